Source: an optimization exercise on an open RTL-to-GDS flow (aim: small area, a short achievable clock period and few clock cycles). Production flows keep margins and buffers that such runs may drop. Where RTL was checked, it was by simulation tests only, not by an equivalence proof against the original. Runs are listed by start time; runs that overlapped did not see each other's results, and the first one shown may already differ from the original design. Some runs may be left out. An edit can pass the tests and still lose a function that they never use. Only the layout flow was run in run 1; the RTL was not checked for function there.

[design/flow/config.mk]
export PLATFORM = sky130hd
export DESIGN_NAME = mkse
export DESIGN_NICKNAME = mkse
export VERILOG_FILES = /design/flow/design.v
export SDC_FILE = /design/flow/constraint.sdc
export NUM_CORES = 4
export LEC_CHECK = 0
export CAP_MARGIN = 20
export CORE_MARGIN = 2
export CORE_UTILIZATION = 40
export SLEW_MARGIN = 20
[design/flow/constraint.sdc]
create_clock -name core_clock -period 10.0 [get_ports {clk}]
set_input_delay 2.0000 -clock core_clock [delete_from_list [all_inputs] [get_ports {clk}]]
set_output_delay 2.0000 -clock core_clock [all_outputs]
set_load 0.01 [all_outputs]
[design/flow/design.v]
module mkse_cell_step #(
    parameter TICK_W = 16
) (
    input  wire [2:0]        st,
    input  wire [TICK_W-1:0] t,
    input  wire              p,
    input  wire [TICK_W-1:0] now,
    input  wire [TICK_W-1:0] debounce,
    input  wire [TICK_W-1:0] rdelay,
    input  wire [TICK_W-1:0] rtime,
    output reg  [2:0]        st_n,
    output reg  [TICK_W-1:0] t_n,
    output reg               emit,
    output reg  [1:0]        kind
);
    localparam [2:0] S_RELEASED = 3'd0;
    localparam [2:0] S_PDEB     = 3'd1;
    localparam [2:0] S_PRESSED  = 3'd2;
    localparam [2:0] S_REPEAT   = 3'd3;
    localparam [2:0] S_RDEB     = 3'd4;
    localparam [1:0] K_PRESS   = 2'd0;
    localparam [1:0] K_RELEASE = 2'd1;
    localparam [1:0] K_REPEAT  = 2'd2;
    wire [TICK_W-1:0] diff = now - t;
    wire              due  = ~diff[TICK_W-1];
    always @(*) begin
        st_n = st;
        t_n  = t;
        emit = 1'b0;
        kind = K_PRESS;
        case (st)
            S_RELEASED: begin
                if (p) begin
                    st_n = S_PDEB;
                    t_n  = now + debounce;
                    emit = 1'b1;
                    kind = K_PRESS;
                end
            end
            S_PDEB: begin
                if (due) begin
                    st_n = S_PRESSED;
                    t_n  = t + rdelay;
                end
            end
            S_PRESSED, S_REPEAT: begin
                if (!p) begin
                    st_n = S_RDEB;
                    t_n  = t + debounce;
                    emit = 1'b1;
                    kind = K_RELEASE;
                end else if (due) begin
                    st_n = S_REPEAT;
                    t_n  = t + rtime;
                    emit = 1'b1;
                    kind = K_REPEAT;
                end
            end
            S_RDEB: begin
                if (due) begin
                    st_n = S_RELEASED;
                    t_n  = {TICK_W{1'b0}};
                end
            end
            default: ;
        endcase
    end
endmodule
module mkse (
    input  wire         clk,
    input  wire         rst_n,
    input  wire         cmd_valid,
    output wire         cmd_ready,
    input  wire [3:0]   cmd_op,
    input  wire [15:0]  cmd_now,
    output reg          rsp_valid,
    output reg  [2:0]   rsp_status,
    output reg          rsp_consumed,
    output reg  [7:0]   rsp_char,
    output reg  [8:0]   rsp_action,
    output reg  [6:0]   rsp_put_full_cnt,
    output reg  [3:0]   rsp_cfg_err,
    input  wire [15:0]  tick_in,
    output wire [7:0]   row_active,
    input  wire [7:0]   col_pressed,
    output wire         shift_ind,
    input  wire [3:0]   cfg_rows,
    input  wire [3:0]   cfg_cols,
    input  wire [6:0]   cfg_umap_len,
    input  wire [511:0] cfg_umap,
    input  wire         cfg_smap_present,
    input  wire [6:0]   cfg_smap_len,
    input  wire [511:0] cfg_smap,
    input  wire         cfg_shift_present,
    input  wire [7:0]   cfg_shift_char,
    input  wire         cfg_ind_present,
    input  wire [1:0]   cfg_policy,
    input  wire [15:0]  cfg_debounce,
    input  wire [15:0]  cfg_rdelay,
    input  wire [15:0]  cfg_rtime,
    input  wire [4:0]   cfg_qcap
);
    localparam TICK_W    = 16;
    localparam MAX_ROWS  = 8;
    localparam MAX_COLS  = 8;
    localparam MAX_CELLS = MAX_ROWS * MAX_COLS;
    localparam MAX_Q     = 16;
    localparam [3:0] OP_NOP         = 4'h0;
    localparam [3:0] OP_CONFIGURE   = 4'h1;
    localparam [3:0] OP_SCAN        = 4'h2;
    localparam [3:0] OP_SCAN_TICK   = 4'h3;
    localparam [3:0] OP_NEXT_KEY    = 4'h4;
    localparam [3:0] OP_NEXT_ACTION = 4'h5;
    localparam [3:0] OP_QUEUE_CLEAR = 4'h6;
    localparam [2:0] ST_OK        = 3'd0;
    localparam [2:0] ST_NONE      = 3'd1;
    localparam [2:0] ST_NOT_READY = 3'd2;
    localparam [2:0] ST_ILLEGAL   = 3'd3;
    localparam [2:0] ST_CFG_ERR   = 3'd4;
    localparam [1:0] POL_OFF     = 2'd0;
    localparam [1:0] POL_ONESHOT = 2'd1;
    localparam [1:0] POL_LOCK    = 2'd2;
    localparam [1:0] POL_HOLD    = 2'd3;
    localparam [1:0] K_RELEASE = 2'd1;
    reg        ready;
    reg        latch;
    reg        scanning;
    reg [3:0]  rows, cols;
    reg [7:0]  umap [0:MAX_CELLS-1];
    reg [7:0]  smap [0:MAX_CELLS-1];
    reg        shift_present;
    reg [7:0]  shift_char;
    reg        ind_present;
    reg [1:0]  policy;
    reg [15:0] debounce, rdelay, rtime;
    reg [4:0]  qcap;
    reg [2:0]  cell_st   [0:MAX_CELLS-1];
    reg [15:0] cell_next [0:MAX_CELLS-1];
    reg [8:0]  qbuf [0:MAX_Q-1];
    reg [3:0]  qin, qout;
    reg [2:0]  sc_r, sc_c;
    reg [5:0]  sc_i;
    reg [15:0] sc_now;
    reg [6:0]  sc_cnt;
    integer k;
    assign cmd_ready  = ~scanning;
    assign row_active = scanning ? (8'd1 << sc_r) : 8'd0;
    assign shift_ind  = ready & ind_present & latch;
    wire accept = cmd_valid & cmd_ready;
    wire [3:0] qin_inc  = (qin  + 4'd1 == qcap) ? 4'd0 : qin  + 4'd1;
    wire [3:0] qout_inc = (qout + 4'd1 == qcap) ? 4'd0 : qout + 4'd1;
    wire       q_empty  = (qin == qout);
    wire [7:0] cfg_n = cfg_rows * cfg_cols;
    reg  [3:0] cfg_code;
    always @(*) begin
        if (cfg_rows == 4'd0 || cfg_rows > MAX_ROWS)
            cfg_code = 4'd1;
        else if (cfg_cols == 4'd0 || cfg_cols > MAX_COLS)
            cfg_code = 4'd2;
        else if ({1'b0, cfg_umap_len} < cfg_n)
            cfg_code = 4'd3;
        else if (cfg_smap_present && {1'b0, cfg_smap_len} < cfg_n)
            cfg_code = 4'd4;
        else if (cfg_qcap < 5'd2 || cfg_qcap > MAX_Q)
            cfg_code = 4'd5;
        else if (cfg_debounce[15:14] != 2'b00 || cfg_rdelay[15:14] != 2'b00 ||
                 cfg_rtime[15:14] != 2'b00)
            cfg_code = 4'd6;
        else if (cfg_policy != POL_OFF && !cfg_shift_present)
            cfg_code = 4'd7;
        else if (cfg_policy != POL_OFF && !cfg_smap_present)
            cfg_code = 4'd8;
        else
            cfg_code = 4'd0;
    end
    wire [2:0]  step_st_n;
    wire [15:0] step_t_n;
    wire        step_emit;
    wire [1:0]  step_kind;
    mkse_cell_step #(.TICK_W(TICK_W)) u_step (
        .st       (cell_st[sc_i]),
        .t        (cell_next[sc_i]),
        .p        (col_pressed[sc_c]),
        .now      (sc_now),
        .debounce (debounce),
        .rdelay   (rdelay),
        .rtime    (rtime),
        .st_n     (step_st_n),
        .t_n      (step_t_n),
        .emit     (step_emit),
        .kind     (step_kind)
    );
    wire last_col  = ({1'b0, sc_c} == cols - 4'd1);
    wire last_row  = ({1'b0, sc_r} == rows - 4'd1);
    wire scan_full = step_emit && (qin_inc == qout);
    wire [8:0] head      = qbuf[qout];
    wire [5:0] head_idx  = head[8:3];
    wire [1:0] head_kind = head[1:0];
    wire [7:0] head_raw  = umap[head_idx];
    wire [7:0] head_shft = smap[head_idx];
    wire       head_is_shift = (policy != POL_OFF) && shift_present &&
                               (head_raw == shift_char);
    reg        res_has_char;
    reg [7:0]  res_char;
    reg        res_latch;
    always @(*) begin
        res_has_char = 1'b0;
        res_char     = 8'd0;
        res_latch    = latch;
        if (head_kind == K_RELEASE) begin
            if (policy == POL_HOLD && head_is_shift)
                res_latch = 1'b0;
        end else if (head_is_shift) begin
            if (policy == POL_ONESHOT || policy == POL_LOCK)
                res_latch = ~latch;
            else if (policy == POL_HOLD)
                res_latch = 1'b1;
        end else begin
            res_has_char = 1'b1;
            res_char     = (policy != POL_OFF && latch) ? head_shft : head_raw;
            if (policy == POL_ONESHOT)
                res_latch = 1'b0;
        end
    end
    always @(posedge clk) begin
        if (!rst_n) begin
            ready            <= 1'b0;
            latch            <= 1'b0;
            scanning         <= 1'b0;
            rsp_valid        <= 1'b0;
            rsp_status       <= 3'd0;
            rsp_consumed     <= 1'b0;
            rsp_char         <= 8'd0;
            rsp_action       <= 9'd0;
            rsp_put_full_cnt <= 7'd0;
            rsp_cfg_err      <= 4'd0;
        end else begin
            rsp_valid        <= 1'b0;
            if (accept) begin
                rsp_status       <= ST_OK;
                rsp_consumed     <= 1'b0;
                rsp_char         <= 8'd0;
                rsp_action       <= 9'd0;
                rsp_put_full_cnt <= 7'd0;
                rsp_cfg_err      <= 4'd0;
                if (cmd_op > OP_QUEUE_CLEAR) begin
                    rsp_valid  <= 1'b1;
                    rsp_status <= ST_ILLEGAL;
                end else if (cmd_op == OP_NOP) begin
                    rsp_valid  <= 1'b1;
                end else if (cmd_op == OP_CONFIGURE) begin
                    rsp_valid   <= 1'b1;
                    latch       <= 1'b0;
                    rsp_cfg_err <= cfg_code;
                    if (cfg_code != 4'd0) begin
                        ready      <= 1'b0;
                        rsp_status <= ST_CFG_ERR;
                    end else begin
                        ready      <= 1'b1;
                    end
                end else if (!ready) begin
                    rsp_valid  <= 1'b1;
                    rsp_status <= ST_NOT_READY;
                end else if (cmd_op == OP_SCAN || cmd_op == OP_SCAN_TICK) begin
                    scanning <= 1'b1;
                end else if (cmd_op == OP_NEXT_KEY) begin
                    rsp_valid <= 1'b1;
                    if (q_empty) begin
                        rsp_status <= ST_NONE;
                    end else begin
                        rsp_consumed <= 1'b1;
                        latch        <= res_latch;
                        if (res_has_char) begin
                            rsp_status <= ST_OK;
                            rsp_char   <= res_char;
                        end else begin
                            rsp_status <= ST_NONE;
                        end
                    end
                end else if (cmd_op == OP_NEXT_ACTION) begin
                    rsp_valid <= 1'b1;
                    if (q_empty) begin
                        rsp_status <= ST_NONE;
                    end else begin
                        rsp_consumed <= 1'b1;
                        rsp_action   <= head;
                    end
                end else begin
                    rsp_valid <= 1'b1;
                end
            end else if (scanning) begin
                if (last_col && last_row) begin
                    scanning         <= 1'b0;
                    rsp_valid        <= 1'b1;
                    rsp_status       <= ST_OK;
                    rsp_put_full_cnt <= sc_cnt + {6'd0, scan_full};
                end
            end
        end
    end
    always @(posedge clk) begin
        if (rst_n && accept) begin
            if (cmd_op == OP_CONFIGURE && cfg_code == 4'd0) begin
                rows          <= cfg_rows;
                cols          <= cfg_cols;
                shift_present <= cfg_shift_present;
                shift_char    <= cfg_shift_char;
                ind_present   <= cfg_ind_present;
                policy        <= cfg_policy;
                debounce      <= cfg_debounce;
                rdelay        <= cfg_rdelay;
                rtime         <= cfg_rtime;
                qcap          <= cfg_qcap;
                for (k = 0; k < MAX_CELLS; k = k + 1) begin
                    umap[k]      <= cfg_umap[8*k +: 8];
                    smap[k]      <= cfg_smap[8*k +: 8];
                    cell_st[k]   <= 3'd0;
                    cell_next[k] <= 16'd0;
                end
                qin  <= 4'd0;
                qout <= 4'd0;
            end else if (ready) begin
                case (cmd_op)
                    OP_SCAN, OP_SCAN_TICK: begin
                        sc_now <= (cmd_op == OP_SCAN) ? cmd_now : tick_in;
                        sc_r   <= 3'd0;
                        sc_c   <= 3'd0;
                        sc_i   <= 6'd0;
                        sc_cnt <= 7'd0;
                    end
                    OP_NEXT_KEY, OP_NEXT_ACTION: begin
                        if (!q_empty)
                            qout <= qout_inc;
                    end
                    OP_QUEUE_CLEAR: begin
                        qin  <= 4'd0;
                        qout <= 4'd0;
                    end
                    default: ;
                endcase
            end
        end else if (rst_n && scanning) begin
            cell_st[sc_i]   <= step_st_n;
            cell_next[sc_i] <= step_t_n;
            if (step_emit) begin
                qbuf[qin] <= {sc_i, latch, step_kind};
                qin       <= qin_inc;
                if (qin_inc == qout)
                    qout <= qout_inc;
            end
            if (scan_full)
                sc_cnt <= sc_cnt + 7'd1;
            sc_i <= sc_i + 6'd1;
            if (last_col) begin
                sc_c <= 3'd0;
                sc_r <= sc_r + 3'd1;
            end else begin
                sc_c <= sc_c + 3'd1;
            end
        end
    end
endmodule
[design/flow/run.sh]
#!/bin/bash
# synth_recipe.tcl (not shown) runs the flow's synth.tcl, then flattens the netlist and writes it again
# the make line also repeats each setting of config.mk as NAME=value (left out here)
make -C /OpenROAD-flow-scripts/flow DESIGN_CONFIG=/design/flow/config.mk WORK_HOME=/design/flow/orfs CLKGATE_MAP_FILE= SYNTH_SCRIPT=/design/flow/synth_recipe.tcl finish
==> results of run 1 <==
## critical path, stage by stage
cell and delay (ns):
clkdlybuf4s50_1 0.72, nand2_8 0.07, fa_1 0.56, inv_1 0.06
fa_1 0.51, fa_1 0.53, inv_1 0.06, ha_1 0.27
a21o_1 0.18, a21o_1 0.15, maj3_2 0.30, a21oi_2 0.14
o21a_1 0.12, o221ai_1 0.19, nor4_2 0.51, nand2_2 0.58
clkinvlp_4 0.88, buf_12 0.32, buf_12 0.37
## Yosys cell counts, types with 8 or more instances
| master | number |
|---|---|
| ha_1 | 118 |
| clkbuf_1 | 337 |
| a32oi_1 | 28 |
| and3_1 | 42 |
| o21bai_1 | 21 |
| nand2b_1 | 24 |
| a22o_1 | 101 |
| a221o_1 | 16 |
| edfxtp_1 | 2500 |
| nand3b_1 | 11 |
| and2_1 | 27 |
| a2111oi_0 | 19 |
| nor3b_1 | 9 |
| nor2_1 | 1379 |
| a32o_1 | 23 |
| o22ai_1 | 18 |
| mux2_2 | 40 |
| a222oi_1 | 8 |
| a21o_1 | 28 |
| o21ai_0 | 62 |
| buf_1 | 38 |
| a31oi_1 | 15 |
| o211ai_1 | 9 |
| fa_1 | 8 |
| nor2b_1 | 17 |
| a211oi_1 | 20 |
| nor3_1 | 89 |
| xnor2_1 | 58 |
| a22oi_1 | 206 |
| a21oi_1 | 108 |
| nand3_1 | 95 |
| nand2_1 | 272 |
| a221oi_1 | 80 |
| o221ai_1 | 8 |
| buf_2 | 113 |
| xor2_1 | 43 |
| nand4_1 | 66 |
| mux2i_1 | 27 |
| dfxtp_1 | 46 |
| nor4_1 | 51 |
| o21ai_1 | 13 |
| inv_1 | 76 |
| mux4_2 | 442 |
| or3_1 | 8 |
## cell families (layout without fill, tap and decap cells)
family | Yosys count | count (layout) | synth area share
AO/OA/AOI/OAI | 855 | 855 | 0.06049
buffers and inverters | 576 | 2040 | 0.02213
adder cells (fa/ha/maj) | 127 | 127 | 0.01537
AND/OR/NAND/NOR | 2129 | 2129 | 0.08450
flip-flops | 2546 | 2546 | 0.7094
XOR/XNOR | 102 | 102 | 0.008409
other | 0 | 109 | 0
multiplexers | 510 | 510 | 0.09975
## stage by stage
stage | utilization | instance area (um2) | hold WS, ns | cells
after floorplan | - | 107200 | 0.4666 | 6845
after global placement | 0.4661 | 124500 | 0.4402 | 11350
after detailed placement | 0.4664 | 124600 | 0.4467 | 11350
after CTS | 0.4996 | 133500 | 0.4582 | 11860
after global routing | 0.5007 | 133800 | 0.4846 | 11890
final | 0.5014 | 134000 | 0.4529 | 11970
## cell type report
class | count | area, um2 | area share
Antenna cell | 109 | 272.8 | 0.002036
Sequential cell | 2546 | 76010 | 0.5673
Inverter | 77 | 292.8 | 0.002185
Multi-Input combinational cell | 3723 | 29700 | 0.2217
Timing Repair Buffer | 1461 | 14370 | 0.1073
Clock inverter | 151 | 1414 | 0.01055
Tap cell | 3552 | 4444 | 0.03317
Clock buffer | 351 | 7462 | 0.05570
## registers in the layout, summed over array words and instances, names as in the netlist, 7 cells and up, named ones only
register	cells
sc_cnt	7
cell_st	192
rsp_char	8
rdelay	16
rtime	16
rsp_put_full_cnt	7
sc_now	16
cell_next	1024
debounce	16
shift_char	8
umap	512
rsp_action	9
smap	512
qbuf	144
## layer usage
| metal | GRT usage | part of all wire | vias to the layer above |
|---|---|---|---|
| met5 | 0.001053 | 0.0011 | - |
| met3 | 0.1490 | 0.14 | 1257 |
| met1 | 0.4758 | 0.36 | 38780 |
| li1 | - | - | 29260 |
| met4 | 0.2289 | 0.073 | 78 |
| met2 | 0.5279 | 0.43 | 6310 |
## worst paths after layout
path | slack, ns | end | start | cells after the start
setup / recovery | 1.78 | smap[44][1] | cfg_rows[0] | 19
hold / removal | 0.45 | rsp_cfg_err[2] | rsp_cfg_err[2] | 2
setup reg to reg | 1.95 | rsp_char[1] | flop | 17
hold reg to reg | 0.45 | rsp_cfg_err[2] | rsp_cfg_err[2] | 2
## layout by cell type (no fill, tap or decap), drive strengths merged, types with 42 or more instances in the layout
| cell | count |
|---|---|
| edfxtp | 2500 |
| nor2 | 1380 |
| clkdlybuf4s50 | 1201 |
| mux4 | 442 |
| clkbuf | 351 |
| nand2 | 272 |
| buf | 260 |
| a22oi | 206 |
| ha | 118 |
| clkinv | 117 |
| diode | 109 |
| a21oi | 109 |
| a22o | 101 |
| nand3 | 95 |
| nor3 | 89 |
| inv | 86 |
| a221oi | 83 |
| o21ai | 77 |
| nand4 | 66 |
| xnor2 | 58 |
| nor4 | 53 |
| dfxtp | 46 |
| xor2 | 44 |
| and3 | 42 |
==> results.yml, run 1 <==
cells_and_area:
  area_growth_pct: 25.05
  fill_cells: 22320
  fin_nets: 9379
  drive_gt1_frac: 0.1571
status:
  status: "no timing/DRC/antenna violations"
timing:
  rsz0062_at_grt: "no"
  clock_skew_ns: 0.06756
  period_share: 0.8224
  setup_violations: 0
  relSlewSlack: 0.1705
  tightestPinTransition_ns: 1.238
  fin_ws_ns: 1.776
  fin_crit_ns: 8.224
  hold_viol: 0
  drv_slew: 0
  setup_tns_ns: 0
  max_freq_mhz: 121.6
synthesis:
  syn-num-nets: 8130
  yosysSeqAreaShare: 0.7094
  syn_area_per_cell_um2: 15.65
  synth_seq_cells: 2546
  ys_warn_count: 6
  synthCells: 6845
  synthTopCellsByArea: "edfxtp_1 70%, mux4_2 9.3%, nor2_1 4.8%, a22oi_1 1.4%, ha_1 1.4%"
  yosys.area.top_type: "edfxtp_1"
  syn_area_um2: 107100
  synth_edf_count: 2500
  synth_cell_type_count: 93
  async_flop_share: 0
  yosysTopAreaCellShare: 0.7008
  synth-main-ff-cell: "edfxtp_1"
placed_design:
  gp_congestion: 1.056
  port_buffers: 1201
  hpwl_um: 389800
  place_ws_ns: 0.9430
routing:
  drtPass1Iterations: 8
  postRouteAntennaNets: 0
  drt_iter0_drc: 12820
  routed_wl_um: 518600
  drc: 0
  routed_via_density: 6.322
  num_vias: 75680
  wl_per_cell_um: 43.33
floorplan:
  start_util: 0.4009
  core_um2: 267200
  io_pins: 1202
  die-area_um2: 272000
  rows: 190
  die_w_um: 521.5
  die_h_um: 521.5
clock_network:
  tritoncts: "done"
  cts_made_buffers: 285
  worst_skew_pair.late_latency_ns: 0.90
  htree_levels: 5
  cts_root_buf: "clkbuf_16"
  cts_setup_buffers: 0
  clock-sinks: 2546
  cts_resized: 0
  cts.path.max_buffers: 4
  path_clk_slew_ns: 0.06
  postCtsHoldBufs: 0
global_route:
  grt_pass1_vias: 70050
  grt_max_degree: 165
  grt_pass1_wl_um: 664600
  grt_usage: 0.3719
  overflow: 0
  antenna_found_initial: 184
worst_hold_path:
  hp-class: "reg2reg"
worst_setup_path:
  worst-endpoint-required_ns: 10.47
  start_kind: "primary input"
  path_class: "in2reg"
  arrival_ns: 8.69
  endpoint_kind: "flop"
  worstPathMaxFanout: 73
flow_run:
  maxCapViolations: 0
Power of run 1 is not shown: the default activity estimate is doubtful for this run.
==> inputs of run 2 (changes only) <==
==> design/flow/design.v (replaced) <==
module mkse_cell_step (
    input  wire [1:0]  st,
    input  wire [15:0] t,
    input  wire        p,
    input  wire [15:0] now,
    input  wire [15:0] nowmd,    
    input  wire [15:0] dp,       
    input  wire [15:0] rt,       
    output wire [1:0]  st_n,
    output wire [15:0] t_n,
    output wire        emit,
    output wire [1:0]  kind
);
    wire s_rel  = (st == 2'd0);
    wire s_pdeb = (st == 2'd1);
    wire s_pr   = (st == 2'd2);
    wire s_rdeb = (st == 2'd3);
    wire [15:0] dnv = now - t;
    wire [15:0] ddv = nowmd - t;
    wire dn = ~dnv[15];
    wire dd = ~ddv[15];
    wire [15:0] adv = t + (s_pdeb ? dp : rt);
    reg [1:0]  st1;
    reg [15:0] t1;
    reg        e1;
    reg [1:0]  st0;
    reg [15:0] t0;
    reg        e0;
    always @(*) begin
        st1 = st; t1 = t; e1 = 1'b0;
        st0 = st; t0 = t; e0 = 1'b0;
        case (st)
            2'd0: begin
                st1 = 2'd1; t1 = now; e1 = 1'b1;
            end
            2'd1: begin
                if (dd) begin
                    st1 = 2'd2; t1 = adv;
                    st0 = 2'd2; t0 = adv;
                end
            end
            2'd2: begin
                if (dn) begin
                    t1 = adv; e1 = 1'b1;
                end
                st0 = 2'd3; e0 = 1'b1;
            end
            default: begin
                if (dd) begin
                    st1 = 2'd0;
                    st0 = 2'd0;
                end
            end
        endcase
    end
    assign st_n = p ? st1 : st0;
    assign t_n  = p ? t1 : t0;
    assign emit = p ? e1 : e0;
    assign kind = p ? (s_rel ? 2'd0 : 2'd2) : 2'd1;
endmodule
module mkse (
    input  wire         clk,
    input  wire         rst_n,
    input  wire         cmd_valid,
    output wire         cmd_ready,
    input  wire [3:0]   cmd_op,
    input  wire [15:0]  cmd_now,
    output reg          rsp_valid,
    output reg  [2:0]   rsp_status,
    output reg          rsp_consumed,
    output reg  [7:0]   rsp_char,
    output reg  [8:0]   rsp_action,
    output reg  [6:0]   rsp_put_full_cnt,
    output reg  [3:0]   rsp_cfg_err,
    input  wire [15:0]  tick_in,
    output wire [7:0]   row_active,
    input  wire [7:0]   col_pressed,
    output wire         shift_ind,
    input  wire [3:0]   cfg_rows,
    input  wire [3:0]   cfg_cols,
    input  wire [6:0]   cfg_umap_len,
    input  wire [511:0] cfg_umap,
    input  wire         cfg_smap_present,
    input  wire [6:0]   cfg_smap_len,
    input  wire [511:0] cfg_smap,
    input  wire         cfg_shift_present,
    input  wire [7:0]   cfg_shift_char,
    input  wire         cfg_ind_present,
    input  wire [1:0]   cfg_policy,
    input  wire [15:0]  cfg_debounce,
    input  wire [15:0]  cfg_rdelay,
    input  wire [15:0]  cfg_rtime,
    input  wire [4:0]   cfg_qcap
);
    localparam [2:0] ST_OK        = 3'd0;
    localparam [2:0] ST_NONE      = 3'd1;
    localparam [2:0] ST_NOT_READY = 3'd2;
    localparam [2:0] ST_ILLEGAL   = 3'd3;
    localparam [2:0] ST_CFG_ERR   = 3'd4;
    localparam [1:0] POL_OFF     = 2'd0;
    localparam [1:0] POL_ONESHOT = 2'd1;
    localparam [1:0] POL_LOCK    = 2'd2;
    localparam [1:0] POL_HOLD    = 2'd3;
    function automatic two_or_more(input [7:0] v);
        reg a0, a1, a2, a3, b0, b1;
        begin
            a0 = v[0] | v[1];  b0 = v[0] & v[1];
            a1 = v[2] | v[3];  b1 = v[2] & v[3];
            a2 = v[4] | v[5];
            a3 = v[6] | v[7];
            two_or_more = b0 | b1 | (v[4] & v[5]) | (v[6] & v[7]) |
                          ((a0 | a1) & (a2 | a3)) | (a0 & a1) | (a2 & a3);
        end
    endfunction
    reg         ready;
    reg         latch;
    reg         cmd_ready_r;
    reg         cfg1;           
    reg         scanning;
    reg         rowok;          
    reg  [7:0]  row_r;
    reg  [3:0]  rc;             
    reg  [5:0]  base;           
    reg  [15:0] now_r;
    reg  [3:0]  rows, cols;
    reg  [6:0]  ulen, slen;
    reg         spres, shpres, ind, big;
    reg  [1:0]  policy;
    reg  [7:0]  shift_char;
    reg  [4:0]  qcap;
    reg  [13:0] deb, rtm;
    reg  [14:0] dp;             
    reg  [3:0]  cap1;           
    reg  [7:0]  colmask, rowmask;
    reg  [511:0] umap, smap;
    reg  [143:0] qb;
    reg  [3:0]  qw, qr, qn;
    reg  [7:0]  pend;
    reg  [15:0] pkind;
    reg  [5:0]  pbase;
    assign cmd_ready  = cmd_ready_r;
    assign row_active = row_r;
    assign shift_ind  = ready & ind & latch;
    wire accept = cmd_valid & cmd_ready_r & rst_n;
    wire op_ill  = cmd_op[3] | (cmd_op[2:0] == 3'd7);
    wire op_nop  = (cmd_op == 4'd0);
    wire op_cfg  = (cmd_op == 4'd1);
    wire op_scan = (cmd_op[3:1] == 3'b001);
    wire op_deq  = (cmd_op[3:1] == 3'b010);
    wire op_nk   = (cmd_op == 4'd4);
    wire op_na   = (cmd_op == 4'd5);
    wire op_clr  = (cmd_op == 4'd6);
    wire [7:0] cfg_n = rows * cols;
    reg  [3:0] code;
    always @(*) begin
        if (rows == 4'd0 || rows > 4'd8)
            code = 4'd1;
        else if (cols == 4'd0 || cols > 4'd8)
            code = 4'd2;
        else if ({1'b0, ulen} < cfg_n)
            code = 4'd3;
        else if (spres && {1'b0, slen} < cfg_n)
            code = 4'd4;
        else if (qcap < 5'd2 || qcap > 5'd16)
            code = 4'd5;
        else if (big)
            code = 4'd6;
        else if (policy != POL_OFF && !shpres)
            code = 4'd7;
        else if (policy != POL_OFF && !spres)
            code = 4'd8;
        else
            code = 4'd0;
    end
    always @(posedge clk) begin
        if (accept && op_cfg) begin
            rows       <= cfg_rows;
            cols       <= cfg_cols;
            ulen       <= cfg_umap_len;
            slen       <= cfg_smap_len;
            spres      <= cfg_smap_present;
            shpres     <= cfg_shift_present;
            ind        <= cfg_ind_present;
            big        <= |{cfg_debounce[15:14], cfg_rdelay[15:14], cfg_rtime[15:14]};
            policy     <= cfg_policy;
            shift_char <= cfg_shift_char;
            qcap       <= cfg_qcap;
            deb        <= cfg_debounce[13:0];
            rtm        <= cfg_rtime[13:0];
            dp         <= {1'b0, cfg_rdelay[13:0]};
            umap       <= cfg_umap;
            smap       <= cfg_smap;
        end else if (cfg1) begin
            dp         <= dp + {1'b0, deb};
        end
    end
    integer k;
    always @(posedge clk) begin
        if (cfg1) begin
            cap1 <= qcap[3:0] - 4'd1;
            for (k = 0; k < 8; k = k + 1) begin
                colmask[k] <= (k < cols);
                rowmask[k] <= (k < rows);
            end
        end
    end
    wire [15:0] nowmd = now_r - {2'b00, deb};
    wire        anyrow = |row_r;
    wire [7:0]  emit;
    wire [15:0] kinds;
    genvar c;
    generate
        for (c = 0; c < 8; c = c + 1) begin : g_lane
            reg  [143:0] cl;
            wire [1:0]   st_n;
            wire [15:0]  t_n;
            wire         em;
            wire [1:0]   kd;
            mkse_cell_step u_step (
                .st    (cl[1:0]),
                .t     (cl[17:2]),
                .p     (col_pressed[c]),
                .now   (now_r),
                .nowmd (nowmd),
                .dp    ({1'b0, dp}),
                .rt    ({2'b00, rtm}),
                .st_n  (st_n),
                .t_n   (t_n),
                .emit  (em),
                .kind  (kd)
            );
            assign emit[c]         = em & colmask[c] & anyrow;
            assign kinds[2*c +: 2] = kd;
            integer r;
            always @(posedge clk) begin
                if (cfg1) begin
                    for (r = 0; r < 8; r = r + 1)
                        cl[18*r +: 2] <= 2'd0;
                end else if (rowok) begin
                    cl <= {t_n, st_n, cl[143:18]};
                end
            end
        end
    endgenerate
    wire       pv     = |pend;
    wire [7:0] pfirst = pend & (~pend + 8'd1);
    wire [7:0] prest  = pend & ~pfirst;
    reg  [2:0] plane;
    always @(*) begin
        plane = 3'd0;
        for (k = 7; k >= 0; k = k - 1)
            if (pend[k]) plane = k[2:0];
    end
    wire [5:0] pidx  = pbase + {3'd0, plane};
    wire [1:0] pkd   = pkind[2*plane +: 2];
    wire [8:0] entry = {pidx, latch, pkd};
    wire nf  = (qn == cap1);
    wire nf1 = ((qn + 4'd1) == cap1);
    wire q_empty = (qn == 4'd0);
    wire stall     = two_or_more(emit);
    wire prest_le1 = ~two_or_more(prest);
    wire drain     = scanning & ~rowok;
    wire fin       = rowok ? ((rc == 4'd7) & ~stall)
                           : (drain & (rc == 4'd8) & prest_le1);
    wire [7:0] pend_nx = rowok ? emit : prest;
    wire pend_nx_nz    = rowok ? |emit : |prest;
    wire full_now      = pv & nf;
    wire full_last     = fin & pend_nx_nz & (nf | (pv & nf1));
    wire start_scan = accept & ready & ~op_ill & op_scan;
    wire [8:0] head      = qb[9*qr +: 9];
    wire [5:0] head_idx  = head[8:3];
    wire [1:0] head_kind = head[1:0];
    wire [7:0] head_raw  = umap[8*head_idx +: 8];
    wire [7:0] head_shft = smap[8*head_idx +: 8];
    wire       head_is_shift = (policy != POL_OFF) && shpres &&
                               (head_raw == shift_char);
    reg        res_has_char;
    reg [7:0]  res_char;
    reg        res_latch;
    always @(*) begin
        res_has_char = 1'b0;
        res_char     = 8'd0;
        res_latch    = latch;
        if (head_kind == 2'd1) begin
            if (policy == POL_HOLD && head_is_shift)
                res_latch = 1'b0;
        end else if (head_is_shift) begin
            if (policy == POL_ONESHOT || policy == POL_LOCK)
                res_latch = ~latch;
            else if (policy == POL_HOLD)
                res_latch = 1'b1;
        end else begin
            res_has_char = 1'b1;
            res_char     = (policy != POL_OFF && latch) ? head_shft : head_raw;
            if (policy == POL_ONESHOT)
                res_latch = 1'b0;
        end
    end
    wire deq = accept & ready & ~op_ill & op_deq & ~q_empty;
    always @(posedge clk) begin
        if (!rst_n) begin
            ready       <= 1'b0;
            latch       <= 1'b0;
            cmd_ready_r <= 1'b1;
            cfg1        <= 1'b0;
            scanning    <= 1'b0;
            rowok       <= 1'b0;
            row_r       <= 8'd0;
            pend        <= 8'd0;
            rsp_valid   <= 1'b0;
        end else begin
            cfg1      <= accept & op_cfg;
            rsp_valid <= 1'b0;
            pend      <= pend_nx;
            if (cfg1) begin
                ready       <= (code == 4'd0);
                latch       <= 1'b0;
                cmd_ready_r <= 1'b1;
                rsp_valid   <= 1'b1;
            end else if (accept) begin
                if (op_ill || op_nop) begin
                    rsp_valid <= 1'b1;
                end else if (op_cfg) begin
                    cmd_ready_r <= 1'b0;
                end else if (!ready) begin
                    rsp_valid <= 1'b1;
                end else if (op_scan) begin
                    cmd_ready_r <= 1'b0;
                    scanning    <= 1'b1;
                    rowok       <= 1'b1;
                    row_r       <= 8'd1;
                end else begin
                    rsp_valid <= 1'b1;
                    if (op_nk && !q_empty)
                        latch <= res_latch;
                end
            end else if (scanning) begin
                if (rowok) begin
                    row_r <= {row_r[6:0], 1'b0} & rowmask;
                    rowok <= ~stall & (rc != 4'd7);
                end else begin
                    rowok <= prest_le1 & (rc != 4'd8);
                end
                if (fin) begin
                    scanning    <= 1'b0;
                    rsp_valid   <= 1'b1;
                    cmd_ready_r <= ~pend_nx_nz;
                end
            end else if (pv) begin
                cmd_ready_r <= ~|prest;
            end
        end
    end
    always @(posedge clk) begin
        if (cmd_ready_r)
            now_r <= cmd_op[0] ? tick_in : cmd_now;
        if (start_scan) begin
            rc   <= 4'd0;
            base <= 6'd0;
        end else if (rowok) begin
            rc   <= rc + 4'd1;
            base <= base + {2'b00, cols};
        end
        if (rowok) begin
            pkind <= kinds;
            pbase <= base;
        end
    end
    always @(posedge clk) begin
        if (cfg1 || (accept && ready && op_clr)) begin
            qw <= 4'd0;
            qr <= 4'd0;
            qn <= 4'd0;
        end else if (pv) begin
            qb[9*qw +: 9] <= entry;
            qw <= qw + 4'd1;
            if (nf)
                qr <= qr + 4'd1;
            else
                qn <= qn + 4'd1;
        end else if (deq) begin
            qr <= qr + 4'd1;
            qn <= qn - 4'd1;
        end
    end
    always @(posedge clk) begin
        rsp_status       <= 3'd0;
        rsp_consumed     <= 1'b0;
        rsp_char         <= 8'd0;
        rsp_action       <= 9'd0;
        rsp_cfg_err      <= 4'd0;
        rsp_put_full_cnt <= 7'd0;
        if (cfg1) begin
            rsp_cfg_err <= code;
            rsp_status  <= (code != 4'd0) ? ST_CFG_ERR : ST_OK;
        end else if (accept) begin
            if (op_ill)
                rsp_status <= ST_ILLEGAL;
            else if (op_nop || op_cfg)
                rsp_status <= ST_OK;
            else if (!ready)
                rsp_status <= ST_NOT_READY;
            else if (op_deq) begin
                if (q_empty)
                    rsp_status <= ST_NONE;
                else begin
                    rsp_consumed <= 1'b1;
                    if (op_na) begin
                        rsp_action <= head;
                    end else if (res_has_char) begin
                        rsp_char <= res_char;
                    end else begin
                        rsp_status <= ST_NONE;
                    end
                end
            end
        end else if (scanning) begin
            rsp_put_full_cnt <= rsp_put_full_cnt + {6'd0, full_now} + {6'd0, full_last};
        end
    end
endmodule
==> results.yml, run 2 <==
status:
  status: "no timing/DRC/antenna violations"
global_route:
  grt_usage: 0.2949
  antenna_found_initial: 151
  grt_max_degree: 206
  grt_pass1_vias: 75770
  overflow: 0
  grt_pass1_wl_um: 592200
worst_setup_path:
  crit_top_cell: "a21oi_1"
  path_buf_inv: 4
  crit_slowest_cell: "xnor2_2"
  crit_cells: 28
  start_kind: "flop"
  rrSetupSlack_ns: 2.67
  critPathLaunch: "now_r[0]"
  reg2reg_from: "now_r[0]"
  arrival_ns: 7.94
  worst-endpoint-required_ns: 10.61
  worstPathMaxFanout: 15
  worst-r2r-cell-count: 28
  endpoint: "g_lane[6].cl[137]"
  max_stage_delay_ns: 0.81
  critPathTopFamily: "compound AO/OA/AOI/OAI gates"
  rr_endpoint: "g_lane[6].cl[137]"
  endpoint_kind: "flop"
  path_class: "reg2reg"
routing:
  drtPass1Iterations: 6
  wl_per_cell_um: 31.57
  routed_via_density: 5.753
  num_vias: 79480
  postRouteAntennaNets: 0
  drc: 0
  drt_iter0_drc: 10180
  routed_wl_um: 436100
clock_network:
  path_clk_slew_ns: 0.06
  worst_skew_pair.late_latency_ns: 0.91
  htree_levels: 5
  tritoncts: "done"
  clock-sinks: 2538
  cts_root_buf: "clkbuf_16"
  cts_resized: 0
  cts_setup_buffers: 0
  postCtsHoldBufs: 0
  cts_made_buffers: 285
  cts.path.max_buffers: 4
floorplan:
  core_um2: 281600
  die_w_um: 535.2
  rows: 195
  die-area_um2: 286400
  die_h_um: 535.2
  io_pins: 1202
  start_util: 0.4009
timing:
  rsz0062_at_grt: "no"
  max_freq_mhz: 136.4
  setup_violations: 0
  clock_skew_ns: 0.06044
  tightestPinTransition_ns: 1.450
  fin_crit_ns: 7.330
  relSlewSlack: 0.02954
  period_share: 0.7330
  drv_slew: 0
  hold_viol: 0
cells_and_area:
  top_register: "g_lane.cl"
  largest_reg_flops: 1152
  area_growth_pct: 23.30
  final_cell_mix: "2332 x edfxtp_1, 1200 x clkdlybuf4s50_1, 1156 x nand2_1, 553 x nor2_1, 455 x mux2i_1"
  mostFrequentLayoutCell: "edfxtp_1"
  drive_gt1_frac: 0.09025
  top_regs: "g_lane.cl x1152, smap x512, umap x512"
  fill_cells: 24380
  postLayoutCellArea_um2: 139200
  fin_nets: 11360
placed_design:
  gp_congestion: 0.9627
  port_buffers: 1201
  placed_cell_area_um2: 129700
  hpwl_um: 310900
synthesis:
  syn_area_um2: 112900
  yosys.area.top_type: "edfxtp_1"
  synthCells: 8499
  yosysTopAreaCellShare: 0.6204
  ys_warn_count: 2
  synthTopCellsByArea: "edfxtp_1 62%, ha_1 4.6%, mux2i_1 4.1%, nand2_1 3.8%, dfxtp_1 3.7%"
  synth.most_common_cell: "edfxtp_1"
  yosysSeqAreaShare: 0.6570
  synth_cell_type_count: 85
  syn-num-nets: 10090
  synth_seq_cells: 2538
  async_flop_share: 0
  synth_edf_count: 2332
  syn_area_per_cell_um2: 13.28
  synth-main-ff-cell: "edfxtp_1"
  ys_top_cells_by_count: "2332 x edfxtp_1, 1156 x nand2_1, 563 x nor2_1, 458 x mux2i_1, 418 x ha_1"
flow_run:
  maxCapViolations: 0
worst_hold_path:
  hp-class: "reg2reg"
  hold_depth: 0
-- run 2: cell type report --
cell class	count	area [um2]	area share
sequential	2538	74160	0.5329
multi-input combinational	5250	36190	0.2601
timing repair buffer	1393	13650	0.09810
clock buffer	372	7767	0.05582
tap	3743	4683	0.03365
clock inverter	148	1406	0.01011
inverter	293	1107	0.007957
antenna	78	195.2	0.001403
-- run 2: how the worst min path moves through the flow --
stage                      startpoint                 to  slack [ns]
finish              g_lane[2].cl[117]   g_lane[2].cl[99]        0.39
global route         g_lane[1].cl[32]   g_lane[1].cl[14]        0.39
floorplan           g_lane[0].cl[118]  g_lane[0].cl[100]        0.40
CTS                 g_lane[2].cl[117]   g_lane[2].cl[99]        0.38
global placement     g_lane[4].cl[60]   g_lane[4].cl[42]        0.40
detailed placement  g_lane[0].cl[135]  g_lane[0].cl[117]        0.40
-- run 2: routing by layer --
metal,vias to the layer above,GRT usage,routed length (um)
li1,34720,-,-
met1,39750,0.3804,170000
met2,4105,0.4778,206400
met3,864,0.06161,38710
met4,46,0.1336,20730
met5,-,0,305
-- run 2: through the flow --
step | hold slack (ns) | worst slack [ns] | utilization | setup TNS, ns | std cells
2_1_floorplan | 0.4003 | -6.501 | - | -6656.91 | 8499
3_3_place_gp | 0.4002 | 2.533 | 0.4607 | 0 | 13220
3_5_place_dp | 0.4045 | 2.674 | 0.4607 | 0 | 13220
4_1_cts | 0.3791 | 2.669 | 0.4933 | 0 | 13740
5_1_grt | 0.3924 | 2.116 | 0.4940 | 0 | 13780
6_report | 0.3929 | 2.670 | 0.4943 | 0 | 13820
-- run 2: cells by family (layout without fill, tap and decap cells) --
| kind of cell | count (synthesis) | after routing | share of synthesized area |
|---|---|---|---|
| AO/OA/AOI/OAI | 1609 | 1609 | 0.09369 |
| XOR/XNOR | 190 | 190 | 0.01474 |
| adder cells (fa/ha/maj) | 436 | 436 | 0.04944 |
| buffers and inverters | 711 | 2206 | 0.02512 |
| flip-flops | 2538 | 2538 | 0.6570 |
| multiplexers | 665 | 665 | 0.07005 |
| other | 0 | 78 | 0 |
| AND/OR/NAND/NOR | 2350 | 2350 | 0.08997 |
-- run 2: worst register-to-register path: cells and delay by family (launching register included) --
kind                       cells  cell delay [ns]
and+or+nand+nor                1             0.49
AOI/OAI and AO/OA             16             2.99
xor gates and xnor gates       3             1.22
DFF                            1             0.37
adders and majority gates      3             0.82
muxes                          1             0.44
buffers and inverters          4             0.75
Testbench counts for the RTL of run 2, summed over its fixed seeds: cycles 48,921.
Power of run 2 is not shown: the default activity estimate is doubtful for this run.
==> inputs of run 3 (changes only) <==
--- a/design/flow/design.v
+++ b/design/flow/design.v
@@ -4,58 +4,64 @@
     input  wire        p,
     input  wire [15:0] now,
     input  wire [15:0] nowmd,    
-    input  wire [15:0] dp,       
-    input  wire [15:0] rt,       
+    input  wire [14:0] dp,       
+    input  wire [13:0] rt,       
     output wire [1:0]  st_n,
     output wire [15:0] t_n,
     output wire        emit,
     output wire [1:0]  kind
 );
+    function automatic ge15(input [14:0] a, input [14:0] b);
+        reg [15:0] g, q;
+        integer s, i;
+        begin
+            g = {1'b0, a & ~b};
+            g[0] = a[0] | ~b[0];
+            q = {1'b1, a | ~b};
+            for (s = 1; s < 16; s = s * 2)
+                for (i = 0; i < 16; i = i + 2 * s) begin
+                    g[i] = g[i + s] | (q[i + s] & g[i]);
+                    q[i] = q[i + s] & q[i];
+                end
+            ge15 = g[0];
+        end
+    endfunction
+    function automatic [15:0] add16(input [15:0] a, input [15:0] b);
+        reg [15:0] g, q, x;
+        integer s, i;
+        begin
+            x = a ^ b;
+            g = a & b;
+            q = x;
+            for (s = 1; s < 16; s = s * 2)
+                for (i = 0; i < 16; i = i + 1)
+                    if ((i / s) % 2 == 1) begin
+                        g[i] = g[i] | (q[i] & g[(i / s) * s - 1]);
+                        q[i] = q[i] & q[(i / s) * s - 1];
+                    end
+            add16 = x ^ {g[14:0], 1'b0};
+        end
+    endfunction
     wire s_rel  = (st == 2'd0);
     wire s_pdeb = (st == 2'd1);
     wire s_pr   = (st == 2'd2);
-    wire s_rdeb = (st == 2'd3);
-    wire [15:0] dnv = now - t;
-    wire [15:0] ddv = nowmd - t;
-    wire dn = ~dnv[15];
-    wire dd = ~ddv[15];
-    wire [15:0] adv = t + (s_pdeb ? dp : rt);
-    reg [1:0]  st1;
-    reg [15:0] t1;
-    reg        e1;
-    reg [1:0]  st0;
-    reg [15:0] t0;
-    reg        e0;
+    wire [15:0] cn  = st[0] ? nowmd : now;
+    wire        due = cn[15] ^ t[15] ^ ge15(cn[14:0], t[14:0]);
+    wire [15:0] adv  = add16(t, st[0] ? {1'b0, dp} : {2'b00, rt});
+    wire [15:0] base = s_rel ? now : t;
+    wire        upd  = due & (s_pdeb | (s_pr & p));
+    reg [1:0] st1, st0;
     always @(*) begin
-        st1 = st; t1 = t; e1 = 1'b0;
-        st0 = st; t0 = t; e0 = 1'b0;
         case (st)
-            2'd0: begin
-                st1 = 2'd1; t1 = now; e1 = 1'b1;
-            end
-            2'd1: begin
-                if (dd) begin
-                    st1 = 2'd2; t1 = adv;
-                    st0 = 2'd2; t0 = adv;
-                end
-            end
-            2'd2: begin
-                if (dn) begin
-                    t1 = adv; e1 = 1'b1;
-                end
-                st0 = 2'd3; e0 = 1'b1;
-            end
-            default: begin
-                if (dd) begin
-                    st1 = 2'd0;
-                    st0 = 2'd0;
-                end
-            end
+            2'd0: begin st1 = 2'd1;                st0 = 2'd0;                end
+            2'd1: begin st1 = due ? 2'd2 : 2'd1;  st0 = due ? 2'd2 : 2'd1;  end
+            2'd2: begin st1 = 2'd2;                st0 = 2'd3;                end
+            default: begin st1 = due ? 2'd0 : 2'd3; st0 = due ? 2'd0 : 2'd3; end
         endcase
     end
     assign st_n = p ? st1 : st0;
-    assign t_n  = p ? t1 : t0;
-    assign emit = p ? e1 : e0;
+    assign t_n  = upd ? adv : base;
+    assign emit = p ? (s_rel | (s_pr & due)) : s_pr;
     assign kind = p ? (s_rel ? 2'd0 : 2'd2) : 2'd1;
 endmodule
 module mkse (
@@ -122,6 +128,8 @@
     reg  [3:0]  rc;             
     reg  [5:0]  base;           
     reg  [15:0] now_r;
+    reg  [15:0] nowmd_r;        
+    reg         shind_r;
     reg  [3:0]  rows, cols;
     reg  [6:0]  ulen, slen;
     reg         spres, shpres, ind, big;
@@ -135,13 +143,34 @@
     reg  [511:0] umap, smap;
     reg  [143:0] qb;
     reg  [3:0]  qw, qr, qn;
+    reg  [8:0]  hd;             
     reg  [7:0]  pend;
     reg  [15:0] pkind;
     reg  [5:0]  pbase;
     assign cmd_ready  = cmd_ready_r;
     assign row_active = row_r;
-    assign shift_ind  = ready & ind & latch;
+    assign shift_ind  = shind_r;
     wire accept = cmd_valid & cmd_ready_r & rst_n;
+    wire cfg_load = cmd_valid & cmd_ready_r & op_cfg;
+    wire [15:0] now_in = cmd_op[0] ? tick_in : cmd_now;
+    function automatic [15:0] sub16(input [15:0] a, input [15:0] b);
+        reg [15:0] g, q, x, nb;
+        integer s, i;
+        begin
+            nb = ~b;
+            x = a ^ nb;
+            g = a & nb;
+            g[0] = a[0] | nb[0];
+            q = x;
+            for (s = 1; s < 16; s = s * 2)
+                for (i = 0; i < 16; i = i + 1)
+                    if ((i / s) % 2 == 1) begin
+                        g[i] = g[i] | (q[i] & g[(i / s) * s - 1]);
+                        q[i] = q[i] & q[(i / s) * s - 1];
+                    end
+            sub16 = x ^ {g[14:0], 1'b1};
+        end
+    endfunction
     wire op_ill  = cmd_op[3] | (cmd_op[2:0] == 3'd7);
     wire op_nop  = (cmd_op == 4'd0);
     wire op_cfg  = (cmd_op == 4'd1);
@@ -173,7 +202,7 @@
             code = 4'd0;
     end
     always @(posedge clk) begin
-        if (accept && op_cfg) begin
+        if (cfg_load) begin
             rows       <= cfg_rows;
             cols       <= cfg_cols;
             ulen       <= cfg_umap_len;
@@ -204,7 +233,6 @@
             end
         end
     end
-    wire [15:0] nowmd = now_r - {2'b00, deb};
     wire        anyrow = |row_r;
     wire [7:0]  emit;
     wire [15:0] kinds;
@@ -221,9 +249,9 @@
                 .t     (cl[17:2]),
                 .p     (col_pressed[c]),
                 .now   (now_r),
-                .nowmd (nowmd),
-                .dp    ({1'b0, dp}),
-                .rt    ({2'b00, rtm}),
+                .nowmd (nowmd_r),
+                .dp    (dp),
+                .rt    (rtm),
                 .st_n  (st_n),
                 .t_n   (t_n),
                 .emit  (em),
@@ -265,9 +293,17 @@
     wire [7:0] pend_nx = rowok ? emit : prest;
     wire pend_nx_nz    = rowok ? |emit : |prest;
     wire full_now      = pv & nf;
-    wire full_last     = fin & pend_nx_nz & (nf | (pv & nf1));
+    wire nfx           = nf | (pv & nf1);
+    wire one_emit      = |emit & ~stall;
+    wire one_rest      = |prest & prest_le1;
+    wire full_last     = nfx & (rowok ? ((rc == 4'd7) & one_emit)
+                                      : ((rc == 4'd8) & one_rest));
+    wire [6:0] cnt_a   = rsp_put_full_cnt + {6'd0, full_now};
+    wire [6:0] cnt_b   = rsp_put_full_cnt + {6'd0, full_now} + 7'd1;
     wire start_scan = accept & ready & ~op_ill & op_scan;
-    wire [8:0] head      = qb[9*qr +: 9];
+    wire [8:0] head      = hd;
+    wire [3:0] qr1       = qr + 4'd1;
+    wire [8:0] second    = qb[9*qr1 +: 9];
     wire [5:0] head_idx  = head[8:3];
     wire [1:0] head_kind = head[1:0];
     wire [7:0] head_raw  = umap[8*head_idx +: 8];
@@ -297,6 +333,10 @@
         end
     end
     wire deq = accept & ready & ~op_ill & op_deq & ~q_empty;
+    wire deq_nk = accept & ready & op_nk & ~q_empty;
+    wire latch_nx = deq_nk ? res_latch : latch;
+    always @(posedge clk)
+        shind_r <= rst_n & ~cfg1 & ready & ind & latch_nx;
     always @(posedge clk) begin
         if (!rst_n) begin
             ready       <= 1'b0;
@@ -352,8 +392,10 @@
         end
     end
     always @(posedge clk) begin
-        if (cmd_ready_r)
-            now_r <= cmd_op[0] ? tick_in : cmd_now;
+        if (cmd_ready_r) begin
+            now_r   <= now_in;
+            nowmd_r <= sub16(now_in, {2'b00, deb});
+        end
         if (start_scan) begin
             rc   <= 4'd0;
             base <= 6'd0;
@@ -375,12 +417,17 @@
             qb[9*qw +: 9] <= entry;
             qw <= qw + 4'd1;
             if (nf)
-                qr <= qr + 4'd1;
+                qr <= qr1;
             else
                 qn <= qn + 4'd1;
+            if (q_empty || (nf && cap1 == 4'd1))
+                hd <= entry;
+            else if (nf)
+                hd <= second;
         end else if (deq) begin
-            qr <= qr + 4'd1;
+            qr <= qr1;
             qn <= qn - 4'd1;
+            hd <= second;
         end
     end
     always @(posedge clk) begin
@@ -415,7 +462,7 @@
                 end
             end
         end else if (scanning) begin
-            rsp_put_full_cnt <= rsp_put_full_cnt + {6'd0, full_now} + {6'd0, full_last};
+            rsp_put_full_cnt <= full_last ? cnt_b : cnt_a;
         end
     end
 endmodule
==> design/flow/flow/run.sh (new file) <==
#!/bin/bash
# Layout flow: the standard ORFS flow (standard.sh, synthesis unchanged)
# with two knobs changed: the port buffers are buf_2 cells instead of the
# resizer's default pick, and setup repair aims for a larger slack margin.
# make's full output goes to flow_make.log in the work folder; ORFS keeps
# each step's own log under orfs/logs.
set -euo pipefail
bash standard.sh \
    SETUP_SLACK_MARGIN=6.5 \
    "BUFFER_PORTS_ARGS=-buffer_cell sky130_fd_sc_hd__buf_2" \
    finish > flow_make.log 2>&1
==> design/flow/standard.sh (new file) <==
#!/bin/bash
# synth_recipe.tcl (not shown) runs the flow's synth.tcl, then flattens the netlist and writes it again
# the make line also repeats each setting of config.mk as NAME=value (left out here)
make -C /OpenROAD-flow-scripts/flow DESIGN_CONFIG=/design/flow/config.mk WORK_HOME=/design/flow/orfs CLKGATE_MAP_FILE= SYNTH_SCRIPT=/design/flow/synth_recipe.tcl "${@:-finish}"
--- a/design/flow/config.mk
+++ b/design/flow/config.mk
@@ -7,5 +7,5 @@
 export LEC_CHECK = 0
 export CAP_MARGIN = 20
 export CORE_MARGIN = 2
-export CORE_UTILIZATION = 40
+export CORE_UTILIZATION = 55
 export SLEW_MARGIN = 20
removed: design/flow/run.sh
==> results.yml, run 3 <==
status:
  status: "no timing/DRC/antenna violations"
floorplan:
  core_um2: 190200
  die_h_um: 441.5
  die-area_um2: 194900
  die_w_um: 441.5
  io_pins: 1202
  start_util: 0.5535
  rows: 160
synthesis:
  syn_area_per_cell_um2: 16.93
  async_flop_share: 0
  synthCells: 6216
  ys_warn_count: 2
  synthTopCellsByArea: "edfxtp_1 67%, mux4_2 8.0%, dfxtp_1 3.9%, mux2i_1 3.5%, ha_1 2.2%"
  syn-num-nets: 7604
  synth_cell_type_count: 80
  ys_top_cells_by_count: "2357 x edfxtp_1, 424 x nor2_1, 375 x mux4_2, 373 x mux2i_1, 331 x nand2_1"
  synth_seq_cells: 2564
  syn_area_um2: 105300
  synth-main-ff-cell: "edfxtp_1"
  yosysTopAreaCellShare: 0.6724
  synth_edf_count: 2357
  yosys.area.top_type: "edfxtp_1"
  synth.most_common_cell: "edfxtp_1"
  yosysSeqAreaShare: 0.7117
global_route:
  grt_pass1_vias: 61850
  overflow: 0
  grt_usage: 0.3344
  antenna_found_initial: 138
  grt_pass1_wl_um: 453700
  grt_max_degree: 186
timing:
  max_freq_mhz: 231.7
  tightestPinTransition_ns: 1.137
  rsz0062_at_grt: "yes"
  fin_crit_ns: 4.316
  period_share: 0.4316
  hold_viol: 0
  relSlewSlack: 0.2423
  drv_slew: 0
  setup_violations: 0
  setup_tns_ns: 0
  clock_skew_ns: 0.05374
placed_design:
  port_buffers: 1201
  hpwl_um: 223400
  placed_cells: 9745
  gp_congestion: 0.9900
routing:
  num_vias: 64540
  drc: 0
  drt_iter0_drc: 8227
  routed_wl_um: 331600
  drtPass1Iterations: 8
  routed_via_density: 6.077
  postRouteAntennaNets: 0
  wl_per_cell_um: 31.23
clock_network:
  tritoncts: "done"
  cts.path.max_buffers: 4
  path_clk_slew_ns: 0.06
  clock-sinks: 2564
  worst_skew_pair.late_latency_ns: 0.94
  htree_levels: 5
  cts_root_buf: "clkbuf_16"
  cts_made_buffers: 284
flow_run:
  maxCapViolations: 0
cells_and_area:
  top_register: "g_lane.cl"
  top_regs: "g_lane.cl x1152, smap x512, umap x512"
  drive_gt1_frac: 0.3608
  mostFrequentLayoutCell: "edfxtp_1"
  area_growth_pct: 23.34
  fin_nets: 9217
  largest_reg_flops: 1152
  final-instance-count-excl-fill: 10620
  final_cell_mix: "2357 x edfxtp_1, 1188 x buf_2, 396 x nor2_1, 375 x mux4_2, 351 x mux2i_1"
worst_setup_path:
  path_class: "reg2reg"
  worst-endpoint-required_ns: 10.81
  worstPathMaxFanout: 8
  start_kind: "flop"
  arrival_ns: 5.12
  endpoint_kind: "flop"
worst_hold_path:
  hp-class: "reg2reg"
-- run 3: layout make-up --
class | instances | area (um2)
multi-input combinational | 3208 | 30490
timing repair buffer | 1617 | 11450
timing repair inverter | 1 | 5.005
clock buffer | 354 | 7715
inverter | 153 | 580.6
sequential | 2564 | 74980
fill | 12920 | 60350
tap | 2511 | 3142
clock inverter | 135 | 1290
antenna | 77 | 192.7
-- run 3: critical path, stage by stage (launching register included) --
cell,delay [ns]
edfxtp_1,0.36
buf_6,0.16
buf_16,0.21
buf_16,0.17
buf_12,0.11
buf_6,0.09
mux4_2,0.52
mux4_2,0.54
mux4_2,0.57
xor2_2,0.28
a2111oi_4,0.08
buf_6,0.15
buf_4,0.13
buf_6,0.11
a21oi_1,0.14
nor2_1,0.07
o311a_1,0.31
and3_1,0.18
-- run 3: path summary, 6_finish.rpt --
check                           slack, ns  depth (start not counted)                 to         startpoint
worst min register to register       0.39                          0  g_lane[6].cl[112]  g_lane[6].cl[130]
worst min-delay path                 0.39                          0  g_lane[6].cl[112]  g_lane[6].cl[130]
worst max register to register       5.68                         17            shind_r              hd[3]
worst max-delay path                 5.68                         17            shind_r              hd[3]
-- run 3: logic make-up after synthesis --
| kind of cell | after synthesis | share of synthesized area |
|---|---|---|
| flops | 2564 | 0.7117 |
| simple gates | 1108 | 0.04723 |
| mux | 894 | 0.1313 |
| compound gates | 819 | 0.04934 |
| buf+inv | 445 | 0.01697 |
| fa+ha+maj | 234 | 0.03076 |
| xor+xnor | 152 | 0.01265 |
-- run 3: timing repair --
item | in CTS | in global routing
setup buffers | 204 | 57
hold buffers | 0 | 0
resized for setup | 464 | 218
setup endpoints to repair | 1643 | 488
gates cloned | 45 | 2
pin swaps | 156 | 168
-- run 3: metal layers --
metal,GRT usage,vias up,share of wire,routed length [um]
met5,0,-,0.0012,406
met4,0.1075,66,0.038,12650
met3,0.09455,710,0.11,35600
met2,0.5093,3527,0.46,152400
met1,0.4701,32620,0.39,130500
li1,-,27620,-,-
-- run 3: stage by stage --
stage                     cell area [um2]  utilization  hold slack [ns]  setup slack [ns]
after floorplan                    105300            -           0.4003            -9.297
after detailed placement           114300       0.6012           0.4045             4.197
final                              129800       0.6827           0.3922             5.684
after CTS                          128200       0.6742           0.3827             5.843
after global routing               129700       0.6822           0.3797             5.643
after global placement             114300       0.6010           0.4002             4.156
Testbench counts for the RTL of run 3, summed over its fixed seeds: cycles 48,921.
Power of run 3 is not shown: the default activity estimate is doubtful for this run.
==> inputs of run 4 (changes only) <==
--- a/design/flow/design.v
+++ b/design/flow/design.v
@@ -45,8 +45,9 @@
     wire s_rel  = (st == 2'd0);
     wire s_pdeb = (st == 2'd1);
     wire s_pr   = (st == 2'd2);
-    wire [15:0] cn  = st[0] ? nowmd : now;
-    wire        due = cn[15] ^ t[15] ^ ge15(cn[14:0], t[14:0]);
+    wire        due_n = now[15] ^ t[15] ^ ge15(now[14:0], t[14:0]);
+    wire        due_d = nowmd[15] ^ t[15] ^ ge15(nowmd[14:0], t[14:0]);
+    wire        due   = st[0] ? due_d : due_n;
     wire [15:0] adv  = add16(t, st[0] ? {1'b0, dp} : {2'b00, rt});
     wire [15:0] base = s_rel ? now : t;
     wire        upd  = due & (s_pdeb | (s_pr & p));
@@ -121,12 +122,14 @@
     reg         ready;
     reg         latch;
     reg         cmd_ready_r;
-    reg         cfg1;           
     reg         scanning;
-    reg         rowok;          
+    reg         clr;            
+    reg  [2:0]  clrcnt;
+    reg  [2:0]  hrow;           
+    reg  [7:0]  rdone;          
     reg  [7:0]  row_r;
-    reg  [3:0]  rc;             
-    reg  [5:0]  base;           
+    wire        cfg1 = clr & (clrcnt == 3'd7);    
+    wire        proc;           
     reg  [15:0] now_r;
     reg  [15:0] nowmd_r;        
     reg         shind_r;
@@ -144,6 +147,7 @@
     reg  [143:0] qb;
     reg  [3:0]  qw, qr, qn;
     reg  [8:0]  hd;             
+    reg  [7:0]  hdh, hdl;       
     reg  [7:0]  pend;
     reg  [15:0] pkind;
     reg  [5:0]  pbase;
@@ -180,26 +184,27 @@
     wire op_na   = (cmd_op == 4'd5);
     wire op_clr  = (cmd_op == 4'd6);
     wire [7:0] cfg_n = rows * cols;
-    reg  [3:0] code;
+    reg  [3:0] code_c;
+    reg  [3:0] code;            
     always @(*) begin
         if (rows == 4'd0 || rows > 4'd8)
-            code = 4'd1;
+            code_c = 4'd1;
         else if (cols == 4'd0 || cols > 4'd8)
-            code = 4'd2;
+            code_c = 4'd2;
         else if ({1'b0, ulen} < cfg_n)
-            code = 4'd3;
+            code_c = 4'd3;
         else if (spres && {1'b0, slen} < cfg_n)
-            code = 4'd4;
+            code_c = 4'd4;
         else if (qcap < 5'd2 || qcap > 5'd16)
-            code = 4'd5;
+            code_c = 4'd5;
         else if (big)
-            code = 4'd6;
+            code_c = 4'd6;
         else if (policy != POL_OFF && !shpres)
-            code = 4'd7;
+            code_c = 4'd7;
         else if (policy != POL_OFF && !spres)
-            code = 4'd8;
+            code_c = 4'd8;
         else
-            code = 4'd0;
+            code_c = 4'd0;
     end
     always @(posedge clk) begin
         if (cfg_load) begin
@@ -225,6 +230,7 @@
     end
     integer k;
     always @(posedge clk) begin
+        code <= code_c;
         if (cfg1) begin
             cap1 <= qcap[3:0] - 4'd1;
             for (k = 0; k < 8; k = k + 1) begin
@@ -233,7 +239,6 @@
             end
         end
     end
-    wire        anyrow = |row_r;
     wire [7:0]  emit;
     wire [15:0] kinds;
     genvar c;
@@ -257,17 +262,12 @@
                 .emit  (em),
                 .kind  (kd)
             );
-            assign emit[c]         = em & colmask[c] & anyrow;
+            assign emit[c]         = em & colmask[c];
             assign kinds[2*c +: 2] = kd;
-            integer r;
-            always @(posedge clk) begin
-                if (cfg1) begin
-                    for (r = 0; r < 8; r = r + 1)
-                        cl[18*r +: 2] <= 2'd0;
-                end else if (rowok) begin
-                    cl <= {t_n, st_n, cl[143:18]};
-                end
-            end
+            wire [15:0] t7  = proc ? t_n : cl[17:2];
+            wire [1:0]  st7 = clr ? 2'd0 : (proc ? st_n : cl[1:0]);
+            always @(posedge clk)
+                cl <= {t7, st7, cl[143:18]};
         end
     endgenerate
     wire       pv     = |pend;
@@ -285,19 +285,26 @@
     wire nf  = (qn == cap1);
     wire nf1 = ((qn + 4'd1) == cap1);
     wire q_empty = (qn == 4'd0);
-    wire stall     = two_or_more(emit);
+    wire [7:0] rowbit    = 8'd1 << hrow;
+    wire [7:0] rowbit_nx = {rowbit[6:0], rowbit[7]};
+    wire [7:0] below     = rowbit - 8'd1;
+    wire cand      = scanning & ~|(rdone & rowbit);
+    wire lower_ok  = &(rdone | ~below);
     wire prest_le1 = ~two_or_more(prest);
-    wire drain     = scanning & ~rowok;
-    wire fin       = rowok ? ((rc == 4'd7) & ~stall)
-                           : (drain & (rc == 4'd8) & prest_le1);
-    wire [7:0] pend_nx = rowok ? emit : prest;
-    wire pend_nx_nz    = rowok ? |emit : |prest;
+    wire cap_ok    = ~|prest;
+    wire full_ok   = lower_ok & cap_ok;
+    wire no_emit   = ~|emit;
+    assign proc    = cand & (full_ok | no_emit);
+    wire take      = cand & full_ok;
+    wire stall     = two_or_more(emit);
+    wire [7:0] rdone_nx = rdone | (proc ? rowbit : 8'd0);
+    wire [7:0] pend_nx  = take ? emit : prest;
+    wire pend_nx_nz     = take ? ~no_emit : |prest;
+    wire pend_nx_le1    = take ? ~stall : prest_le1;
+    wire fin            = scanning & (&rdone_nx) & pend_nx_le1;
     wire full_now      = pv & nf;
     wire nfx           = nf | (pv & nf1);
-    wire one_emit      = |emit & ~stall;
-    wire one_rest      = |prest & prest_le1;
-    wire full_last     = nfx & (rowok ? ((rc == 4'd7) & one_emit)
-                                      : ((rc == 4'd8) & one_rest));
+    wire full_last     = nfx & fin & pend_nx_nz;
     wire [6:0] cnt_a   = rsp_put_full_cnt + {6'd0, full_now};
     wire [6:0] cnt_b   = rsp_put_full_cnt + {6'd0, full_now} + 7'd1;
     wire start_scan = accept & ready & ~op_ill & op_scan;
@@ -306,81 +313,86 @@
     wire [8:0] second    = qb[9*qr1 +: 9];
     wire [5:0] head_idx  = head[8:3];
     wire [1:0] head_kind = head[1:0];
-    wire [7:0] head_raw  = umap[8*head_idx +: 8];
-    wire [7:0] head_shft = smap[8*head_idx +: 8];
-    wire       head_is_shift = (policy != POL_OFF) && shpres &&
-                               (head_raw == shift_char);
-    reg        res_has_char;
-    reg [7:0]  res_char;
-    reg        res_latch;
+    reg  [7:0] head_raw, head_shft;
+    reg  [7:0] ru, rs;
+    integer mr, mc, mb;
     always @(*) begin
-        res_has_char = 1'b0;
-        res_char     = 8'd0;
-        res_latch    = latch;
-        if (head_kind == 2'd1) begin
-            if (policy == POL_HOLD && head_is_shift)
-                res_latch = 1'b0;
-        end else if (head_is_shift) begin
-            if (policy == POL_ONESHOT || policy == POL_LOCK)
-                res_latch = ~latch;
-            else if (policy == POL_HOLD)
-                res_latch = 1'b1;
-        end else begin
-            res_has_char = 1'b1;
-            res_char     = (policy != POL_OFF && latch) ? head_shft : head_raw;
-            if (policy == POL_ONESHOT)
-                res_latch = 1'b0;
+        for (mb = 0; mb < 8; mb = mb + 1) begin
+            for (mr = 0; mr < 8; mr = mr + 1) begin
+                ru[mr] = 1'b0;
+                rs[mr] = 1'b0;
+                for (mc = 0; mc < 8; mc = mc + 1) begin
+                    ru[mr] = ru[mr] | (hdl[mc] & umap[8*(8*mr+mc)+mb]);
+                    rs[mr] = rs[mr] | (hdl[mc] & smap[8*(8*mr+mc)+mb]);
+                end
+            end
+            head_raw[mb]  = |(hdh & ru);
+            head_shft[mb] = |(hdh & rs);
         end
     end
+    wire       is_rel    = (head_kind == 2'd1);
+    wire       shk_en    = (policy != POL_OFF) & shpres;
+    wire       head_is_shift = shk_en & (head_raw == shift_char);
+    wire       lat_s = is_rel ? ((policy == POL_HOLD) ? 1'b0 : latch)
+                              : ((policy == POL_ONESHOT || policy == POL_LOCK) ? ~latch :
+                                 (policy == POL_HOLD) ? 1'b1 : latch);
+    wire       lat_n = (~is_rel && policy == POL_ONESHOT) ? 1'b0 : latch;
+    wire [7:0] res_char = (policy != POL_OFF && latch) ? head_shft : head_raw;
+    wire       res_latch = head_is_shift ? lat_s : lat_n;
     wire deq = accept & ready & ~op_ill & op_deq & ~q_empty;
     wire deq_nk = accept & ready & op_nk & ~q_empty;
-    wire latch_nx = deq_nk ? res_latch : latch;
+    wire latch_s = deq_nk ? lat_s : latch;
+    wire latch_n = deq_nk ? lat_n : latch;
+    wire latch_nx = head_is_shift ? latch_s : latch_n;
+    wire sh_g = rst_n & ~cfg1 & ready & ind;
     always @(posedge clk)
-        shind_r <= rst_n & ~cfg1 & ready & ind & latch_nx;
+        shind_r <= head_is_shift ? (sh_g & latch_s) : (sh_g & latch_n);
     always @(posedge clk) begin
         if (!rst_n) begin
             ready       <= 1'b0;
             latch       <= 1'b0;
             cmd_ready_r <= 1'b1;
-            cfg1        <= 1'b0;
+            clr         <= 1'b0;
             scanning    <= 1'b0;
-            rowok       <= 1'b0;
             row_r       <= 8'd0;
             pend        <= 8'd0;
             rsp_valid   <= 1'b0;
+            hrow        <= 3'd0;
         end else begin
-            cfg1      <= accept & op_cfg;
+            hrow      <= hrow + 3'd1;
             rsp_valid <= 1'b0;
             pend      <= pend_nx;
-            if (cfg1) begin
-                ready       <= (code == 4'd0);
-                latch       <= 1'b0;
-                cmd_ready_r <= 1'b1;
-                rsp_valid   <= 1'b1;
+            rdone     <= rdone_nx;
+            row_r     <= 8'd0;
+            if (clr) begin
+                clrcnt <= clrcnt + 3'd1;
+                if (cfg1) begin
+                    clr         <= 1'b0;
+                    ready       <= (code == 4'd0);
+                    latch       <= 1'b0;
+                    cmd_ready_r <= 1'b1;
+                    rsp_valid   <= 1'b1;
+                end
             end else if (accept) begin
                 if (op_ill || op_nop) begin
                     rsp_valid <= 1'b1;
                 end else if (op_cfg) begin
                     cmd_ready_r <= 1'b0;
+                    clr         <= 1'b1;
+                    clrcnt      <= 3'd0;
                 end else if (!ready) begin
                     rsp_valid <= 1'b1;
                 end else if (op_scan) begin
                     cmd_ready_r <= 1'b0;
                     scanning    <= 1'b1;
-                    rowok       <= 1'b1;
-                    row_r       <= 8'd1;
+                    rdone       <= ~rowmask;
+                    row_r       <= rowbit_nx & rowmask;
                 end else begin
                     rsp_valid <= 1'b1;
-                    if (op_nk && !q_empty)
-                        latch <= res_latch;
+                    latch     <= latch_nx;
                 end
             end else if (scanning) begin
-                if (rowok) begin
-                    row_r <= {row_r[6:0], 1'b0} & rowmask;
-                    rowok <= ~stall & (rc != 4'd7);
-                end else begin
-                    rowok <= prest_le1 & (rc != 4'd8);
-                end
+                row_r <= rowbit_nx & ~rdone;
                 if (fin) begin
                     scanning    <= 1'b0;
                     rsp_valid   <= 1'b1;
@@ -394,18 +406,11 @@
     always @(posedge clk) begin
         if (cmd_ready_r) begin
             now_r   <= now_in;
-            nowmd_r <= sub16(now_in, {2'b00, deb});
-        end
-        if (start_scan) begin
-            rc   <= 4'd0;
-            base <= 6'd0;
-        end else if (rowok) begin
-            rc   <= rc + 4'd1;
-            base <= base + {2'b00, cols};
+            nowmd_r <= cmd_op[0] ? sub16(tick_in, {2'b00, deb}) : sub16(cmd_now, {2'b00, deb});
         end
-        if (rowok) begin
+        if (take) begin
             pkind <= kinds;
-            pbase <= base;
+            pbase <= {3'd0, hrow} * {2'b00, cols};
         end
     end
     always @(posedge clk) begin
@@ -420,49 +425,49 @@
                 qr <= qr1;
             else
                 qn <= qn + 4'd1;
-            if (q_empty || (nf && cap1 == 4'd1))
-                hd <= entry;
-            else if (nf)
-                hd <= second;
+            if (q_empty || (nf && cap1 == 4'd1)) begin
+                hd  <= entry;
+                hdh <= 8'd1 << entry[8:6];
+                hdl <= 8'd1 << entry[5:3];
+            end else if (nf) begin
+                hd  <= second;
+                hdh <= 8'd1 << second[8:6];
+                hdl <= 8'd1 << second[5:3];
+            end
         end else if (deq) begin
             qr <= qr1;
             qn <= qn - 4'd1;
-            hd <= second;
+            hd  <= second;
+            hdh <= 8'd1 << second[8:6];
+            hdl <= 8'd1 << second[5:3];
         end
     end
-    always @(posedge clk) begin
-        rsp_status       <= 3'd0;
-        rsp_consumed     <= 1'b0;
-        rsp_char         <= 8'd0;
-        rsp_action       <= 9'd0;
-        rsp_cfg_err      <= 4'd0;
-        rsp_put_full_cnt <= 7'd0;
-        if (cfg1) begin
-            rsp_cfg_err <= code;
-            rsp_status  <= (code != 4'd0) ? ST_CFG_ERR : ST_OK;
-        end else if (accept) begin
+    reg [2:0] st_early;
+    always @(*) begin
+        st_early = ST_OK;
+        if (cfg1)
+            st_early = (code != 4'd0) ? ST_CFG_ERR : ST_OK;
+        else if (accept) begin
             if (op_ill)
-                rsp_status <= ST_ILLEGAL;
+                st_early = ST_ILLEGAL;
             else if (op_nop || op_cfg)
-                rsp_status <= ST_OK;
+                st_early = ST_OK;
             else if (!ready)
-                rsp_status <= ST_NOT_READY;
-            else if (op_deq) begin
-                if (q_empty)
-                    rsp_status <= ST_NONE;
-                else begin
-                    rsp_consumed <= 1'b1;
-                    if (op_na) begin
-                        rsp_action <= head;
-                    end else if (res_has_char) begin
-                        rsp_char <= res_char;
-                    end else begin
-                        rsp_status <= ST_NONE;
-                    end
-                end
-            end
-        end else if (scanning) begin
-            rsp_put_full_cnt <= full_last ? cnt_b : cnt_a;
+                st_early = ST_NOT_READY;
+            else if (op_deq && q_empty)
+                st_early = ST_NONE;
         end
     end
+    wire nk_case = ~cfg1 & deq_nk;               
+    wire ch_en   = nk_case & ~is_rel;
+    wire na_case = ~cfg1 & accept & ready & op_na & ~q_empty;
+    always @(posedge clk) begin
+        rsp_status   <= nk_case ? {2'b00, is_rel | head_is_shift} : st_early;
+        rsp_consumed <= ~cfg1 & deq;
+        rsp_char     <= (ch_en & ~head_is_shift) ? res_char : 8'd0;
+        rsp_action   <= na_case ? head : 9'd0;
+        rsp_cfg_err  <= cfg1 ? code : 4'd0;
+        rsp_put_full_cnt <= (~cfg1 & ~accept & scanning) ?
+                            (full_last ? cnt_b : cnt_a) : 7'd0;
+    end
 endmodule
==> results.yml, run 4 <==
global_route:
  grt_pass1_vias: 64320
  overflow: 0
  antenna_found_initial: 167
  grt_pass1_wl_um: 487600
  grt_max_degree: 100
  grt_usage: 0.4037
placed_design:
  place_ws_ns: 4.265
  hpwl_um: 245600
  gp_congestion: 0.9885
  placed_cells: 9946
  port_buffers: 1201
worst_setup_path:
  arrival_ns: 4.93
  start_kind: "flop"
  endpoint_kind: "flop"
  critPathTopFamily: "compound AO/OA/AOI/OAI gates"
  worst-endpoint-required_ns: 10.79
  rrSetupSlack_ns: 5.86
  path_buf_inv: 6
  max_stage_delay_ns: 0.52
  path_cells: "buf_4 > buf_16 > a222oi_1 > a211oi_4 > o21ai_2 > a21boi_2 > o31a_1 > nor4_4 > buf_6 > buf_6 > nand3_2 > a2111o_1 > buf_4 > buf_6 > a21oi_4 > a21boi_1 > o21a_1"
  worst-r2r-cell-count: 17
  crit_top_cell: "buf_6"
  crit_slowest_cell: "a222oi_1"
  worstPathMaxFanout: 6
  path_class: "reg2reg"
  reg2reg_from: "now_r[3]"
  rr_endpoint: "scanning"
cells_and_area:
  largest_reg_flops: 1152
  area_growth_pct: 27.03
  top_regs: "g_lane.cl x1152, smap x512, umap x512"
  mostFrequentLayoutCell: "edfxtp_1"
  final-instance-count-excl-fill: 10830
  final_cell_mix: "1361 x edfxtp_1, 1197 x dfxtp_1, 1175 x buf_2, 580 x a22oi_1, 366 x nand2_1"
  top_register: "g_lane.cl"
  drive_gt1_frac: 0.3249
  final_util: 0.7022
  fin_nets: 9756
timing:
  relSlewSlack: 0.2161
  period_share: 0.4140
  drv_slew: 0
  max_freq_mhz: 241.5
  hold_viol: 0
  setup_tns_ns: 0
  fin_ws_ns: 5.860
  clock_skew_ns: 0.06026
  fin_crit_ns: 4.140
  tightestPinTransition_ns: 1.171
  rsz0062_at_grt: "yes"
  setup_violations: 0
synthesis:
  yosys.area.top_type: "edfxtp_1"
  synth_comb_area_leader: "compound AO/OA/AOI/OAI gates"
  yosys.area_share.adder: 0.04466
  synth_mux_area_frac: 0.02947
  ys_warn_count: 2
  synthCells: 6742
  synth_seq_cells: 2588
  synthTopCellsByArea: "edfxtp_1 44%, dfxtp_1 26%, a22oi_1 4.8%, ha_1 2.8%, mux2_2 1.6%"
  syn_area_per_cell_um2: 13.88
  synth_edf_count: 1361
  yosysSeqAreaShare: 0.6992
  synth-compound-area-share: 0.1222
  synth_xor_area_frac: 0.01750
  async_flop_share: 0
  yosysTopAreaCellShare: 0.4367
  synth-main-ff-cell: "edfxtp_1"
  ys_top_cells_by_count: "1361 x edfxtp_1, 1227 x dfxtp_1, 600 x a22oi_1, 375 x nand2_1, 277 x nor2_1"
  syn_area_um2: 93580
  synth.most_common_cell: "edfxtp_1"
  syn-num-nets: 8158
  synth_cell_type_count: 90
  synthSimpleGateAreaFrac: 0.06355
status:
  status: "no timing/DRC/antenna violations"
floorplan:
  io_pins: 1202
  die_w_um: 416.5
  rows: 151
  start_util: 0.5528
  die-area_um2: 173500
  die_h_um: 416.5
  core_um2: 169300
routing:
  routed_via_density: 6.335
  drc: 0
  wl_per_cell_um: 33.51
  drtPass1Iterations: 8
  drt_iter0_drc: 9797
  routed_wl_um: 362900
  num_vias: 68610
  postRouteAntennaNets: 0
worst_hold_path:
  hold_depth: 0
  hp-start: "g_lane[0].cl[46]"
  whs_endpoint: "g_lane[0].cl[28]"
  hp-class: "reg2reg"
flow_run:
  maxCapViolations: 0
clock_network:
  path_clk_slew_ns: 0.07
  cts_made_buffers: 276
  worst_skew_pair.late_latency_ns: 0.94
  clock-sinks: 2588
  cts.path.max_buffers: 4
  cts_root_buf: "clkbuf_16"
  postCtsHoldBufs: 0
  tritoncts: "done"
  htree_levels: 5
-- run 4: cell types whose count changed in the layout (fill, tap and decap cells not counted), moves of 87 or more --
cell / before / now
dfxtp_1: 184 / 1197
edfxtp_1: 2357 / 1361
a22oi_1: 28 / 580
mux4_2: 375 / 44
mux2i_1: 351 / 28
nor2_1: 396 / 219
nand4_1: 15 / 146
o22ai_1: 25 / 112
-- run 4: timing repair --
action	in CTS	in global routing
resized for setup	669	354
gates cloned	50	7
setup endpoints to repair	1585	996
pin swaps	155	158
setup buffers	219	57
-- run 4: layout make-up --
| class | instances | area [um2] |
|---|---|---|
| antenna | 81 | 202.7 |
| fill | 11820 | 50410 |
| timing repair inverter | 3 | 22.52 |
| timing repair buffer | 1634 | 11670 |
| sequential | 2588 | 65520 |
| clock inverter | 76 | 559.3 |
| clock buffer | 393 | 8008 |
| inverter | 253 | 1041 |
| tap | 2218 | 2775 |
| multi-input combinational | 3584 | 29080 |
-- run 4: cells by family after synthesis --
kind of cell / after synthesis
buffers and inverters: 575
AND/OR/NAND/NOR: 1217
flip-flops: 2588
AO/OA/AOI/OAI: 1655
multiplexers: 204
XOR/XNOR: 187
adder cells (fa/ha/maj): 316
-- run 4: worst max path at each step --
stage / start / to / slack, ns / cells past startpoint
3_3_place_gp: col_pressed[3] / g_lane[0].cl[143] / 4.36 / 15
2_1_floorplan: cmd_op[1] / dp[13] / 4.10 / 6
5_1_grt: now_r[3] / rsp_put_full_cnt[5] / 5.70 / 16
6_report: now_r[3] / scanning / 5.86 / 17
3_5_place_dp: col_pressed[3] / g_lane[0].cl[131] / 4.26 / 13
4_1_cts: cmd_now[0] / nowmd_r[15] / 5.93 / 16
-- run 4: worst register-to-register path, stage by stage, from the launching register on --
cell      delay (ns)
edfxtp_1        0.46
buf_4           0.20
buf_16          0.15
a222oi_1        0.52
a211oi_4        0.18
o21ai_2         0.22
a21boi_2        0.10
o31a_1          0.35
nor4_4          0.17
buf_6           0.15
buf_6           0.12
nand3_2         0.06
a2111o_1        0.52
buf_4           0.18
buf_6           0.11
a21oi_4         0.23
a21boi_1        0.11
o21a_1          0.17
-- run 4: per-stage QoR --
stage,instance area (um2),hold WS [ns]
floorplan,93650,0.3096
global placement,102100,0.3095
detailed placement,102100,0.3121
CTS,116500,0.2903
global route,118800,0.2950
finish,118900,0.2880
-- run 4: per-layer routing --
| metal | GRT usage | up-vias | share of wire |
|---|---|---|---|
| met2 | 0.5957 | 4979 | 0.44 |
| met1 | 0.5385 | 33750 | 0.37 |
| li1 | - | 28720 | - |
| met5 | 0 | - | 0.0013 |
| met4 | 0.2118 | 72 | 0.060 |
| met3 | 0.1238 | 1085 | 0.13 |
Testbench counts for the RTL of run 4, summed over its fixed seeds: cycles 50,403.
Power of run 4 is not shown: the default activity estimate is doubtful for this run.
==> inputs of run 5 (changes only) <==
--- a/design/flow/design.v
+++ b/design/flow/design.v
@@ -300,11 +300,18 @@
     wire [7:0] rdone_nx = rdone | (proc ? rowbit : 8'd0);
     wire [7:0] pend_nx  = take ? emit : prest;
     wire pend_nx_nz     = take ? ~no_emit : |prest;
-    wire pend_nx_le1    = take ? ~stall : prest_le1;
-    wire fin            = scanning & (&rdone_nx) & pend_nx_le1;
+    wire others_done   = &(rdone | rowbit);
+    wire one_prest     = |prest & prest_le1;
+    wire rest_case     = rdone[hrow] | cand;    
+    wire fin_take      = scanning & others_done & take;
+    wire fin_rest      = scanning & others_done & ~take & prest_le1;
+    wire fin           = (fin_take & ~stall) |
+                         (fin_rest & (rdone[hrow] | (cand & no_emit)));
     wire full_now      = pv & nf;
     wire nfx           = nf | (pv & nf1);
-    wire full_last     = nfx & fin & pend_nx_nz;
+    wire one_emit      = ~no_emit & ~stall;
+    wire full_last     = nfx & ((fin_take & one_emit) |
+                                (fin_rest & one_prest & (rdone[hrow] | (cand & no_emit))));
     wire [6:0] cnt_a   = rsp_put_full_cnt + {6'd0, full_now};
     wire [6:0] cnt_b   = rsp_put_full_cnt + {6'd0, full_now} + 7'd1;
     wire start_scan = accept & ready & ~op_ill & op_scan;
==> design/flow/flow/run.sh (replaced) <==
#!/bin/bash
# Layout flow: the standard ORFS flow (standard.sh, synthesis unchanged)
# with two knobs changed: the port buffers are buf_1 cells instead of the
# resizer's default pick, and setup repair aims for a larger slack margin.
# make's full output goes to flow_make.log in the work folder; ORFS keeps
# each step's own log under orfs/logs.
set -euo pipefail
bash standard.sh \
    SETUP_SLACK_MARGIN=6.5 \
    "BUFFER_PORTS_ARGS=-buffer_cell sky130_fd_sc_hd__buf_1" \
    finish > flow_make.log 2>&1
==> results.yml, run 5 <==
worst_setup_path:
  path_cells: "buf_12 > buf_4 > inv_4 > a211oi_2 > nor4_4 > o2111ai_2 > nand4_1 > a41oi_4 > buf_4 > nor3_4 > nand4_1 > a2111o_2 > buf_6 > a211oi_2 > mux2i_1"
  path_buf_inv: 5
  crit_slowest_cell: "a2111o_2"
  critPathTopFamily: "compound AO/OA/AOI/OAI gates"
  start_kind: "flop"
  worstPathMaxFanout: 4
  endpoint_kind: "flop"
  arrival_ns: 4.82
  max_stage_delay_ns: 0.62
  worst-endpoint-required_ns: 10.84
  path_class: "reg2reg"
  rrSetupSlack_ns: 6.02
cells_and_area:
  final_cell_mix: "1361 x edfxtp_1, 1198 x dfxtp_1, 1171 x buf_1, 576 x a22oi_1, 349 x nand2_1"
  multi_input_area_um2: 28860
  final_util: 0.6942
  drive_gt1_frac: 0.1856
  mostFrequentLayoutCell: "edfxtp_1"
  final-instance-count-excl-fill: 10840
  postLayoutCellArea_um2: 117500
  top_register: "g_lane.cl"
  fill_cells: 12040
  fin_nets: 9770
  seqCellArea_um2: 65510
  area_growth_pct: 25.37
  top_regs: "g_lane.cl x1152, smap x512, umap x512"
  largest_reg_flops: 1152
floorplan:
  rows: 151
  die-area_um2: 173800
  core_um2: 169300
  die_w_um: 416.8
  start_util: 0.5537
  io_pins: 1202
  die_h_um: 416.8
routing:
  drc: 0
  routed_via_density: 6.344
  routed_wl_um: 366800
  drtPass1Iterations: 7
  drt_iter0_drc: 10460
  postRouteAntennaNets: 0
  num_vias: 68780
  wl_per_cell_um: 33.83
timing:
  relSlewSlack: 0.2175
  period_share: 0.3978
  setup_violations: 0
  setup_tns_ns: 0
  drv_slew: 0
  fin_crit_ns: 3.978
  tightestPinTransition_ns: 1.174
  rsz0062_at_grt: "yes"
  hold_viol: 0
  max_freq_mhz: 251.4
  clock_skew_ns: 0.07752
clock_network:
  cts.path.max_buffers: 4
  postCtsHoldBufs: 0
  htree_levels: 5
  tritoncts: "done"
  path_clk_slew_ns: 0.06
  worst_skew_pair.late_latency_ns: 0.97
  cts_made_buffers: 274
  clock-sinks: 2588
  cts_root_buf: "clkbuf_16"
synthesis:
  yosys.area.top_type: "edfxtp_1"
  ys_warn_count: 2
  synth.most_common_cell: "edfxtp_1"
  ys_top_cells_by_count: "1361 x edfxtp_1, 1227 x dfxtp_1, 633 x a22oi_1, 364 x nand2_1, 250 x nor2_1"
  synth_cell_type_count: 93
  synth-main-ff-cell: "edfxtp_1"
  async_flop_share: 0
  synthCells: 6699
  yosysTopAreaCellShare: 0.4360
  syn_area_um2: 93740
  synthTopCellsByArea: "edfxtp_1 44%, dfxtp_1 26%, a22oi_1 5.1%, ha_1 2.8%, mux2_2 1.5%"
  synth_edf_count: 1361
  syn_area_per_cell_um2: 13.99
  syn-num-nets: 8115
  yosysSeqAreaShare: 0.6980
  synth_seq_cells: 2588
global_route:
  grt_usage: 0.4056
  grt_max_degree: 153
  antenna_found_initial: 108
  grt_pass1_wl_um: 489700
  grt_pass1_vias: 63760
  overflow: 0
placed_design:
  hpwl_um: 257000
  placed_cell_area_um2: 101000
  gp_congestion: 1.002
  port_buffers: 1201
  placed_cells: 9932
worst_hold_path:
  hp-class: "reg2reg"
status:
  status: "no timing/DRC/antenna violations"
flow_run:
  maxCapViolations: 0
## run 5: cell count changes in the layout (fill, tap and decap cells not counted), moves of 30 or more
cell and delta:
a21oi_2 -53, a22oi_2 +37, buf_2 -1164, o22ai_2 -31
o22ai_1 -30, buf_1 +1171
## run 5: timing repair
| item | CTS | global route |
|---|---|---|
| gates cloned | 37 | 14 |
| pin swaps | 179 | 140 |
| endpoints found under the hold margin | 0 | 0 |
| setup buffers | 233 | 79 |
| resized for setup | 646 | 302 |
| setup endpoints to repair | 1587 | 880 |
## run 5: area by class of cell
type | instances | area share
Antenna cell | 74 | 0.001576
Clock buffer | 376 | 0.06681
Clock inverter | 96 | 0.006505
Inverter | 265 | 0.009550
Multi-Input combinational cell | 3547 | 0.2456
Sequential cell | 2588 | 0.5574
Tap cell | 2218 | 0.02361
Timing Repair Buffer | 1677 | 0.08890
Timing Repair inverter | 1 | 0.00007453
## run 5: routing by layer
metal / share of wire / wire (um) / GRT usage
met5: 0.0010 / 379 / 0
met4: 0.053 / 19390 / 0.1891
met3: 0.14 / 50730 / 0.1429
met2: 0.43 / 157500 / 0.5853
met1: 0.38 / 138700 / 0.5499
## run 5: worst paths after layout
path,start,end,depth (start not counted)
worst max-delay path,now_r[0],rsp_put_full_cnt[5],15
worst min-delay path,g_lane[2].cl[142],g_lane[2].cl[124],0
worst max register to register,now_r[0],rsp_put_full_cnt[5],15
worst min register to register,g_lane[2].cl[142],g_lane[2].cl[124],0
## run 5: stage by stage
stage               setup slack, ns  hold slack (ns)
floorplan                     3.948           0.3096
global placement              4.048           0.3095
detailed placement            4.044           0.3121
CTS                           6.048           0.2759
global route                  5.966           0.2698
finish                        6.022           0.2796
## run 5: cell families (layout without fill, tap and decap cells)
family	after synthesis	in the layout	share of synthesized area
adders and majority gates	323	323	0.04530
DFF	2588	2588	0.6980
buffers and inverters	570	2415	0.02323
xor gates and xnor gates	185	185	0.01729
muxes	217	217	0.03098
other	0	74	0
AOI/OAI and AO/OA	1604	1606	0.1211
and+or+nand+nor	1212	1216	0.06410
Testbench counts for the RTL of run 5, summed over its fixed seeds: cycles 50,403.
Power of run 5 is not shown: the default activity estimate is doubtful for this run.
==> inputs of run 6 (changes only) <==
--- a/design/flow/design.v
+++ b/design/flow/design.v
@@ -183,7 +183,8 @@
     wire op_nk   = (cmd_op == 4'd4);
     wire op_na   = (cmd_op == 4'd5);
     wire op_clr  = (cmd_op == 4'd6);
-    wire [7:0] cfg_n = rows * cols;
+    reg  [7:0] cfg_n;           
+    always @(posedge clk) cfg_n <= rows * cols;
     reg  [3:0] code_c;
     reg  [3:0] code;            
     always @(*) begin
==> results.yml, run 6 <==
timing:
  setup_violations: 0
  tightestPinTransition_ns: 1.180
  fin_crit_ns: 4.055
  max_freq_mhz: 246.6
  fin_ws_ns: 5.945
  relSlewSlack: 0.2131
  hold_viol: 0
  clock_skew_ns: 0.06406
  setup_tns_ns: 0
  rsz0062_at_grt: "yes"
  drv_slew: 0
  period_share: 0.4055
global_route:
  grt_usage: 0.3965
  grt_pass1_wl_um: 479200
  grt_use_met2: 0.5759
  grt_max_degree: 149
  grt_pass1_vias: 62680
  overflow: 0
  use_met1: 0.5279
  antenna_found_initial: 123
  met3_usage: 0.1550
  busiest_layer: "met2"
cells_and_area:
  fill_cells: 12280
  top_register: "g_lane.cl"
  drive_gt1_frac: 0.1633
  final_cell_mix: "1361 x edfxtp_1, 1209 x dfxtp_1, 1159 x buf_1, 578 x a22oi_1, 337 x nand2_1"
  top_regs: "g_lane.cl x1152, smap x512, umap x512"
  fin_nets: 9613
  largest_reg_flops: 1152
  area_growth_pct: 23.06
  mostFrequentLayoutCell: "edfxtp_1"
worst_setup_path:
  worstPathMaxFanout: 13
  arrival_ns: 4.81
  endpoint_kind: "flop"
  path_class: "reg2reg"
  start_kind: "flop"
  worst-endpoint-required_ns: 10.76
synthesis:
  synthCells: 6664
  yosysSeqAreaShare: 0.7015
  async_flop_share: 0
  ys_top_cells_by_count: "1361 x edfxtp_1, 1235 x dfxtp_1, 608 x a22oi_1, 344 x nand2_1, 253 x nor2_1"
  synth_cell_type_count: 95
  synth-main-ff-cell: "edfxtp_1"
  synth_seq_cells: 2596
  syn-num-nets: 8080
  synth_edf_count: 1361
  syn_area_um2: 93510
  synthTopCellsByArea: "edfxtp_1 44%, dfxtp_1 26%, a22oi_1 4.9%, ha_1 2.8%, mux2_2 1.4%"
  ys_warn_count: 2
  yosysTopAreaCellShare: 0.4371
  synth.most_common_cell: "edfxtp_1"
  yosys.area.top_type: "edfxtp_1"
  syn_area_per_cell_um2: 14.03
clock_network:
  cts.path.max_buffers: 4
  htree_levels: 5
  clock-sinks: 2596
  path_clk_slew_ns: 0.06
  postCtsHoldBufs: 0
  worst_skew_pair.late_latency_ns: 0.93
  tritoncts: "done"
  cts_root_buf: "clkbuf_16"
  cts_made_buffers: 276
placed_design:
  port_buffers: 1201
  gp_congestion: 1.023
  place_ws_ns: 4.160
  hpwl_um: 251900
worst_hold_path:
  hp-class: "reg2reg"
routing:
  routed_wl_um: 356500
  num_vias: 67120
  drtPass1Iterations: 12
  routed_via_density: 6.280
  drc: 0
  wl_per_cell_um: 33.35
  postRouteAntennaNets: 0
  drt_iter0_drc: 9439
floorplan:
  die_w_um: 416.3
  core_um2: 169100
  io_pins: 1202
  rows: 151
  die-area_um2: 173300
  start_util: 0.5530
  die_h_um: 416.3
flow_run:
  maxCapViolations: 0
status:
  status: "no timing/DRC/antenna violations"
[run 6: kinds of logic (layout without fill, tap and decap cells)]
kind of cell / after synthesis / in the layout / synth area share
AOI/OAI and AO/OA: 1646 / 1653 / 0.1228
xor gates and xnor gates: 189 / 189 / 0.01770
adders and majority gates: 315 / 315 / 0.04464
buffers and inverters: 567 / 2289 / 0.02391
DFF: 2596 / 2596 / 0.7015
muxes: 196 / 196 / 0.02871
other: 0 / 75 / 0
and+or+nand+nor: 1155 / 1158 / 0.06076
[run 6: final cells by class]
cell class | count | area [um2] | area share
Antenna cell | 75 | 187.7 | 0.001631
Sequential cell | 2596 | 65660 | 0.5706
Clock inverter | 105 | 922.1 | 0.008013
Timing Repair inverter | 1 | 5.005 | 0.00004349
Timing Repair Buffer | 1552 | 8833 | 0.07676
Clock buffer | 372 | 7839 | 0.06812
Multi-Input combinational cell | 3511 | 27790 | 0.2415
Tap cell | 2218 | 2775 | 0.02412
Inverter | 259 | 1061 | 0.009220
[run 6: worst max-delay path, cell delays in order, from the launching register on]
cell	delay [ns]
edfxtp_1	0.38
buf_4	0.23
nor2_4	0.30
a222oi_1	0.17
o211ai_1	0.54
and3_1	0.27
a211o_1	0.17
a21bo_2	0.24
and4bb_4	0.39
a31oi_4	0.17
buf_6	0.20
buf_16	0.13
a211o_4	0.31
a222oi_1	0.40
[run 6: what timing repair did]
item                       in CTS  in global routing
resized for setup             479                262
setup buffers                 148                 71
setup endpoints to repair    1554                865
gates cloned                   26                  8
hold endpoints to repair        0                  0
pin swaps                     135                 86
[run 6: worst paths after layout]
| check | start | to | slack, ns | depth (start not counted) |
|---|---|---|---|---|
| worst max-delay path | now_r[1] | g_lane[7].cl[131] | 5.94 | 13 |
| worst min-delay path | g_lane[0].cl[84] | g_lane[0].cl[66] | 0.29 | 0 |
| worst max register to register | now_r[1] | g_lane[7].cl[131] | 5.94 | 13 |
| worst min register to register | g_lane[0].cl[84] | g_lane[0].cl[66] | 0.29 | 0 |
[run 6: through the flow]
stage,cells,hold WS (ns),util,instance area (um2)
4_1_cts,10530,0.2927,0.6683,113000
3_5_place_dp,9883,0.3121,0.5944,100500
5_1_grt,10660,0.2982,0.6801,115000
3_3_place_gp,9882,0.3095,0.5943,100500
2_1_floorplan,6664,0.3096,-,93580
6_report,10690,0.2937,0.6805,115100
[run 6: per-layer routing]
metal / share of wire / vias to the layer above
met2: 0.43 / 4842
met3: 0.14 / 928
met1: 0.38 / 32930
li1: - / 28370
met5: 0.00084 / -
met4: 0.051 / 52
Testbench counts for the RTL of run 6, summed over its fixed seeds: cycles 50,403.
Power of run 6 is not shown: the default activity estimate is doubtful for this run.
==> inputs of run 7 (changes only) <==
--- a/design/flow/config.mk
+++ b/design/flow/config.mk
@@ -8,4 +8,7 @@
 export CAP_MARGIN = 20
 export CORE_MARGIN = 2
 export CORE_UTILIZATION = 55
+export CTS_CLUSTER_DIAMETER = 80
+export CTS_CLUSTER_SIZE = 25
 export SLEW_MARGIN = 20
+export TNS_END_PERCENT = 10
==> results.yml, run 7 <==
global_route:
  met3_usage: 0.1313
  grt_max_degree: 188
  antenna_found_initial: 111
  grt_use_met2: 0.5563
  grt_pass1_wl_um: 464600
  grt_pass1_vias: 60820
  overflow: 0
  busiest_layer: "met2"
  grt_usage: 0.3843
  use_met1: 0.5298
cells_and_area:
  drive_gt1_frac: 0.1302
  final_cell_mix: "1361 x edfxtp_1, 1224 x dfxtp_1, 1197 x buf_1, 571 x a22oi_1, 339 x nand2_1"
  seqCellArea_um2: 65620
  top_register: "g_lane.cl"
  mostFrequentLayoutCell: "edfxtp_1"
  fin_nets: 9455
  area_growth_pct: 17.61
  largest_reg_flops: 1152
  multi_input_area_um2: 27450
  top_regs: "g_lane.cl x1152, smap x512, umap x512"
  final-instance-count-excl-fill: 10420
  fill_cells: 12830
routing:
  postRouteAntennaNets: 0
  drc: 0
  wl_per_cell_um: 33.21
  num_vias: 65560
  routed_wl_um: 346100
  drtPass1Iterations: 7
  routed_via_density: 6.291
  drt_iter0_drc: 9858
synthesis:
  ys_warn_count: 2
  synthTopCellsByArea: "edfxtp_1 44%, dfxtp_1 26%, a22oi_1 4.9%, ha_1 2.8%, mux2_2 1.4%"
  syn_area_per_cell_um2: 14.03
  synthCells: 6664
  yosys.area.top_type: "edfxtp_1"
  async_flop_share: 0
  synth.most_common_cell: "edfxtp_1"
  syn-num-nets: 8080
  yosysTopAreaCellShare: 0.4371
  synth_cell_type_count: 95
  synth_edf_count: 1361
  syn_area_um2: 93510
  synth-main-ff-cell: "edfxtp_1"
  synth_seq_cells: 2596
  ys_top_cells_by_count: "1361 x edfxtp_1, 1235 x dfxtp_1, 608 x a22oi_1, 344 x nand2_1, 253 x nor2_1"
  yosysSeqAreaShare: 0.7015
worst_setup_path:
  endpoint_kind: "flop"
  worst-r2r-cell-count: 16
  reg2reg_from: "now_r[12]"
  start_kind: "primary input"
  critPathLaunch: "tick_in[0]"
  worst-endpoint-required_ns: 10.57
  endpoint: "nowmd_r[15]"
  worstPathMaxFanout: 3
  arrival_ns: 4.55
  rrSetupSlack_ns: 6.03
  rr_endpoint: "g_lane[7].cl[130]"
  path_class: "in2reg"
floorplan:
  die_w_um: 416.3
  die_h_um: 416.3
  start_util: 0.5530
  core_um2: 169100
  rows: 151
  io_pins: 1202
  die-area_um2: 173300
timing:
  drv_slew: 0
  whs_ns: 0.3167
  setup_tns_ns: 0
  setup_violations: 0
  hold_viol: 0
  period_share: 0.3979
  rsz0062_at_grt: "yes"
  fin_crit_ns: 3.979
  max_freq_mhz: 251.3
  tightestPinTransition_ns: 1.143
  clock_skew_ns: 0.04384
  relSlewSlack: 0.2349
clock_network:
  htree_levels: 4
  cts_made_buffers: 138
  clock-sinks: 2596
  worst_skew_pair.late_latency_ns: 0.84
  postCtsHoldBufs: 0
  path_clk_slew_ns: 0.10
  cts.path.max_buffers: 3
  tritoncts: "done"
  cts_root_buf: "clkbuf_16"
placed_design:
  port_buffers: 1201
  gp_congestion: 0.9552
  hpwl_um: 247200
  placed_cells: 9879
status:
  status: "no timing/DRC/antenna violations"
flow_run:
  maxCapViolations: 0
worst_hold_path:
  hp-class: "reg2reg"
[run 7: cell counts after synthesis]
No cell type changed its count.
[run 7: area by class of cell]
class | count | area share
Antenna cell | 67 | 0.001525
Clock buffer | 176 | 0.03337
Clock inverter | 60 | 0.007509
Inverter | 259 | 0.009830
Multi-Input combinational cell | 3509 | 0.2496
Sequential cell | 2596 | 0.5967
Tap cell | 2218 | 0.02523
Timing Repair Buffer | 1534 | 0.07624
Timing Repair inverter | 1 | 0.00004551
[run 7: cell families (layout without fill, tap and decap cells)]
logic type                 Yosys count  after routing  synth area share
xor gates and xnor gates           189            189           0.01770
muxes                              196            196           0.02871
and+or+nand+nor                   1155           1158           0.06076
buffers and inverters              567           2030           0.02391
other                                0             67                 0
AOI/OAI and AO/OA                 1646           1651            0.1228
adders and majority gates          315            315           0.04464
DFF                               2596           2596            0.7015
[run 7: per-layer routing]
| layer | routed length (um) | part of all wire |
|---|---|---|
| met5 | 283 | 0.00082 |
| met4 | 15970 | 0.046 |
| met3 | 46610 | 0.13 |
| met2 | 149000 | 0.43 |
| met1 | 134200 | 0.39 |
[run 7: repair_timing]
| item | CTS | global route |
|---|---|---|
| setup endpoints to repair | 1371 | 1290 |
| pin swaps | 112 | 89 |
| resized for setup | 289 | 270 |
| setup buffers | 119 | 84 |
| hold endpoints to repair | 0 | 0 |
| gates cloned | 20 | 11 |
[run 7: critical path, stage by stage]
cell      delay (ns)
buf_8           0.10
inv_4           0.05
ha_4            0.12
fa_2            0.20
nor2b_1         0.05
o21ai_1         0.18
a21boi_1        0.09
o21a_1          0.18
o21a_1          0.19
o21a_1          0.20
o31a_1          0.28
o2111a_1        0.29
o21a_1          0.22
nor3_2          0.16
xnor2_1         0.14
mux2i_1         0.09
[run 7: how the worst min path moves through the flow]
stage / from / end / slack [ns] / cells after the start
after floorplan: g_lane[0].cl[18] / g_lane[0].cl[0] / 0.31 / 0
after global placement: g_lane[1].cl[84] / g_lane[1].cl[66] / 0.31 / 0
after detailed placement: g_lane[0].cl[55] / g_lane[0].cl[37] / 0.31 / 0
after CTS: g_lane[4].cl[47] / g_lane[4].cl[29] / 0.32 / 0
after global routing: g_lane[5].cl[53] / g_lane[5].cl[35] / 0.32 / 0
final: g_lane[5].cl[53] / g_lane[5].cl[35] / 0.32 / 0
[run 7: through the flow]
stage / cell area [um2] / utilization / setup slack [ns]
2_1_floorplan: 93560 / - / 4.087
3_3_place_gp: 100500 / 0.5943 / 4.275
3_5_place_dp: 100500 / 0.5943 / 4.202
4_1_cts: 107800 / 0.6374 / 5.996
5_1_grt: 109900 / 0.6501 / 5.930
6_report: 110000 / 0.6504 / 6.021
Power of run 7 is not shown: the default activity estimate is doubtful for this run.
==> inputs of run 8 (changes only) <==
--- a/design/flow/design.v
+++ b/design/flow/design.v
@@ -2,55 +2,21 @@
     input  wire [1:0]  st,
     input  wire [15:0] t,
     input  wire        p,
+    input  wire        due,      
     input  wire [15:0] now,
-    input  wire [15:0] nowmd,    
-    input  wire [14:0] dp,       
-    input  wire [13:0] rt,       
     output wire [1:0]  st_n,
-    output wire [15:0] t_n,
+    output wire [15:0] t_n,      
+    output wire [1:0]  addsel,
     output wire        emit,
     output wire [1:0]  kind
 );
-    function automatic ge15(input [14:0] a, input [14:0] b);
-        reg [15:0] g, q;
-        integer s, i;
-        begin
-            g = {1'b0, a & ~b};
-            g[0] = a[0] | ~b[0];
-            q = {1'b1, a | ~b};
-            for (s = 1; s < 16; s = s * 2)
-                for (i = 0; i < 16; i = i + 2 * s) begin
-                    g[i] = g[i + s] | (q[i + s] & g[i]);
-                    q[i] = q[i + s] & q[i];
-                end
-            ge15 = g[0];
-        end
-    endfunction
-    function automatic [15:0] add16(input [15:0] a, input [15:0] b);
-        reg [15:0] g, q, x;
-        integer s, i;
-        begin
-            x = a ^ b;
-            g = a & b;
-            q = x;
-            for (s = 1; s < 16; s = s * 2)
-                for (i = 0; i < 16; i = i + 1)
-                    if ((i / s) % 2 == 1) begin
-                        g[i] = g[i] | (q[i] & g[(i / s) * s - 1]);
-                        q[i] = q[i] & q[(i / s) * s - 1];
-                    end
-            add16 = x ^ {g[14:0], 1'b0};
-        end
-    endfunction
     wire s_rel  = (st == 2'd0);
     wire s_pdeb = (st == 2'd1);
     wire s_pr   = (st == 2'd2);
-    wire        due_n = now[15] ^ t[15] ^ ge15(now[14:0], t[14:0]);
-    wire        due_d = nowmd[15] ^ t[15] ^ ge15(nowmd[14:0], t[14:0]);
-    wire        due   = st[0] ? due_d : due_n;
-    wire [15:0] adv  = add16(t, st[0] ? {1'b0, dp} : {2'b00, rt});
-    wire [15:0] base = s_rel ? now : t;
-    wire        upd  = due & (s_pdeb | (s_pr & p));
+    assign t_n = s_rel ? now : t;
+    wire [1:0] add1 = s_rel ? 2'd3 : ((s_pdeb & due) ? 2'd1 : ((s_pr & due) ? 2'd2 : 2'd0));
+    wire [1:0] add0 = (s_pdeb & due) ? 2'd1 : (s_pr ? 2'd3 : 2'd0);
+    assign addsel = p ? add1 : add0;
     reg [1:0] st1, st0;
     always @(*) begin
         case (st)
@@ -61,7 +27,6 @@
         endcase
     end
     assign st_n = p ? st1 : st0;
-    assign t_n  = upd ? adv : base;
     assign emit = p ? (s_rel | (s_pr & due)) : s_pr;
     assign kind = p ? (s_rel ? 2'd0 : 2'd2) : 2'd1;
 endmodule
@@ -131,18 +96,18 @@
     wire        cfg1 = clr & (clrcnt == 3'd7);    
     wire        proc;           
     reg  [15:0] now_r;
-    reg  [15:0] nowmd_r;        
     reg         shind_r;
     reg  [3:0]  rows, cols;
     reg  [6:0]  ulen, slen;
+    reg         qbad;           
     reg         spres, shpres, ind, big;
     reg  [1:0]  policy;
     reg  [7:0]  shift_char;
-    reg  [4:0]  qcap;
     reg  [13:0] deb, rtm;
-    reg  [14:0] dp;             
+    reg  [13:0] rdl;            
     reg  [3:0]  cap1;           
-    reg  [7:0]  colmask, rowmask;
+    wire [7:0]  colmask = ~(8'hFF << cols);
+    wire [7:0]  rowmask = ~(8'hFF << rows);
     reg  [511:0] umap, smap;
     reg  [143:0] qb;
     reg  [3:0]  qw, qr, qn;
@@ -157,24 +122,6 @@
     wire accept = cmd_valid & cmd_ready_r & rst_n;
     wire cfg_load = cmd_valid & cmd_ready_r & op_cfg;
     wire [15:0] now_in = cmd_op[0] ? tick_in : cmd_now;
-    function automatic [15:0] sub16(input [15:0] a, input [15:0] b);
-        reg [15:0] g, q, x, nb;
-        integer s, i;
-        begin
-            nb = ~b;
-            x = a ^ nb;
-            g = a & nb;
-            g[0] = a[0] | nb[0];
-            q = x;
-            for (s = 1; s < 16; s = s * 2)
-                for (i = 0; i < 16; i = i + 1)
-                    if ((i / s) % 2 == 1) begin
-                        g[i] = g[i] | (q[i] & g[(i / s) * s - 1]);
-                        q[i] = q[i] & q[(i / s) * s - 1];
-                    end
-            sub16 = x ^ {g[14:0], 1'b1};
-        end
-    endfunction
     wire op_ill  = cmd_op[3] | (cmd_op[2:0] == 3'd7);
     wire op_nop  = (cmd_op == 4'd0);
     wire op_cfg  = (cmd_op == 4'd1);
@@ -183,10 +130,13 @@
     wire op_nk   = (cmd_op == 4'd4);
     wire op_na   = (cmd_op == 4'd5);
     wire op_clr  = (cmd_op == 4'd6);
-    reg  [7:0] cfg_n;           
-    always @(posedge clk) cfg_n <= rows * cols;
+    reg  [7:0] cfg_n;
     reg  [3:0] code_c;
-    reg  [3:0] code;            
+    reg  [3:0] code;
+    always @(posedge clk) begin
+        cfg_n <= rows * cols;
+        code  <= code_c;
+    end
     always @(*) begin
         if (rows == 4'd0 || rows > 4'd8)
             code_c = 4'd1;
@@ -196,7 +146,7 @@
             code_c = 4'd3;
         else if (spres && {1'b0, slen} < cfg_n)
             code_c = 4'd4;
-        else if (qcap < 5'd2 || qcap > 5'd16)
+        else if (qbad)
             code_c = 4'd5;
         else if (big)
             code_c = 4'd6;
@@ -213,62 +163,80 @@
             cols       <= cfg_cols;
             ulen       <= cfg_umap_len;
             slen       <= cfg_smap_len;
+            qbad       <= (cfg_qcap < 5'd2) || (cfg_qcap > 5'd16);
+            cap1       <= cfg_qcap[3:0] - 4'd1;
             spres      <= cfg_smap_present;
             shpres     <= cfg_shift_present;
             ind        <= cfg_ind_present;
             big        <= |{cfg_debounce[15:14], cfg_rdelay[15:14], cfg_rtime[15:14]};
             policy     <= cfg_policy;
             shift_char <= cfg_shift_char;
-            qcap       <= cfg_qcap;
             deb        <= cfg_debounce[13:0];
             rtm        <= cfg_rtime[13:0];
-            dp         <= {1'b0, cfg_rdelay[13:0]};
+            rdl        <= cfg_rdelay[13:0];
             umap       <= cfg_umap;
             smap       <= cfg_smap;
-        end else if (cfg1) begin
-            dp         <= dp + {1'b0, deb};
         end
     end
     integer k;
-    always @(posedge clk) begin
-        code <= code_c;
-        if (cfg1) begin
-            cap1 <= qcap[3:0] - 4'd1;
-            for (k = 0; k < 8; k = k + 1) begin
-                colmask[k] <= (k < cols);
-                rowmask[k] <= (k < rows);
-            end
-        end
-    end
     wire [7:0]  emit;
     wire [15:0] kinds;
+    function automatic ge8(input [7:0] a, input [7:0] b);
+        reg [7:0] g, q;
+        integer s, i;
+        begin
+            g = a & ~b;
+            g[0] = a[0] | ~b[0];
+            q = a | ~b;
+            for (s = 1; s < 8; s = s * 2)
+                for (i = 0; i < 8; i = i + 2 * s) begin
+                    g[i] = g[i + s] | (q[i + s] & g[i]);
+                    q[i] = q[i + s] & q[i];
+                end
+            ge8 = g[0];
+        end
+    endfunction
+    wire [15:0] now_sel = cmd_ready_r ? now_in : now_r;
     genvar c;
     generate
         for (c = 0; c < 8; c = c + 1) begin : g_lane
             reg  [143:0] cl;
+            reg  [1:0]   add7;
+            reg          lo_r;          
+            wire [15:0]  t1s = cl[35:20];
+            always @(posedge clk)
+                lo_r <= ge8(now_sel[7:0], t1s[7:0]);
+            wire [15:0]  t0s = cl[17:2];
+            wire         due_c = now_r[15] ^ t0s[15] ^
+                                 ge8({now_r[14:8], lo_r}, {t0s[14:8], 1'b1});
             wire [1:0]   st_n;
             wire [15:0]  t_n;
+            wire [1:0]   an;
             wire         em;
             wire [1:0]   kd;
             mkse_cell_step u_step (
-                .st    (cl[1:0]),
-                .t     (cl[17:2]),
-                .p     (col_pressed[c]),
-                .now   (now_r),
-                .nowmd (nowmd_r),
-                .dp    (dp),
-                .rt    (rtm),
-                .st_n  (st_n),
-                .t_n   (t_n),
-                .emit  (em),
-                .kind  (kd)
+                .st     (cl[1:0]),
+                .t      (cl[17:2]),
+                .p      (col_pressed[c]),
+                .due    (due_c),
+                .now    (now_r),
+                .st_n   (st_n),
+                .t_n    (t_n),
+                .addsel (an),
+                .emit   (em),
+                .kind   (kd)
             );
             assign emit[c]         = em & colmask[c];
             assign kinds[2*c +: 2] = kd;
             wire [15:0] t7  = proc ? t_n : cl[17:2];
             wire [1:0]  st7 = clr ? 2'd0 : (proc ? st_n : cl[1:0]);
-            always @(posedge clk)
-                cl <= {t7, st7, cl[143:18]};
+            wire [13:0] iv  = (add7 == 2'd1) ? rdl : (add7 == 2'd2) ? rtm :
+                              (add7 == 2'd3) ? deb : 14'd0;
+            wire [15:0] t6  = cl[143:128] + {2'b00, iv};
+            always @(posedge clk) begin
+                add7 <= proc ? an : 2'd0;
+                cl   <= {t7, st7, t6, cl[127:126], cl[125:18]};
+            end
         end
     endgenerate
     wire       pv     = |pend;
@@ -280,8 +248,17 @@
         for (k = 7; k >= 0; k = k - 1)
             if (pend[k]) plane = k[2:0];
     end
-    wire [5:0] pidx  = pbase + {3'd0, plane};
-    wire [1:0] pkd   = pkind[2*plane +: 2];
+    reg  [5:0] pidx;
+    reg  [1:0] pkd;
+    always @(*) begin
+        pidx = 6'd0;
+        pkd  = 2'd0;
+        for (k = 0; k < 8; k = k + 1)
+            if (pfirst[k]) begin
+                pidx = pidx | (pbase + k[5:0]);
+                pkd  = pkd | pkind[2*k +: 2];
+            end
+    end
     wire [8:0] entry = {pidx, latch, pkd};
     wire nf  = (qn == cap1);
     wire nf1 = ((qn + 4'd1) == cap1);
@@ -414,7 +391,6 @@
     always @(posedge clk) begin
         if (cmd_ready_r) begin
             now_r   <= now_in;
-            nowmd_r <= cmd_op[0] ? sub16(tick_in, {2'b00, deb}) : sub16(cmd_now, {2'b00, deb});
         end
         if (take) begin
             pkind <= kinds;
==> results.yml, run 8 <==
routing:
  routed_via_density: 6.132
  wl_per_cell_um: 32.57
  routed_wl_um: 323200
  postRouteAntennaNets: 0
  num_vias: 60850
  drt_iter0_drc: 9399
  drc: 0
  drtPass1Iterations: 6
worst_setup_path:
  critPathLaunch: "cmd_op[0]"
  rrSetupSlack_ns: 6.21
  start_kind: "primary input"
  arrival_ns: 4.61
  rr_endpoint: "g_lane[1].cl[133]"
  worst-endpoint-required_ns: 10.72
  reg2reg_from: "now_r[10]"
  worst-r2r-cell-count: 16
  worstPathMaxFanout: 8
  path_class: "in2reg"
  endpoint: "g_lane[6].lo_r"
  endpoint_kind: "flop"
floorplan:
  start_util: 0.5535
  rows: 148
  die_h_um: 408.7
  die_w_um: 408.7
  core_um2: 162800
  io_pins: 1202
  die-area_um2: 167000
timing:
  max_freq_mhz: 256.9
  setup_tns_ns: 0
  period_share: 0.3892
  setup_violations: 0
  fin_crit_ns: 3.892
  relSlewSlack: 0.2363
  hold_viol: 0
  rsz0062_at_grt: "yes"
  tightestPinTransition_ns: 1.146
  drv_slew: 0
  clock_skew_ns: 0.03391
clock_network:
  worst_skew_pair.late_latency_ns: 0.80
  htree_levels: 4
  postCtsHoldBufs: 0
  clock-sinks: 2583
  cts_root_buf: "clkbuf_16"
  tritoncts: "done"
  cts.path.max_buffers: 3
  path_clk_slew_ns: 0.10
  cts_made_buffers: 134
synthesis:
  synth-main-ff-cell: "edfxtp_1"
  synth.most_common_cell: "edfxtp_1"
  synth_seq_cells: 2583
  syn_area_um2: 90090
  yosysTopAreaCellShare: 0.4390
  ys_top_cells_by_count: "1317 x edfxtp_1, 1266 x dfxtp_1, 604 x a22oi_1, 365 x nand2_1, 279 x o21ai_0"
  yosys.area.top_type: "edfxtp_1"
  synthCells: 6202
  ys_warn_count: 2
  synthTopCellsByArea: "edfxtp_1 44%, dfxtp_1 28%, a22oi_1 5.0%, mux2_2 2.9%, ha_1 2.4%"
  synth_edf_count: 1317
  syn_area_per_cell_um2: 14.53
  async_flop_share: 0
  synth_cell_type_count: 96
  yosysSeqAreaShare: 0.7203
  syn-num-nets: 7550
cells_and_area:
  top_regs: "g_lane.cl x1152, smap x512, umap x512"
  final_cell_mix: "1317 x edfxtp_1, 1250 x dfxtp_1, 1192 x buf_1, 564 x a22oi_1, 360 x nand2_1"
  largest_reg_flops: 1152
  top_register: "g_lane.cl"
  mostFrequentLayoutCell: "edfxtp_1"
  area_growth_pct: 18.07
  fin_nets: 8946
  postLayoutCellArea_um2: 106400
  drive_gt1_frac: 0.1530
status:
  status: "no timing/DRC/antenna violations"
global_route:
  overflow: 0
  grt_max_degree: 167
  grt_usage: 0.3656
  grt_pass1_wl_um: 427600
  antenna_found_initial: 89
  grt_pass1_vias: 55970
placed_design:
  port_buffers: 1201
  hpwl_um: 229600
  placed_cell_area_um2: 96980
  gp_congestion: 0.9740
worst_hold_path:
  hp-class: "reg2reg"
flow_run:
  maxCapViolations: 0
## run 8: final cells by class
class | instances | area, um2
tap | 2175 | 2721
inverter | 116 | 461.7
multi-input combinational | 3197 | 25170
sequential | 2583 | 64920
clock buffer | 176 | 3628
fill | 12210 | 56410
timing repair buffer | 1566 | 8722
antenna | 57 | 142.6
clock inverter | 53 | 593.1
## run 8: how the worst min path moves through the flow
stage                           from          endpoint  cells after the start  slack (ns)
floorplan           g_lane[0].cl[18]   g_lane[0].cl[0]                      0        0.31
global placement    g_lane[1].cl[86]  g_lane[1].cl[68]                      0        0.31
detailed placement  g_lane[0].cl[32]  g_lane[0].cl[14]                      0        0.31
CTS                 g_lane[3].cl[40]  g_lane[3].cl[22]                      0        0.32
global route        g_lane[3].cl[19]   g_lane[3].cl[1]                      0        0.33
finish              g_lane[2].cl[67]  g_lane[2].cl[49]                      0        0.32
## run 8: kinds of logic after synthesis
group	after synthesis	synth area share
compound gates	1458	0.1118
xor+xnor	191	0.01857
fa+ha+maj	232	0.03229
simple gates	1011	0.05540
mux	305	0.04315
buf+inv	422	0.01850
flops	2583	0.7203
## run 8: timing repair
| action | in CTS | in global routing |
|---|---|---|
| setup endpoints to repair | 1587 | 1427 |
| setup buffers | 102 | 134 |
| resized for setup | 324 | 269 |
| cloned | 13 | 18 |
| pin swaps | 61 | 193 |
## run 8: metal layers
layer	vias up	wire length [um]	global-route usage	share of wire
met5	-	186	0	0.00058
met4	28	13540	0.1283	0.042
met3	582	35040	0.08247	0.11
met2	3651	144100	0.5550	0.45
met1	30440	130300	0.5200	0.40
li1	26150	-	-	-
## run 8: through the flow
| step | cells | hold WS [ns] | util | worst slack [ns] |
|---|---|---|---|---|
| floorplan | 6202 | 0.3096 | - | -27.64 |
| global placement | 9370 | 0.3095 | 0.5958 | 4.503 |
| detailed placement | 9370 | 0.3121 | 0.5958 | 4.453 |
| CTS | 9714 | 0.3244 | 0.6369 | 6.197 |
| global route | 9899 | 0.3261 | 0.6531 | 6.088 |
| finish | 9923 | 0.3174 | 0.6534 | 6.108 |
## run 8: worst max-delay path, cell delays in order
cell and delay, ns:
clkbuf_16 0.13, buf_12 0.13, mux2i_2 0.14, nand2_1 0.12, o21ai_4 0.14, buf_8 0.21
o22ai_1 0.13, o21ai_1 0.08, maj3_2 0.31, maj3_2 0.32, maj3_2 0.32, maj3_2 0.33
a21o_1 0.19, o21ai_1 0.07
Testbench counts for the RTL of run 8, summed over its fixed seeds: cycles 50,403.
Power of run 8 is not shown: the default activity estimate is doubtful for this run.
==> inputs of run 9 (changes only) <==
--- a/design/flow/flow/run.sh
+++ b/design/flow/flow/run.sh
@@ -6,6 +6,6 @@
 # each step's own log under orfs/logs.
 set -euo pipefail
 bash standard.sh \
-    SETUP_SLACK_MARGIN=6.5 \
+    SETUP_SLACK_MARGIN=7 \
     "BUFFER_PORTS_ARGS=-buffer_cell sky130_fd_sc_hd__buf_1" \
     finish > flow_make.log 2>&1
==> results.yml, run 9 <==
clock_network:
  clock-sinks: 2583
  tritoncts: "done"
  cts.path.max_buffers: 3
  worst_skew_pair.late_latency_ns: 0.81
  cts_root_buf: "clkbuf_16"
  htree_levels: 4
  path_clk_slew_ns: 0.10
  cts_made_buffers: 134
  postCtsHoldBufs: 0
timing:
  rsz0062_at_grt: "yes"
  relSlewSlack: 0.2478
  hold_viol: 0
  setup_tns_ns: 0
  tightestPinTransition_ns: 1.128
  drv_slew: 0
  clock_skew_ns: 0.04078
  max_freq_mhz: 260.0
  setup_violations: 0
  period_share: 0.3846
  fin_crit_ns: 3.846
worst_setup_path:
  worst-endpoint-required_ns: 10.72
  endpoint_kind: "flop"
  start_kind: "primary input"
  worstPathMaxFanout: 7
  path_class: "in2reg"
  arrival_ns: 4.57
flow_run:
  maxCapViolations: 0
placed_design:
  gp_congestion: 0.9740
  port_buffers: 1201
  hpwl_um: 229600
floorplan:
  die-area_um2: 167000
  die_h_um: 408.7
  core_um2: 162800
  die_w_um: 408.7
  io_pins: 1202
  rows: 148
  start_util: 0.5535
global_route:
  grt_pass1_wl_um: 430600
  overflow: 0
  grt_max_degree: 167
  grt_usage: 0.3677
  antenna_found_initial: 84
  grt_pass1_vias: 56370
cells_and_area:
  final_cell_mix: "1317 x edfxtp_1, 1249 x dfxtp_1, 1190 x buf_1, 563 x a22oi_1, 347 x nand2_1"
  top_regs: "g_lane.cl x1152, smap x512, umap x512"
  mostFrequentLayoutCell: "edfxtp_1"
  drive_gt1_frac: 0.1741
  area_growth_pct: 20.17
  top_register: "g_lane.cl"
  largest_reg_flops: 1152
  final_util: 0.6651
  fin_nets: 9088
synthesis:
  yosysTopAreaCellShare: 0.4390
  yosysSeqAreaShare: 0.7203
  synthTopCellsByArea: "edfxtp_1 44%, dfxtp_1 28%, a22oi_1 5.0%, mux2_2 2.9%, ha_1 2.4%"
  syn_area_um2: 90090
  async_flop_share: 0
  yosys.area.top_type: "edfxtp_1"
  synth-main-ff-cell: "edfxtp_1"
  synthCells: 6202
  synth_cell_type_count: 96
  syn_area_per_cell_um2: 14.53
  syn-num-nets: 7550
  synth_edf_count: 1317
  synth.most_common_cell: "edfxtp_1"
  ys_top_cells_by_count: "1317 x edfxtp_1, 1266 x dfxtp_1, 604 x a22oi_1, 365 x nand2_1, 279 x o21ai_0"
  synth_seq_cells: 2583
  ys_warn_count: 2
routing:
  routed_wl_um: 330900
  postRouteAntennaNets: 0
  num_vias: 61880
  routed_via_density: 6.153
  drtPass1Iterations: 8
  wl_per_cell_um: 32.90
  drc: 0
  drt_iter0_drc: 9362
status:
  status: "no timing/DRC/antenna violations"
worst_hold_path:
  hp-class: "reg2reg"
-- run 9: cell counts after synthesis --
Identical to the previous run, type by type.
-- run 9: kinds of logic after synthesis --
group           synth area share
compound gates            0.1118
simple gates             0.05540
xor+xnor                 0.01857
buf+inv                  0.01850
flops                     0.7203
fa+ha+maj                0.03229
mux                      0.04315
-- run 9: layout make-up --
cell class	count	area, um2
Inverter	116	464.2
Fill cell	12060	54510
Timing Repair Buffer	1700	10220
Antenna cell	49	122.6
Clock inverter	53	593.1
Tap cell	2175	2721
Multi-Input combinational cell	3205	25570
Clock buffer	176	3628
Sequential cell	2583	64940
-- run 9: timing repair --
action | in CTS | in global routing
endpoints found under the setup margin | 1797 | 1745
cloned | 24 | 32
setup buffers | 129 | 223
resized for setup | 409 | 308
pin swaps | 107 | 219
-- run 9: stage by stage --
stage          area (um2)  hold slack, ns  instances  setup slack, ns
2_1_floorplan       90140          0.3096       6202           -27.64
3_3_place_gp        96980          0.3095       9370            4.503
3_5_place_dp        96980          0.3121       9370            4.453
4_1_cts            104400          0.3244       9752            6.268
5_1_grt            108200          0.3261      10040            6.105
6_report           108300          0.3231      10060            6.154
-- run 9: critical path, stage by stage --
cell	delay, ns
clkbuf_16	0.13
buf_12	0.12
mux2i_1	0.11
nand2_1	0.12
o21ai_4	0.13
buf_12	0.18
a22oi_2	0.17
o21ai_1	0.08
maj3_2	0.31
maj3_2	0.32
maj3_2	0.32
maj3_2	0.32
a21o_1	0.17
o21ai_0	0.07
-- run 9: path summary, 6_finish.rpt --
kind / slack, ns / depth (start not counted) / start / endpoint
min reg2reg: 0.32 / 0 / g_lane[1].cl[58] / g_lane[1].cl[40]
max: 6.15 / 14 / cmd_op[0] / g_lane[6].lo_r
max reg2reg: 6.28 / 11 / hdl[3] / latch
min: 0.32 / 0 / g_lane[1].cl[58] / g_lane[1].cl[40]
-- run 9: routing by layer --
metal / routed length [um] / GRT usage
met5: 207 / 0
met4: 14640 / 0.1231
met3: 38260 / 0.09286
met2: 147500 / 0.5601
met1: 130300 / 0.5170
Power of run 9 is not shown: the default activity estimate is doubtful for this run.

==> afterwards: timing with drivers on the ports <==
Ports are ideal in the flow. The routed layouts listed here were re-timed in OpenROAD.
Step 1 sets driving cells, clkbuf_16 on the clock port and buf_2 on the other inputs (assumed; they add their load-dependent delay and slew).
Step 2 adds t to the input delays and takes it off the output delays; t is the mean of the earliest and latest rising clock arrival at the registers after step 1. Input paths then give back, and output paths get back, about the clock's delay inside the block.
Slacks: no drivers / after step 1 / after step 2; pairs: no drivers / after step 1.
| run | t, ns | setup slack, ns | worst hold slack (ns) | slew at the worst register clock pin (ns) |
|---|---|---|---|---|
| run 1 | 0.956 | 1.776 / 1.848 / 0.892 | 0.453 / 0.453 / 0.453 | 0.07 / 0.07 |
| run 2 | 0.987 | 2.670 / 2.670 / 2.670 | 0.393 / 0.393 / 0.393 | 0.07 / 0.07 |
| run 3 | 1.014 | 5.684 / 5.684 / 4.873 | 0.392 / 0.392 / 0.392 | 0.06 / 0.06 |
| run 4 | 1.010 | 5.860 / 5.822 / 4.812 | 0.288 / 0.288 / 0.288 | 0.07 / 0.07 |
| run 5 | 1.026 | 6.022 / 5.960 / 4.934 | 0.280 / 0.280 / 0.280 | 0.07 / 0.07 |
| run 6 | 0.994 | 5.945 / 5.945 / 5.040 | 0.294 / 0.294 / 0.294 | 0.07 / 0.07 |
| run 7 | 0.911 | 6.021 / 6.033 / 5.132 | 0.317 / 0.317 / 0.317 | 0.11 / 0.11 |
| run 8 | 0.874 | 6.108 / 6.140 / 5.266 | 0.317 / 0.317 / 0.317 | 0.11 / 0.11 |
| run 9 | 0.885 | 6.154 / 6.141 / 5.302 | 0.323 / 0.323 / 0.323 | 0.11 / 0.11 |
After both steps setup and hold are still met in every run listed. For run 5, which loses most, drivers alone change the setup slack by -0.062 ns; drivers and shift together by -1.088 ns.
